This is an optimization exercise on Yosys and OpenROAD, whose aim is a short achievable clock period and few clock cycles, not a production implementation.
At most, simulation tests tie the RTL to the original design; equivalence was not proved.
The runs stand in the order in which they began. Some may have run side by side, so a run need not build on the results above it, and the first need not be the original design.
Not every run is shown, and edits may drop behaviour that the tests do not exercise.
For run 4, only the layout was checked, not whether the RTL still works.

`constraint.sdc`:
```
create_clock -name core_clock -period 9.0 [get_ports {clk}]
set_input_delay 1.8000 -clock core_clock [delete_from_list [all_inputs] [get_ports {clk}]]
set_output_delay 1.8000 -clock core_clock [all_outputs]
set_load 0.01 [all_outputs]
```
`design.v`:
```
module lerc2_bs_stream (
    input  wire        clk,
    input  wire        rst,
    input  wire        start,
    output wire        start_ready,
    input  wire [31:0] total,
    input  wire [31:0] len,
    input  wire        in_valid,
    output wire        in_ready,
    input  wire [31:0] in_data,
    output wire        code_valid,
    input  wire        code_ready,
    output wire [31:0] code_data,
    output reg         done,
    output reg  [1:0]  err,
    output reg  [7:0]  err_arg
);
    localparam [1:0] E_OK = 2'd0, E_TRUNC = 2'd1, E_WIDTH = 2'd2, E_FIELD = 2'd3;
    localparam [2:0] S_IDLE  = 3'd0,
                     S_HW    = 3'd1,    
                     S_HC    = 3'd2,    
                     S_HK    = 3'd3,    
                     S_CHK   = 3'd4,    
                     S_DATA  = 3'd5;    
    reg [2:0]  state;
    reg [31:0] total_r;
    reg [31:0] cp;           
    reg [31:0] rem;          
    reg [31:0] unfetched;    
    reg [31:0] wreg;
    reg [2:0]  wbytes;       
    wire       byte_avail = (wbytes != 3'd0);
    wire [7:0] byte_data  = wreg[7:0];
    wire       byte_take;
    reg [5:0]  bw;           
    reg [31:0] bc;           
    reg [31:0] bk;           
    reg [1:0]  hidx;         
    reg [31:0] blk_left;     
    reg [34:0] blk_bytes;    
    reg [39:0] bbuf;
    reg [5:0]  bcnt;
    wire hdr_take  = byte_avail &&
                     ((state == S_HW && rem != 32'd0) ||
                      (state == S_HC && !(hidx == 2'd0 && rem < 32'd4)) ||
                      (state == S_HK && !(hidx == 2'd0 && rem < 32'd4)));
    wire data_load = (state == S_DATA) && (bw != 6'd0) && byte_avail &&
                     (blk_bytes != 35'd0) && (bcnt <= 6'd32);
    assign byte_take = hdr_take || data_load;
    wire [39:0] shifted = bbuf >> (bcnt - bw);
    wire [32:0] wmask   = ({1'b0, 32'hFFFF_FFFF} >> (6'd32 - bw));
    assign code_data  = (bw == 6'd0) ? bk : (shifted[31:0] & wmask[31:0]);
    assign code_valid = (state == S_DATA) && ((bw == 6'd0) || (bcnt >= bw));
    wire code_fire = code_valid && code_ready;
    assign start_ready = (state == S_IDLE);
    assign in_ready = (state != S_IDLE) && (unfetched != 32'd0) &&
                      ((wbytes == 3'd0) || (wbytes == 3'd1 && byte_take));
    wire in_fire = in_valid && in_ready;
    wire [37:0] blk_bits  = bc * bw;
    wire [32:0] cp_after  = {1'b0, cp} + {1'b0, bc};
    wire [34:0] rem_bits  = {rem, 3'b000};
    always @(posedge clk) begin
        if (rst) begin
            state     <= S_IDLE;
            total_r   <= 32'd0;
            cp        <= 32'd0;
            rem       <= 32'd0;
            unfetched <= 32'd0;
            wreg      <= 32'd0;
            wbytes    <= 3'd0;
            bw        <= 6'd0;
            bc        <= 32'd0;
            bk        <= 32'd0;
            hidx      <= 2'd0;
            blk_left  <= 32'd0;
            blk_bytes <= 35'd0;
            bbuf      <= 40'd0;
            bcnt      <= 6'd0;
            done      <= 1'b0;
            err       <= E_OK;
            err_arg   <= 8'd0;
        end else begin
            done <= 1'b0;
            if (in_fire) begin
                wreg      <= in_data;
                wbytes    <= (unfetched >= 32'd4) ? 3'd4 : unfetched[2:0];
                unfetched <= (unfetched >= 32'd4) ? unfetched - 32'd4 : 32'd0;
            end else if (byte_take) begin
                wreg   <= {8'd0, wreg[31:8]};
                wbytes <= wbytes - 3'd1;
            end
            if (byte_take)
                rem <= rem - 32'd1;
            case (state)
            S_IDLE: begin
                if (start) begin
                    total_r   <= total;
                    cp        <= 32'd0;
                    rem       <= len;
                    unfetched <= len;
                    wbytes    <= 3'd0;
                    bcnt      <= 6'd0;
                    if (total == 32'd0) begin
                        done    <= 1'b1;
                        err     <= E_OK;
                        err_arg <= 8'd0;
                    end else begin
                        state <= S_HW;
                    end
                end
            end
            S_HW: begin
                if (rem == 32'd0) begin
                    done    <= 1'b1;
                    err     <= E_TRUNC;
                    err_arg <= 8'd0;
                    state   <= S_IDLE;
                end else if (byte_avail) begin
                    if (byte_data > 8'd32) begin
                        done    <= 1'b1;
                        err     <= E_WIDTH;
                        err_arg <= byte_data;
                        state   <= S_IDLE;
                    end else begin
                        bw    <= byte_data[5:0];
                        hidx  <= 2'd0;
                        state <= S_HC;
                    end
                end
            end
            S_HC: begin
                if (hidx == 2'd0 && rem < 32'd4) begin
                    done    <= 1'b1;
                    err     <= E_TRUNC;
                    err_arg <= 8'd0;
                    state   <= S_IDLE;
                end else if (byte_avail) begin
                    bc   <= {byte_data, bc[31:8]};
                    hidx <= hidx + 2'd1;
                    if (hidx == 2'd3) begin
                        if ({byte_data, bc[31:8]} == 32'd0) begin
                            done    <= 1'b1;
                            err     <= E_FIELD;
                            err_arg <= 8'd13;
                            state   <= S_IDLE;
                        end else if (bw == 6'd0) begin
                            state <= S_HK;
                        end else begin
                            bk    <= 32'd0;
                            state <= S_CHK;
                        end
                    end
                end
            end
            S_HK: begin
                if (hidx == 2'd0 && rem < 32'd4) begin
                    done    <= 1'b1;
                    err     <= E_TRUNC;
                    err_arg <= 8'd0;
                    state   <= S_IDLE;
                end else if (byte_avail) begin
                    bk   <= {byte_data, bk[31:8]};
                    hidx <= hidx + 2'd1;
                    if (hidx == 2'd3)
                        state <= S_CHK;
                end
            end
            S_CHK: begin
                if (cp_after > {1'b0, total_r}) begin
                    done    <= 1'b1;
                    err     <= E_FIELD;
                    err_arg <= 8'd13;
                    state   <= S_IDLE;
                end else if ({1'b0, blk_bits} > {4'd0, rem_bits}) begin
                    done    <= 1'b1;
                    err     <= E_TRUNC;
                    err_arg <= 8'd0;
                    state   <= S_IDLE;
                end else begin
                    blk_left  <= bc;
                    blk_bytes <= (blk_bits + 38'd7) >> 3;
                    bcnt      <= 6'd0;
                    state     <= S_DATA;
                end
            end
            S_DATA: begin
                if (data_load) begin
                    blk_bytes <= blk_bytes - 35'd1;
                    bbuf      <= {bbuf[31:0], byte_data};
                end
                if (code_fire) begin
                    cp       <= cp + 32'd1;
                    blk_left <= blk_left - 32'd1;
                    if (blk_left == 32'd1) begin
                        bcnt <= 6'd0;
                        if (cp + 32'd1 == total_r) begin
                            done    <= 1'b1;
                            err     <= E_OK;
                            err_arg <= 8'd0;
                            state   <= S_IDLE;
                        end else begin
                            state <= S_HW;
                        end
                    end else begin
                        bcnt <= bcnt + (data_load ? 6'd8 : 6'd0) - bw;
                    end
                end else if (data_load) begin
                    bcnt <= bcnt + 6'd8;
                end
            end
            default: state <= S_IDLE;
            endcase
        end
    end
endmodule
```
`config.mk`:
```
export PLATFORM = sky130hd
export DESIGN_NAME = lerc2_bs_stream
export DESIGN_NICKNAME = lerc2_bs_stream
export VERILOG_FILES = /design/flow/design.v
export SDC_FILE = /design/flow/constraint.sdc
export NUM_CORES = 4
export LEC_CHECK = 0
export CAP_MARGIN = 20
export CORE_MARGIN = 2
export CORE_UTILIZATION = 40
export PLACE_DENSITY = 0.6
export SLEW_MARGIN = 20
```
`run.sh`:
```
#!/bin/bash
# synth_recipe.tcl (not shown) runs the flow's synth.tcl, then flattens the netlist and writes it again
# the make line also repeats each setting of config.mk as NAME=value (left out here)
make -C /OpenROAD-flow-scripts/flow DESIGN_CONFIG=/design/flow/config.mk WORK_HOME=/design/flow/orfs CLKGATE_MAP_FILE= SYNTH_SCRIPT=/design/flow/synth_recipe.tcl finish
```
==> results.sh, run 1 <==
export IMPL_status="no timing/DRC/antenna violations"
export IMPL_yosysTopAreaCell="dfxtp_1"
export IMPL_wl_mm=97.3
export IMPL_clock_sinks=362
export IMPL_root_buffer="clkbuf_16"
export IMPL_drc=0
export IMPL_ioPinCount=147
export IMPL_synth_seq_cells=362
export IMPL_final_hold_violation_count=0
export IMPL_grt_usage=0.235
export IMPL_path_clk_slew_ns=0.06
export IMPL_area_growth_pct=12.2
export IMPL_clkLatencyLatePin_ns=0.61
export IMPL_cap_violations=0
export IMPL_maxSlewViolCount=0
export IMPL_coreArea_um2=77600
export IMPL_grt_max_degree=182
export IMPL_skew_ns=0.0459
export IMPL_required_ns=9.50
export IMPL_ff2ff_setup_slack_ns=0.78
export IMPL_dpl_cell_count=5160
export IMPL_hold_class="flop to flop"
export IMPL_synth_cell_types=97
export IMPL_synth_nets=4579
export IMPL_r2r_end="err[1]"
export IMPL_r2r_start="bw[1]"
export IMPL_syn_inst=4181
export IMPL_synth_avg_cell_area_um2=7.51
export IMPL_synth_top_cells_by_area="dfxtp_1 23%, fa_1 8.1%, ha_1 6.8%"
export IMPL_place_congestion=0.915
export IMPL_dieWidth_um=284
export IMPL_seq_area_frac_synth=0.231
export IMPL_clock_fmax_mhz=122
export IMPL_start_kind="flop"
export IMPL_via_per_inst=5.66
export IMPL_synth_top_cell_area_share=0.231
export IMPL_dieArea_um2=80700
export IMPL_path_class="flop to flop"
export IMPL_final_setup_viol_count=0
export IMPL_grt_pass1_vias=28100
export IMPL_synthTopCellsByCount="551 x nand2_1, 362 x dfxtp_1, 355 x a21oi_1, 322 x nor2_1, 292 x inv_1"
export IMPL_numCtsBuffers=45
export IMPL_cts_htree_levels=2
export IMPL_grt_first_pass_wirelength_mm=156
export IMPL_max_slew_worst_pin_slew_ns=0.984
export IMPL_cts_tree="done"
export IMPL_cp_startpoint="bw[1]"
export IMPL_min_period_over_period=0.913
export IMPL_ys_flop_type="dfxtp_1"
export IMPL_cts_buffer_depth=3
export IMPL_crit_end="err[1]"
export IMPL_crit_fanout=23
export IMPL_end_kind="flop"
export IMPL_nNetsFinal=4565
export IMPL_netlist_area_um2=31400
export IMPL_cp_data_arrival_time_ns=8.71
export IMPL_layoutNonFillerInstCount=5240
export IMPL_die_h_um=284
export IMPL_cts_setup_buffers=0
export IMPL_synth_edf_count=0
export IMPL_gr_total_overflow=0
export IMPL_reg2reg_depth=25
export IMPL_drt_iter0_drc=2228
export IMPL_io_buffers=146
export IMPL_drt_pass1_iterations=5
export IMPL_post_drt_wl_per_cell_um=18.6
export IMPL_min_period_ns=8.22
export IMPL_worstHoldStart="bk[0]"
export IMPL_relSlewSlack=0.344
export IMPL_drtAntennaViolNets=0
export IMPL_antenna_found_initial=3
export IMPL_ys_warn_count=1
export IMPL_hpwl_mm=72.4
export IMPL_num_rows=102
export IMPL_rsz0062_at_grt="false"
export IMPL_ys_async_sr_fraction=0
export IMPL_synth_most_common_cell="nand2_1"
export IMPL_diodes=0
export IMPL_num_vias=29600
export IMPL_initial_utilization=0.404
export IMPL_final_setup_tns_ns=0
export IMPL_drive_gt1_frac=0.0510
==> layer usage <==
layer  GRT usage  wire [um]  vias up
li1            -          -    14600
met1       0.332      45500    14000
met2       0.372      43600      845
met3      0.0340       5510      150
met4      0.0695       2730        0
met5           0          0        -
==> critical path: stages, from the launching register on <==
cell and delay, ns:
dfxtp_1 0.78, buf_4 0.33, nand2_1 0.10, fa_1 0.55, fa_1 0.44, fa_1 0.55
inv_1 0.04, ha_1 0.38, a21oi_1 0.29, o211ai_1 0.13, a41oi_1 0.36, o21ai_0 0.22
a2111oi_0 0.58, nor3_1 0.12, nor3b_1 0.30, inv_1 0.14, ha_1 0.22, nor2_1 0.09
o21ai_0 0.12, a2111oi_0 0.42, a31oi_1 0.17, nor3_1 0.18, nand3b_1 0.28, or2_2 0.42
nand3_1 0.49, mux2_2 0.41
==> placed cells by master (no fill, tap or decap), types with 18 or more instances in the layout <==
cell type          n
nor3_1           109
nand2_1          549
nor4_1            60
o21ai_0          243
and2_1           155
a22o_1            24
nand2b_1          21
or3_1             36
a21oi_1          355
xnor2_1          112
and4_1            18
a221oi_1          21
clkdlybuf4s50_1  145
and3_1            41
a31oi_1           29
nor2_1           321
buf_4             55
a211oi_1         109
dfxtp_1          361
ha_1             169
nand3_1          142
nand4_1           54
or2_2             18
fa_1             127
clkbuf_16         45
o21a_1            27
a21o_1            43
inv_1            292
mux2i_1          150
xor2_1            47
nor2b_1           21
==> cells by family after synthesis <==
kind of cell	after synthesis	share of synthesized area
flops	362	0.231
buf+inv	557	0.0680
compound gates	1035	0.207
xor+xnor	163	0.0455
fa+ha+maj	297	0.149
simple gates	1604	0.247
mux	163	0.0525
==> registers in the layout, summed over array words and instances, names as in the netlist <==
register,cells
total_r,32
err,2
bc,32
bw,6
wreg,32
hidx,2
wbytes,3
state,3
blk_left,32
done,1
rem,32
bbuf,40
blk_bytes,35
cp,32
bcnt,6
unfetched,32
bk,32
err_arg,8
==> per-stage QoR <==
stage,utilization,hold WS (ns),cell area (um2),setup WS [ns]
after CTS,0.453,0.458,35200,0.795
after detailed placement,0.434,0.449,33600,0.804
after global routing,0.454,0.480,35200,0.000582
final,0.454,0.456,35200,0.785
after floorplan,-,0.431,31400,1.97
after global placement,0.434,0.441,33600,0.884
==> worst min-delay path by stage <==
stage	slack [ns]	cells past startpoint	end
detailed placement	0.45	2	bk[0]
CTS	0.46	2	bk[0]
global placement	0.44	2	bk[0]
floorplan	0.43	2	bk[5]
finish	0.46	2	bk[0]
global route	0.48	2	wreg[28]
==> repair_timing <==
action	CTS	global route
endpoints found under the setup margin	0	1
hold buffers	0	0
resized for setup	0	1
==> final cells by class <==
type                            instances  area [um2]
Fill cell                            8024       42400
Multi-Input combinational cell       3262       22100
Sequential cell                       362        7250
Timing Repair Buffer                  202        1900
Tap cell                             1040        1300
Clock buffer                           61        1300
Inverter                              294        1100
Clock inverter                         19         238
Testbench counts, summed over its fixed seeds: cycles 49,063.
Power of run 1 is not shown: the default activity estimate is doubtful for this run.
==> run 2: changes to the inputs <==
==> design.v (replaced) <==
module lerc2_bs_stream (
    input  wire        clk,
    input  wire        rst,
    input  wire        start,
    output wire        start_ready,
    input  wire [31:0] total,
    input  wire [31:0] len,
    input  wire        in_valid,
    output wire        in_ready,
    input  wire [31:0] in_data,
    output wire        code_valid,
    input  wire        code_ready,
    output wire [31:0] code_data,
    output reg         done,
    output reg  [1:0]  err,
    output reg  [7:0]  err_arg
);
    localparam [1:0] E_OK = 2'd0, E_TRUNC = 2'd1, E_WIDTH = 2'd2, E_FIELD = 2'd3;
    localparam [1:0] P_A = 2'd0, P_B1 = 2'd1, P_B2 = 2'd2, P_STOP = 2'd3;
    reg         active;          
    assign start_ready = !active;
    wire        accept = start && !active;
    reg [255:0] mem;
    reg [3:0]   wpw;             
    reg         in_rdy;
    assign in_ready = in_rdy;
    wire        wr = in_valid && in_rdy;
    wire [5:0]  wpb = {wpw, 2'b00};
    reg         q_end   [0:1];
    reg [5:0]   q_w     [0:1];
    reg [31:0]  q_c     [0:1];
    reg [31:0]  q_k     [0:1];
    reg [8:0]   q_s     [0:1];   
    reg [31:0]  q_m     [0:1];   
    reg [1:0]   q_err   [0:1];
    reg [7:0]   q_arg   [0:1];
    reg         q_rd, q_wr;      
    reg [1:0]   q_n;             
    reg [1:0]   pst;
    reg [31:0]  rem;             
    reg [31:0]  left;            
    reg [33:0]  gap;             
    reg [5:0]   pp;              
    reg [5:0]   hw;
    reg [31:0]  hc, hk;
    reg         h0;              
    reg [34:0]  adv;             
    reg         cgt;             
    reg [8:0]   hs;
    reg [31:0]  hm;
    wire [511:0] mem2 = {mem, mem};
    wire [71:0]  hb = mem2 >> {pp[4:0], 3'b000};
    wire [7:0]   b0 = hb[7:0];
    wire [31:0]  bc = hb[39:8];
    wire [31:0]  bk = hb[71:40];
    wire [37:0] prod_x = {6'd0, hc} * {32'd0, hw} + (h0 ? 38'd79 : 38'd47);
    wire q_full = (q_n == 2'd2);
    wire rem0   = (rem == 32'd0);
    wire rem_l5 = (rem < 32'd5);
    wire rem_l9 = (rem < 32'd9);
    wire gap1   = !gap[33] && (gap[32:0] >= 33'd1);
    wire gap5   = !gap[33] && (gap[32:0] >= 33'd5);
    wire gap9   = !gap[33] && (gap[32:0] >= 33'd9);
    reg         a_end, a_go;
    reg [1:0]   a_err;
    reg [7:0]   a_arg;
    always @(*) begin
        a_end = 1'b0; a_go = 1'b0; a_err = E_OK; a_arg = 8'd0;
        if (left == 32'd0) begin
            a_end = 1'b1;
        end else if (rem0) begin
            a_end = 1'b1; a_err = E_TRUNC;
        end else if (gap1) begin
            if (b0 > 8'd32) begin
                a_end = 1'b1; a_err = E_WIDTH; a_arg = b0;
            end else if (rem_l5) begin
                a_end = 1'b1; a_err = E_TRUNC;
            end else if (gap5) begin
                if (bc == 32'd0) begin
                    a_end = 1'b1; a_err = E_FIELD; a_arg = 8'd13;
                end else if (b0 == 8'd0) begin
                    if (rem_l9) begin
                        a_end = 1'b1; a_err = E_TRUNC;
                    end else if (gap9) begin
                        a_go = 1'b1;
                    end
                end else begin
                    a_go = 1'b1;
                end
            end
        end
    end
    wire a_push = (pst == P_A) && a_end && !q_full;
    wire b2_bad_c = cgt;
    wire b2_bad_t = (adv[34:32] != 3'd0) || (adv[31:0] > rem);
    wire b2_push  = (pst == P_B2) && !q_full;
    wire b2_ok    = b2_push && !b2_bad_c && !b2_bad_t;
    wire q_push   = a_push || b2_push;
    reg         bv;              
    reg [5:0]   bw;
    reg [31:0]  bcnt;
    reg [31:0]  bkr;
    reg [31:0]  bm;
    reg [8:0]   es;              
    reg         end_pend;
    reg [1:0]   end_err;
    reg [7:0]   end_arg;
    reg         ov, sv;
    reg [31:0]  od, sd;
    assign code_valid = ov;
    assign code_data  = od;
    wire [5:0] fb    = es[8:3];                  
    wire [5:0] av_d  = wpb - fb - 6'd5;          
    wire       avail = !av_d[5];
    wire       fire  = bv && !sv && ((bw == 6'd0) || avail);
    wire       last  = fire && (bcnt == 32'd1);
    wire       slot_free = !bv || last;
    wire       h_end = q_end[q_rd];
    wire       q_ne  = (q_n != 2'd0);
    wire       load  = slot_free && q_ne && !h_end;
    wire       take_end = slot_free && q_ne && h_end && !end_pend;
    wire       q_pop = load || take_end;
    wire [39:0] xw  = mem2 >> {fb[4:0], 3'b000};
    wire [39:0] xb  = {xw[7:0], xw[15:8], xw[23:16], xw[31:24], xw[39:32]};
    wire [39:0] xs  = xb >> (~es[2:0]);
    wire [31:0] code = (xs[31:0] & bm) | bkr;
    wire [5:0] sp_now  = wpb - fb;
    wire [5:0] sp_next = wpb + 6'd4 - fb;
    wire [8:0] es_next = load ? q_s[q_rd] : (fire ? es + {3'd0, bw} : es);
    wire [5:0] fb_next = es_next[8:3];
    always @(posedge clk) begin
        if (rst) begin
            active   <= 1'b0;
            wpw      <= 4'd0;
            in_rdy   <= 1'b0;
            q_rd     <= 1'b0;
            q_wr     <= 1'b0;
            q_n      <= 2'd0;
            pst      <= P_STOP;
            rem      <= 32'd0;
            left     <= 32'd0;
            gap      <= 34'd0;
            pp       <= 6'd0;
            bv       <= 1'b0;
            es       <= 9'd0;
            end_pend <= 1'b0;
            ov       <= 1'b0;
            sv       <= 1'b0;
            done     <= 1'b0;
            err      <= E_OK;
            err_arg  <= 8'd0;
        end else begin
            done <= 1'b0;
            if (wr) begin
                mem[{wpw[2:0], 5'd0} +: 32] <= in_data;
                wpw <= wpw + 4'd1;
            end
            if (active) begin
                if (wr) in_rdy <= ((wpb + 6'd4 - fb_next) <= 6'd28);
                else    in_rdy <= ((wpb - fb_next) <= 6'd28);
            end
            begin : parser
                reg [33:0] g;
                g = gap;
                case (pst)
                P_A: if (a_go) begin
                    hw  <= b0[5:0];
                    hc  <= bc;
                    hk  <= (b0 == 8'd0) ? bk : 32'd0;
                    h0  <= (b0 == 8'd0);
                    pst <= P_B1;
                end else if (a_push) begin
                    pst <= P_STOP;
                end
                P_B1: begin
                    adv <= prod_x[37:3];
                    cgt <= (hc > left);
                    hs  <= {pp + (h0 ? 6'd9 : 6'd5), 3'b000} + {3'd0, hw} - 9'd33;
                    hm  <= h0 ? 32'd0 : (32'hFFFF_FFFF >> (6'd32 - hw));
                    pst <= P_B2;
                end
                P_B2: if (b2_push) begin
                    if (b2_ok) begin
                        rem  <= rem - adv[31:0];
                        left <= left - hc;
                        pp   <= pp + adv[5:0];
                        g    = g - {1'b0, adv[32:0]};
                        pst  <= P_A;
                    end else begin
                        pst  <= P_STOP;
                    end
                end
                default: ;
                endcase
                if (wr) g = g + 34'd4;
                gap <= g;
            end
            if (q_push) begin
                q_end[q_wr] <= a_push || !b2_ok;
                q_w[q_wr]   <= hw;
                q_c[q_wr]   <= hc;
                q_k[q_wr]   <= hk;
                q_s[q_wr]   <= hs;
                q_m[q_wr]   <= hm;
                q_err[q_wr] <= a_push ? a_err : (b2_bad_c ? E_FIELD : E_TRUNC);
                q_arg[q_wr] <= a_push ? a_arg : (b2_bad_c ? 8'd13 : 8'd0);
                q_wr <= !q_wr;
            end
            if (q_pop) q_rd <= !q_rd;
            q_n <= q_n + {1'b0, q_push} - {1'b0, q_pop};
            if (fire) begin
                bcnt <= bcnt - 32'd1;
                es   <= es + {3'd0, bw};
            end
            if (load) begin
                bv   <= 1'b1;
                bw   <= q_w[q_rd];
                bcnt <= q_c[q_rd];
                bkr  <= q_k[q_rd];
                bm   <= q_m[q_rd];
                es   <= q_s[q_rd];
            end else if (last) begin
                bv <= 1'b0;
            end
            if (take_end) begin
                end_pend <= 1'b1;
                end_err  <= q_err[q_rd];
                end_arg  <= q_arg[q_rd];
            end
            if (ov && !code_ready) begin
                if (fire) begin
                    sv <= 1'b1;
                    sd <= code;
                end
            end else begin
                if (sv) begin
                    od <= sd;
                    sv <= 1'b0;
                    ov <= 1'b1;
                end else if (fire) begin
                    od <= code;
                    ov <= 1'b1;
                end else begin
                    ov <= 1'b0;
                end
            end
            if (active && end_pend && !sv && (!ov || code_ready)) begin
                done     <= 1'b1;
                err      <= end_err;
                err_arg  <= end_arg;
                active   <= 1'b0;
                in_rdy   <= 1'b0;
                pst      <= P_STOP;
                bv       <= 1'b0;
                end_pend <= 1'b0;
            end
            if (accept) begin
                active   <= 1'b1;
                in_rdy   <= 1'b1;
                wpw      <= 4'd0;
                q_rd     <= 1'b0;
                q_wr     <= 1'b0;
                q_n      <= 2'd0;
                pst      <= P_A;
                rem      <= len;
                left     <= total;
                gap      <= 34'd0;
                pp       <= 6'd0;
                bv       <= 1'b0;
                es       <= 9'd0;
                end_pend <= 1'b0;
            end
        end
    end
endmodule
--- a/config.mk
+++ b/config.mk
@@ -5,8 +5,10 @@
 export SDC_FILE = /design/flow/constraint.sdc
 export NUM_CORES = 4
 export LEC_CHECK = 0
+export ABC_CLOCK_PERIOD_IN_PS = 3000
 export CAP_MARGIN = 20
 export CORE_MARGIN = 2
 export CORE_UTILIZATION = 40
 export PLACE_DENSITY = 0.6
+export SETUP_SLACK_MARGIN = 5
 export SLEW_MARGIN = 20
==> results.sh, run 2 <==
export IMPL_status="no timing/DRC/antenna violations"
export IMPL_die_h_um=430
export IMPL_end_kind="flop"
export IMPL_drtAntennaViolNets=0
export IMPL_nNetsFinal=6948
export IMPL_ff2ff_setup_slack_ns=3.49
export IMPL_min_period_ns=5.51
export IMPL_hold_end="q_s[0][7]"
export IMPL_relSlewSlack=0.194
export IMPL_whs_ns=0.410
export IMPL_layout_common_cells="824 x edfxtp_1, 579 x mux4_2, 553 x nand2_1, 418 x nor2_1, 305 x mux2i_1"
export IMPL_num_vias=59800
export IMPL_hpwl_mm=176
export IMPL_grt_first_pass_wirelength_mm=408
export IMPL_drt_iter0_drc=8787
export IMPL_synth_seq_cells=965
export IMPL_grt_pass1_vias=57000
export IMPL_crit_path_frequent_cell="fa_1"
export IMPL_r2r_end="adv[34]"
export IMPL_ys_warn_count=1
export IMPL_num_rows=156
export IMPL_min_period_over_period=0.612
export IMPL_area_growth_pct=21.0
export IMPL_grt_max_degree=145
export IMPL_drc=0
export IMPL_mostFrequentLayoutCell="edfxtp_1"
export IMPL_skew_ns=0.0787
export IMPL_wl_mm=285
export IMPL_initial_utilization=0.402
export IMPL_synth_avg_cell_area_um2=11.7
export IMPL_io_buffers=146
export IMPL_layoutNonFillerInstCount=8960
export IMPL_r2r_start="hw[0]"
export IMPL_numCtsBuffers=109
export IMPL_clkLatencyLatePin_ns=0.80
export IMPL_required_ns=9.54
export IMPL_post_drt_wl_per_cell_um=31.9
export IMPL_rsz0062_at_grt="true"
export IMPL_final_hold_violation_count=0
export IMPL_seq_area_frac_synth=0.380
export IMPL_final_setup_viol_count=0
export IMPL_clock_fmax_mhz=181
export IMPL_cp_data_arrival_time_ns=6.05
export IMPL_worstPathCellList="clkinvlp_4 -> buf_12 -> nor2_4 -> fa_1 -> fa_1 -> fa_1 -> inv_1 -> fa_1 -> inv_2 -> ha_4 -> a211oi_2 -> o211ai_1 -> nand2_1 -> a21boi_4 -> a31o_4 -> a41oi_4 -> a31oi_4 -> a221o_1 -> a211oi_2 -> o21bai_1 -> xnor2_1"
export IMPL_coreArea_um2=181000
export IMPL_dpl_cell_count=8333
export IMPL_path_class="flop to flop"
export IMPL_yosysTopAreaCell="edfxtp_1"
export IMPL_ys_async_sr_fraction=0
export IMPL_dieArea_um2=185000
export IMPL_path_clk_slew_ns=0.06
export IMPL_final_setup_tns_ns=0
export IMPL_worstHoldStart="hs[7]"
export IMPL_place_congestion=0.980
export IMPL_synth_nets=6665
export IMPL_via_per_inst=6.68
export IMPL_drt_pass1_iterations=8
export IMPL_dieWidth_um=430
export IMPL_syn_inst=6206
export IMPL_ys_flop_type="edfxtp_1"
export IMPL_synth_most_common_cell="edfxtp_1"
export IMPL_synth_top_cell_area_share=0.341
export IMPL_root_buffer="clkbuf_16"
export IMPL_cpPeakStageDelay_ns=0.50
export IMPL_reg2reg_depth=21
export IMPL_cts_buffer_depth=3
export IMPL_cts_htree_levels=3
export IMPL_antenna_found_initial=15
export IMPL_start_kind="flop"
export IMPL_grt_usage=0.299
export IMPL_synth_edf_count=824
export IMPL_max_slew_worst_pin_slew_ns=1.21
export IMPL_cts_hold_buf=0
export IMPL_synth_top_cells_by_area="edfxtp_1 34%, mux4_2 18%, mux2i_1 4.7%"
export IMPL_netlist_area_um2=72600
export IMPL_hold_class="flop to flop"
export IMPL_cts_tree="done"
export IMPL_maxSlewViolCount=0
export IMPL_gr_total_overflow=0
export IMPL_crit_fanout=4
export IMPL_synth_cell_types=94
export IMPL_worstHoldPathCells=0
export IMPL_drive_gt1_frac=0.279
export IMPL_ioPinCount=147
export IMPL_largest_register_ffs=256
export IMPL_clock_sinks=965
export IMPL_synthTopCellsByCount="824 x edfxtp_1, 575 x mux4_2, 564 x nand2_1, 454 x nor2_1, 343 x mux2i_1"
export IMPL_slowest_stage="fa_1"
export IMPL_cap_violations=0
-- run 2: cell count changes in the layout (fill, tap and decap cells not counted), sizes merged, moves of 54 or more --
cell / change
mux2i: +193
and2: -107
a21oi: -54
dfxtp: -221
nand3: -68
nor2: +132
nor2b: +100
mux2: +192
buf: +405
edfxtp: +824
mux4: +590
a22o: +156
clkbuf: +86
ha: +58
-- run 2: final cells by class --
cell class,count,area [um2]
Fill cell,15600,92700
Multi-Input combinational cell,4508,43900
Sequential cell,965,27600
Timing Repair Buffer,640,8460
Tap cell,2370,2970
Clock buffer,136,2910
Inverter,259,1080
Clock inverter,68,837
Timing Repair inverter,6,37.5
Antenna cell,8,20.0
-- run 2: cells by family after synthesis --
logic type / share of synthesized area
mux: 0.263
xor+xnor: 0.0226
flops: 0.380
fa+ha+maj: 0.0752
simple gates: 0.101
compound gates: 0.115
buf+inv: 0.0432
-- run 2: worst max-delay path by stage --
stage / startpoint / to / slack (ns)
floorplan: pp[1] / q_arg[1][0] / 2.49
global route: hw[3] / adv[34] / 3.19
CTS: hw[0] / adv[32] / 3.62
detailed placement: hw[2] / adv[32] / 2.39
finish: hw[0] / adv[34] / 3.49
global placement: hw[2] / adv[32] / 2.33
-- run 2: per-layer routing --
layer  global-route usage  wire length (um)
met1                0.383            104000
met2                0.457            127000
met3               0.0925             36500
met4                0.152             18800
met5                    0               152
-- run 2: what timing repair did --
item	in CTS	in global routing
setup endpoints to repair	792	619
setup buffers	232	89
cloned	82	12
pin swaps	89	81
gates resized for setup	424	183
-- run 2: critical path: cells and delay by family (launching register included) --
| family | cells | cell delay, ns |
|---|---|---|
| AOI/OAI and AO/OA | 9 | 1.78 |
| xor gates and xnor gates | 1 | 0.13 |
| adders and majority gates | 5 | 2.09 |
| buffers and inverters | 4 | 0.52 |
| DFF | 1 | 0.49 |
| and+or+nand+nor | 2 | 0.25 |
-- run 2: metrics by stage --
| step | worst slack (ns) | area (um2) | utilization |
|---|---|---|---|
| 2_1_floorplan | 2.49 | 72900 | - |
| 3_3_place_gp | 2.33 | 76000 | 0.421 |
| 3_5_place_dp | 2.39 | 76100 | 0.421 |
| 4_1_cts | 3.62 | 86000 | 0.477 |
| 5_1_grt | 3.19 | 87800 | 0.486 |
| 6_report | 3.49 | 87800 | 0.486 |
Testbench counts for the RTL of run 2, summed over its fixed seeds: cycles 26,516.
Power of run 2 is not shown: the default activity estimate is doubtful for this run.
==> run 3: changes to the inputs <==
--- a/config.mk
+++ b/config.mk
@@ -5,10 +5,8 @@
 export SDC_FILE = /design/flow/constraint.sdc
 export NUM_CORES = 4
 export LEC_CHECK = 0
-export ABC_CLOCK_PERIOD_IN_PS = 3000
 export CAP_MARGIN = 20
 export CORE_MARGIN = 2
 export CORE_UTILIZATION = 40
 export PLACE_DENSITY = 0.6
-export SETUP_SLACK_MARGIN = 5
 export SLEW_MARGIN = 20
==> results.sh, run 3 <==
export IMPL_layout_setup_ws_ns=1.74
export IMPL_hold_end="q_m[1][30]"
export IMPL_status="no timing/DRC/antenna violations"
export IMPL_synth_edf_count=824
export IMPL_min_period_over_period=0.806
export IMPL_wl_mm=252
export IMPL_num_rows=156
export IMPL_syn_inst=6206
export IMPL_drive_gt1_frac=0.182
export IMPL_path_clk_slew_ns=0.06
export IMPL_gr_total_overflow=0
export IMPL_dieWidth_um=430
export IMPL_worstPathCellList="inv_1 -> nor2_1 -> fa_1 -> inv_1 -> fa_1 -> inv_1 -> fa_1 -> inv_1 -> fa_1 -> inv_1 -> ha_1 -> inv_1 -> a2111oi_0 -> nand4_1 -> a21boi_0 -> buf_4 -> a31o_2 -> a41oi_1 -> a31oi_1 -> a221o_1 -> a211oi_1 -> o21bai_1 -> xnor2_1"
export IMPL_final_setup_viol_count=0
export IMPL_layout_common_cells="824 x edfxtp_1, 575 x mux4_2, 560 x nand2_1, 450 x nor2_1, 342 x mux2i_1"
export IMPL_hpwl_mm=176
export IMPL_largest_register_ffs=256
export IMPL_worstHoldStart="hm[30]"
export IMPL_mostFrequentLayoutCell="edfxtp_1"
export IMPL_grt_usage=0.268
export IMPL_cts_buffer_depth=3
export IMPL_grt_max_degree=170
export IMPL_slowest_stage="inv_1"
export IMPL_synth_top_cells_by_area="edfxtp_1 34%, mux4_2 18%, mux2i_1 4.7%"
export IMPL_max_slew_worst_pin_slew_ns=1.34
export IMPL_start_kind="flop"
export IMPL_synthTopCellsByCount="824 x edfxtp_1, 575 x mux4_2, 564 x nand2_1, 454 x nor2_1, 343 x mux2i_1"
export IMPL_clock_sinks=965
export IMPL_clkLatencyLatePin_ns=0.81
export IMPL_ys_async_sr_fraction=0
export IMPL_seq_area_frac_synth=0.380
export IMPL_ys_warn_count=1
export IMPL_cts_htree_levels=3
export IMPL_maxSlewViolCount=0
export IMPL_reg2reg_depth=23
export IMPL_area_growth_pct=9.77
export IMPL_synth_seq_cells=965
export IMPL_netlist_area_um2=72600
export IMPL_end_kind="flop"
export IMPL_synth_nets=6665
export IMPL_root_buffer="clkbuf_16"
export IMPL_relSlewSlack=0.108
export IMPL_final_setup_tns_ns=0
export IMPL_synth_avg_cell_area_um2=11.7
export IMPL_path_class="flop to flop"
export IMPL_synth_most_common_cell="edfxtp_1"
export IMPL_cpPeakStageDelay_ns=0.79
export IMPL_coreArea_um2=181000
export IMPL_nNetsFinal=6550
export IMPL_skew_ns=0.0853
export IMPL_synth_cell_types=94
export IMPL_post_drt_wl_per_cell_um=29.5
export IMPL_io_buffers=146
export IMPL_postCtsResizedCells=0
export IMPL_drtAntennaViolNets=0
export IMPL_crit_path_frequent_cell="inv_1"
export IMPL_cp_data_arrival_time_ns=7.78
export IMPL_r2r_end="adv[34]"
export IMPL_grt_first_pass_wirelength_mm=370
export IMPL_drt_pass1_iterations=7
export IMPL_r2r_start="hw[1]"
export IMPL_drt_iter0_drc=6955
export IMPL_antenna_found_initial=15
export IMPL_via_per_inst=6.49
export IMPL_die_h_um=430
export IMPL_cap_violations=0
export IMPL_worstHoldPathCells=0
export IMPL_cts_setup_buffers=0
export IMPL_hold_class="flop to flop"
export IMPL_num_vias=55500
export IMPL_grt_pass1_vias=53300
export IMPL_crit_fanout=22
export IMPL_cts_hold_buf=0
export IMPL_ioPinCount=147
export IMPL_final_hold_violation_count=0
export IMPL_required_ns=9.53
export IMPL_cts_tree="done"
export IMPL_initial_utilization=0.402
export IMPL_ff2ff_setup_slack_ns=1.74
export IMPL_drc=0
export IMPL_min_period_ns=7.26
export IMPL_yosysTopAreaCell="edfxtp_1"
export IMPL_rsz0062_at_grt="false"
export IMPL_ys_flop_type="edfxtp_1"
export IMPL_numCtsBuffers=113
export IMPL_clock_fmax_mhz=138
export IMPL_place_congestion=0.955
export IMPL_dieArea_um2=185000
export IMPL_synth_top_cell_area_share=0.341
export IMPL_dp_slack_ns=1.84
[run 3: cell counts after synthesis]
No cell type changed its count.
[run 3: layer usage]
| layer | GRT usage | up-vias | routed length [um] |
|---|---|---|---|
| met5 | 0 | - | 162 |
| met4 | 0.116 | 24 | 12900 |
| met3 | 0.0611 | 649 | 26400 |
| met2 | 0.414 | 3335 | 114000 |
| met1 | 0.361 | 27800 | 98500 |
| li1 | - | 23700 | - |
[run 3: area by class of cell]
| type | instances | area [um2] |
|---|---|---|
| timing repair buffer | 245 | 2350 |
| multi-input combinational | 4507 | 42100 |
| sequential | 965 | 27600 |
| inverter | 259 | 973 |
| clock buffer | 139 | 2990 |
| tap | 2370 | 2970 |
| clock inverter | 64 | 714 |
| antenna | 6 | 15.0 |
| fill | 16600 | 101000 |
[run 3: worst max path at each step]
stage,from,end,slack [ns],depth (start not counted)
4_1_cts,hw[1],adv[34],1.84,23
5_1_grt,hw[1],adv[34],1.22,23
2_1_floorplan,pp[0],q_arg[1][0],0.54,14
3_3_place_gp,hw[1],adv[34],1.89,23
3_5_place_dp,hw[1],adv[32],1.84,23
6_report,hw[1],adv[34],1.74,23
[run 3: cells by family after synthesis]
group / after synthesis / share of synthesized area
buf+inv: 734 / 0.0432
xor+xnor: 187 / 0.0226
mux: 1138 / 0.263
simple gates: 1592 / 0.101
fa+ha+maj: 358 / 0.0752
compound gates: 1232 / 0.115
flops: 965 / 0.380
[run 3: critical path: cells and delay by family (launching register included)]
kind	cells	cell delay, ns
AOI/OAI and AO/OA	8	2.29
xor gates and xnor gates	1	0.08
adders and majority gates	5	2.31
buffers and inverters	7	1.20
DFF	1	0.69
and+or+nand+nor	2	0.38
[run 3: metrics by stage]
stage	util	cell area, um2	hold slack, ns	std cells
2_1_floorplan	-	72600	0.421	6206
3_3_place_gp	0.420	75900	0.423	8342
3_5_place_dp	0.420	75900	0.429	8343
4_1_cts	0.441	79600	0.422	8546
5_1_grt	0.441	79700	0.451	8550
6_report	0.441	79700	0.414	8555
Power of run 3 is not shown: the default activity estimate is doubtful for this run.
==> run 4: changes to the inputs <==
==> design.v (replaced) <==
module lerc2_bs_stream (
    input  wire        clk,
    input  wire        rst,
    input  wire        start,
    output wire        start_ready,
    input  wire [31:0] total,
    input  wire [31:0] len,
    input  wire        in_valid,
    output wire        in_ready,
    input  wire [31:0] in_data,
    output wire        code_valid,
    input  wire        code_ready,
    output wire [31:0] code_data,
    output reg         done,
    output reg  [1:0]  err,
    output reg  [7:0]  err_arg
);
    localparam [1:0] E_OK = 2'd0, E_TRUNC = 2'd1, E_WIDTH = 2'd2, E_FIELD = 2'd3;
    localparam [1:0] P_A = 2'd0, P_B1 = 2'd1, P_B2 = 2'd2, P_STOP = 2'd3;
    reg         active;          
    assign start_ready = !active;
    wire        accept = start && !active;
    reg [255:0] mem;
    reg [3:0]   wpw;             
    reg         in_rdy;
    assign in_ready = in_rdy;
    wire        wr = in_valid && in_rdy;
    wire [5:0]  wpb = {wpw, 2'b00};
    wire [511:0] mem2 = {mem, mem};
    reg         q_end   [0:1];
    reg [5:0]   q_w     [0:1];
    reg         q_z     [0:1];   
    reg [31:0]  q_c     [0:1];
    reg         q_one   [0:1];   
    reg [31:0]  q_k     [0:1];
    reg [8:0]   q_s     [0:1];   
    reg [31:0]  q_m     [0:1];   
    reg [1:0]   q_err   [0:1];
    reg [7:0]   q_arg   [0:1];
    reg         q_rd, q_wr;      
    reg [1:0]   q_n;             
    wire        q_full  = q_n[1];
    wire        q_ne    = (q_n != 2'd0);
    reg [1:0]   pst;
    reg         first;           
    reg [31:0]  rem;             
    reg [31:0]  left;            
    reg [33:0]  gap;             
    reg [5:0]   pp;              
    reg [5:0]   hw;
    reg [31:0]  hc, hk;
    reg         h0;              
    reg         hone;            
    reg         cgt;             
    reg [8:0]   hs;
    reg [31:0]  hm;
    reg [34:0]  p0, p1;          
    wire [71:0] hb_mem = mem2 >> {pp[4:0], 3'b000};
    wire        a_byp  = first && wr && (wpw == 4'd1);
    wire [71:0] hb     = a_byp ? {8'd0, in_data, mem[31:0]} : hb_mem;
    wire [7:0]  b0 = hb[7:0];
    wire [31:0] bc = hb[39:8];
    wire [31:0] bk = hb[71:40];
    wire rem0   = (rem == 32'd0);
    wire rem_l5 = (rem < 32'd5);
    wire rem_l9 = (rem < 32'd9);
    wire gap1   = !gap[33] && (gap[32:0] >= 33'd1);
    wire gap5   = (!gap[33] && (gap[32:0] >= 33'd5)) || a_byp;
    wire gap9   = !gap[33] && (gap[32:0] >= 33'd9);
    reg         a_end, a_go;
    reg [1:0]   a_err;
    reg [7:0]   a_arg;
    always @(*) begin
        a_end = 1'b0; a_go = 1'b0; a_err = E_OK; a_arg = 8'd0;
        if (left == 32'd0) begin
            a_end = 1'b1;
        end else if (rem0) begin
            a_end = 1'b1; a_err = E_TRUNC;
        end else if (gap1) begin
            if (b0 > 8'd32) begin
                a_end = 1'b1; a_err = E_WIDTH; a_arg = b0;
            end else if (rem_l5) begin
                a_end = 1'b1; a_err = E_TRUNC;
            end else if (gap5) begin
                if (bc == 32'd0) begin
                    a_end = 1'b1; a_err = E_FIELD; a_arg = 8'd13;
                end else if (b0 == 8'd0) begin
                    if (rem_l9) begin
                        a_end = 1'b1; a_err = E_TRUNC;
                    end else if (gap9) begin
                        a_go = 1'b1;
                    end
                end else begin
                    a_go = 1'b1;
                end
            end
        end
    end
    wire [39:0] hl8   = h0 ? 40'd72 : 40'd40;
    wire [39:0] x40   = {5'd0, p0} + {2'd0, p1, 3'b000};
    wire [39:0] r_t   = {5'd0, rem, 3'b000} - {5'd0, p0} - {2'd0, p1, 3'b000} - hl8;
    wire        b2_bad_t = r_t[39];
    wire        b2_ok    = !cgt && !b2_bad_t;
    wire [39:0] g_t   = {{3{gap[33]}}, gap, 3'b000} - {5'd0, p0} - {2'd0, p1, 3'b000} - hl8
                        + (wr ? 40'd32 : 40'd0);
    wire [8:0]  x_lo  = p0[8:0] + {p1[5:0], 3'b000};
    wire [8:0]  adv_lo = x_lo + (h0 ? 9'd79 : 9'd47);
    reg         bv;              
    reg [5:0]   bw;
    reg         bz;              
    reg [31:0]  bcnt;
    reg         bone;            
    reg [31:0]  bkr;
    reg [31:0]  bm;
    reg [8:0]   es;              
    reg         end_pend;
    reg [1:0]   end_err;
    reg [7:0]   end_arg;
    reg         x1v;
    reg [39:0]  x1d;
    reg [2:0]   x1sh;
    reg [31:0]  x1m, x1k;
    reg         ov, sv;
    reg [31:0]  od, sd;
    assign code_valid = ov;
    assign code_data  = od;
    wire [5:0] fb    = es[8:3];                  
    wire [5:0] av_d  = wpb - fb - 6'd5;          
    wire       avail = !av_d[5];
    wire       room  = !(x1v && ov && sv);
    wire       fire  = bv && room && (bz || avail);
    wire       last  = fire && bone;
    wire       slot_free = !bv || last;
    wire       h_end = q_end[q_rd];
    wire       b2_go = (pst == P_B2) && !q_full;
    wire       load_q   = slot_free && q_ne && !h_end;
    wire       load_b   = slot_free && !q_ne && b2_go;       
    wire       take_end = slot_free && q_ne && h_end && !end_pend;
    wire       q_pop  = load_q || take_end;
    wire       a_push = (pst == P_A) && a_end && !q_full;
    wire       b2_push = b2_go && !(load_b && b2_ok);
    wire       q_push = a_push || b2_push;
    wire [39:0] xw   = mem2 >> {fb[4:0], 3'b000};
    wire [39:0] x1n  = {xw[7:0], xw[15:8], xw[23:16], xw[31:24], xw[39:32]};
    wire [39:0] xs   = x1d >> x1sh;
    wire [31:0] code = (xs[31:0] & x1m) | x1k;
    wire [5:0] sp_w  = wpb + 6'd4 - fb;
    wire [5:0] sp_nw = wpb - fb;
    always @(posedge clk) begin
        if (rst) begin
            active   <= 1'b0;
            wpw      <= 4'd0;
            in_rdy   <= 1'b0;
            q_rd     <= 1'b0;
            q_wr     <= 1'b0;
            q_n      <= 2'd0;
            pst      <= P_STOP;
            first    <= 1'b0;
            rem      <= 32'd0;
            left     <= 32'd0;
            gap      <= 34'd0;
            pp       <= 6'd0;
            bv       <= 1'b0;
            es       <= 9'd0;
            end_pend <= 1'b0;
            x1v      <= 1'b0;
            ov       <= 1'b0;
            sv       <= 1'b0;
            done     <= 1'b0;
            err      <= E_OK;
            err_arg  <= 8'd0;
        end else begin
            done <= 1'b0;
            if (wr) begin
                mem[{wpw[2:0], 5'd0} +: 32] <= in_data;
                wpw <= wpw + 4'd1;
            end
            if (active)
                in_rdy <= wr ? (sp_w <= 6'd28) : (sp_nw <= 6'd28);
            if (pst == P_A) begin
                hw  <= b0[5:0];
                hc  <= bc;
                hk  <= (b0 == 8'd0) ? bk : 32'd0;
                h0  <= (b0 == 8'd0);
                if (a_go) begin
                    pst   <= P_B1;
                    first <= 1'b0;
                end else if (a_push) begin
                    pst   <= P_STOP;
                end
            end
            if (pst == P_B1) begin
                p0   <= {3'd0, hc} * {32'd0, hw[2:0]};
                p1   <= {3'd0, hc} * {32'd0, hw[5:3]};
                cgt  <= (hc > left);
                hone <= (hc == 32'd1);
                hs   <= {pp + (h0 ? 6'd9 : 6'd5), 3'b000} + {3'd0, hw} - 9'd33;
                hm   <= h0 ? 32'd0 : (32'hFFFF_FFFF >> (6'd32 - hw));
                pst  <= P_B2;
            end
            if (b2_go) begin
                rem  <= r_t[34:3];
                left <= left - hc;
                pp   <= pp + adv_lo[8:3];
                pst  <= b2_ok ? P_A : P_STOP;
            end
            if (b2_go)
                gap <= g_t[36:3];
            else if (wr)
                gap <= gap + 34'd4;
            if (!q_full) begin
                q_end[q_wr] <= (pst == P_A) || !b2_ok;
                q_w[q_wr]   <= hw;
                q_z[q_wr]   <= h0;
                q_c[q_wr]   <= hc;
                q_one[q_wr] <= hone;
                q_k[q_wr]   <= hk;
                q_s[q_wr]   <= hs;
                q_m[q_wr]   <= hm;
                q_err[q_wr] <= (pst == P_A) ? a_err : (cgt ? E_FIELD : E_TRUNC);
                q_arg[q_wr] <= (pst == P_A) ? a_arg : (cgt ? 8'd13 : 8'd0);
            end
            if (q_push) q_wr <= !q_wr;
            if (q_pop)  q_rd <= !q_rd;
            q_n <= q_n + {1'b0, q_push} - {1'b0, q_pop};
            if (fire) begin
                bcnt <= bcnt - 32'd1;
                bone <= (bcnt == 32'd2);
                es   <= es + {3'd0, bw};
                x1d  <= x1n;
                x1sh <= ~es[2:0];
                x1m  <= bm;
                x1k  <= bkr;
            end
            if (slot_free) begin
                if (q_ne) begin
                    bw   <= q_w[q_rd];
                    bz   <= q_z[q_rd];
                    bcnt <= q_c[q_rd];
                    bone <= q_one[q_rd];
                    bkr  <= q_k[q_rd];
                    bm   <= q_m[q_rd];
                end else begin
                    bw   <= hw;
                    bz   <= h0;
                    bcnt <= hc;
                    bone <= hone;
                    bkr  <= hk;
                    bm   <= hm;
                end
                bv <= load_q || (load_b && b2_ok);
            end
            if (load_q)
                es <= q_s[q_rd];
            else if (load_b)
                es <= hs;
            if (take_end) begin
                end_pend <= 1'b1;
                end_err  <= q_err[q_rd];
                end_arg  <= q_arg[q_rd];
            end
            if (ov && !code_ready) begin
                if (x1v && !sv) begin
                    sd <= code;
                    sv <= 1'b1;
                    x1v <= fire;
                end else begin
                    x1v <= x1v || fire;
                end
            end else if (sv) begin
                od <= sd;
                ov <= 1'b1;
                if (x1v) begin
                    sd <= code;
                    x1v <= fire;
                end else begin
                    sv <= 1'b0;
                    x1v <= fire;
                end
            end else if (x1v) begin
                od <= code;
                ov <= 1'b1;
                x1v <= fire;
            end else begin
                ov <= 1'b0;
                x1v <= fire;
            end
            if (active && end_pend && !x1v && !sv && (!ov || code_ready)) begin
                done     <= 1'b1;
                err      <= end_err;
                err_arg  <= end_arg;
                active   <= 1'b0;
                in_rdy   <= 1'b0;
                pst      <= P_STOP;
                bv       <= 1'b0;
                end_pend <= 1'b0;
            end
            if (accept) begin
                active   <= 1'b1;
                in_rdy   <= 1'b1;
                wpw      <= 4'd0;
                q_rd     <= 1'b0;
                q_wr     <= 1'b0;
                q_n      <= 2'd0;
                pst      <= P_A;
                first    <= 1'b1;
                rem      <= len;
                left     <= total;
                gap      <= 34'd0;
                pp       <= 6'd0;
                bv       <= 1'b0;
                es       <= 9'd0;
                end_pend <= 1'b0;
            end
        end
    end
endmodule
--- a/config.mk
+++ b/config.mk
@@ -5,8 +5,10 @@
 export SDC_FILE = /design/flow/constraint.sdc
 export NUM_CORES = 4
 export LEC_CHECK = 0
+export ABC_CLOCK_PERIOD_IN_PS = 2500
 export CAP_MARGIN = 20
 export CORE_MARGIN = 2
 export CORE_UTILIZATION = 40
 export PLACE_DENSITY = 0.6
+export SETUP_SLACK_MARGIN = 5
 export SLEW_MARGIN = 20
==> results.sh, run 4 <==
export IMPL_routed_top_layer="met5"
export IMPL_skew_ns=0.0685
export IMPL_status="no timing/DRC/antenna violations"
export IMPL_largest_register_ffs=256
export IMPL_dieArea_um2=205000
export IMPL_nNetsFinal=8133
export IMPL_drt_iter0_drc=8598
export IMPL_numCtsBuffers=134
export IMPL_final_setup_viol_count=0
export IMPL_grt_max_degree=158
export IMPL_ioPinCount=147
export IMPL_final_hold_violation_count=0
export IMPL_cts_hold_buf=0
export IMPL_grt_usage=0.302
export IMPL_crit_fanout=3
export IMPL_synth_avg_cell_area_um2=10.9
export IMPL_rsz0062_at_grt="true"
export IMPL_start_kind="flop"
export IMPL_cp_data_arrival_time_ns=6.88
export IMPL_synth_top_cells_by_area="edfxtp_1 36%, mux4_2 13%, ha_1 5.6%"
export IMPL_io_buffers=146
export IMPL_wl_met1_mm=127
export IMPL_die_h_um=453
export IMPL_ys_async_sr_fraction=0
export IMPL_hpwl_mm=209
export IMPL_fillers=17900
export IMPL_worst_path_buf_inv=3
export IMPL_end_kind="flop"
export IMPL_coreArea_um2=200000
export IMPL_ys_flop_type="edfxtp_1"
export IMPL_synth_most_common_cell="edfxtp_1"
export IMPL_cts_buffer_depth=3
export IMPL_area_growth_pct=18.4
export IMPL_clock_fmax_mhz=161
export IMPL_place_congestion=0.978
export IMPL_required_ns=9.67
export IMPL_slowest_stage="or4b_4"
export IMPL_synth_top_cell_area_share=0.362
export IMPL_final_setup_tns_ns=0
export IMPL_layout_common_cells="972 x edfxtp_1, 734 x nand2_1, 455 x mux4_2, 445 x nor2_1, 415 x inv_1"
export IMPL_r2r_start="p0[3]"
export IMPL_mostFrequentLayoutCell="edfxtp_1"
export IMPL_post_drt_wl_per_cell_um=31.0
export IMPL_cp_top_family="compound AO/OA/AOI/OAI gates"
export IMPL_min_period_ns=6.20
export IMPL_drtAntennaViolNets=0
export IMPL_drc=0
export IMPL_via_per_inst=6.40
export IMPL_cp_startpoint="p0[3]"
export IMPL_met3WireLength_mm=34.5
export IMPL_cap_violations=0
export IMPL_max_slew_worst_pin_slew_ns=1.23
export IMPL_synth_cell_types=92
export IMPL_synth_seq_cells=1115
export IMPL_grt_first_pass_wirelength_mm=452
export IMPL_initial_utilization=0.403
export IMPL_worstHoldStart="bkr[7]"
export IMPL_netlist_area_um2=80600
export IMPL_hold_class="flop to flop"
export IMPL_dieWidth_um=453
export IMPL_clkLatencyLatePin_ns=0.83
export IMPL_synthTopCellsByCount="972 x edfxtp_1, 767 x nand2_1, 483 x nor2_1, 455 x mux4_2, 447 x inv_1"
export IMPL_num_vias=66200
export IMPL_seq_area_frac_synth=0.398
export IMPL_cts_htree_levels=4
export IMPL_antenna_found_initial=33
export IMPL_min_period_over_period=0.689
export IMPL_clock_sinks=1115
export IMPL_synth_nets=7950
export IMPL_path_class="flop to flop"
export IMPL_maxSlewViolCount=0
export IMPL_drt_pass1_iterations=10
export IMPL_wl_mm=320
export IMPL_relSlewSlack=0.172
export IMPL_syn_inst=7386
export IMPL_grt_pass1_vias=62800
export IMPL_root_buffer="clkbuf_16"
export IMPL_cts_tree="done"
export IMPL_gr_total_overflow=0
export IMPL_ys_warn_count=1
export IMPL_cpPeakStageDelay_ns=0.49
export IMPL_yosysTopAreaCell="edfxtp_1"
export IMPL_drive_gt1_frac=0.224
export IMPL_synth_edf_count=972
export IMPL_path_clk_slew_ns=0.06
export IMPL_num_rows=164
export IMPL_crit_path_frequent_cell="ha_4"
export IMPL_wl_met2_mm=137
-- run 4: cell types whose count changed after synthesis, sizes merged, moves of 38 or more --
| cell | delta |
|---|---|
| a21oi | +98 |
| a22o | +84 |
| clkbuf | +102 |
| edfxtp | +148 |
| ha | +130 |
| inv | +196 |
| mux2 | -54 |
| mux2i | +38 |
| mux4 | -135 |
| nand2 | +203 |
| o21ai | +132 |
| o22ai | +58 |
| xnor2 | +61 |
-- run 4: path summary, 6_finish.rpt --
kind	to	slack, ns	cells past startpoint
setup / recovery	q_n[1]	2.80	31
hold / removal	x1k[7]	0.40	0
setup reg to reg	q_n[1]	2.80	31
hold reg to reg	x1k[7]	0.40	0
-- run 4: what timing repair did --
item | 4_1_cts | 5_1_grt
setup buffers | 211 | 96
cloned | 24 | 10
pin swaps | 187 | 187
resized for setup | 445 | 244
setup endpoints to repair | 480 | 248
-- run 4: kinds of logic (layout without fill, tap and decap cells) --
family / Yosys count / in the layout / synth area share
adder cells (fa/ha/maj): 463 / 463 / 0.0817
other: 0 / 9 / 0
multiplexers: 987 / 987 / 0.196
AO/OA/AOI/OAI: 1733 / 1733 / 0.143
AND/OR/NAND/NOR: 1780 / 1785 / 0.0976
flip-flops: 1115 / 1115 / 0.398
XOR/XNOR: 276 / 276 / 0.0300
buffers and inverters: 1032 / 1313 / 0.0536
-- run 4: cell type report --
type | instances | area [um2] | area share
flip-flops and latches | 1115 | 32100 | 0.337
multi-input cells | 5244 | 46700 | 0.489
well taps | 2656 | 3320 | 0.0349
diodes | 9 | 22.5 | 0.000236
clock buffers | 164 | 3500 | 0.0367
inverters | 452 | 1750 | 0.0184
repair buffers | 622 | 6930 | 0.0727
clock inverters | 75 | 1070 | 0.0112
-- run 4: metrics by stage --
step	std cells	instance area [um2]	hold WS (ns)	utilization	setup slack (ns)
2_1_floorplan	7386	80900	0.400	-	2.72
3_3_place_gp	9745	84200	0.401	0.421	1.76
3_5_place_dp	9745	84200	0.405	0.421	1.88
4_1_cts	10200	93200	0.401	0.466	2.95
5_1_grt	10300	95300	0.418	0.477	2.59
6_report	10300	95400	0.402	0.477	2.80
-- run 4: per-layer routing --
metal  global-route usage  up-vias
met3               0.0800      988
met5                    0        -
met4                0.172       24
met1                0.402    33100
li1                     -    28100
met2                0.443     3975
Power of run 4 is not shown: the default activity estimate is doubtful for this run.
==> run 5: changes to the inputs <==
==> design.v (replaced) <==
module lerc2_bs_stream (
    input  wire        clk,
    input  wire        rst,
    input  wire        start,
    output wire        start_ready,
    input  wire [31:0] total,
    input  wire [31:0] len,
    input  wire        in_valid,
    output wire        in_ready,
    input  wire [31:0] in_data,
    output wire        code_valid,
    input  wire        code_ready,
    output wire [31:0] code_data,
    output reg         done,
    output reg  [1:0]  err,
    output reg  [7:0]  err_arg
);
    localparam [1:0] E_OK = 2'd0, E_TRUNC = 2'd1, E_WIDTH = 2'd2, E_FIELD = 2'd3;
    localparam [1:0] P_A1 = 2'd0, P_A2 = 2'd1, P_B2 = 2'd2, P_STOP = 2'd3;
    reg         active;          
    assign start_ready = !active;
    wire        accept = start && !active;
    reg [255:0] mem;
    reg [3:0]   wpw;             
    reg         in_rdy;
    assign in_ready = in_rdy;
    wire        wr = in_valid && in_rdy;
    wire [5:0]  wpb = {wpw, 2'b00};
    reg         q_end   [0:1];
    reg [5:0]   q_w     [0:1];
    reg         q_z     [0:1];   
    reg [31:0]  q_c     [0:1];
    reg         q_one   [0:1];   
    reg [8:0]   q_s     [0:1];   
    reg [31:0]  q_sh    [0:1];   
    reg [31:0]  q_m     [0:1];   
    reg [1:0]   q_err   [0:1];
    reg [7:0]   q_arg   [0:1];
    reg         q_rd, q_wr;      
    reg [1:0]   q_v;             
    wire        q_full  = q_v[0] && q_v[1];
    wire        q_ne    = q_v[0] || q_v[1];
    reg [1:0]   pst;
    reg         first;           
    reg [31:0]  rem;             
    reg [31:0]  left;            
    reg         lzero;           
    reg [31:0]  left_n;          
    reg [33:0]  gap;             
    reg [1:0]   wacc;            
    reg [5:0]   pp;              
    reg [31:0]  php;             
    reg [5:0]   hw;
    reg [31:0]  hc;
    reg         h0;              
    reg         hone;            
    reg         cgt;             
    reg [8:0]   hs;
    reg [31:0]  hm;
    reg [8:0]   xs9, xc9;        
    reg [39:0]  rsum, rcar;      
    reg [39:0]  gsum, gcar;      
    reg [31:0]  hsh;             
    reg [8:0]   pa;              
    reg         cv;              
    reg [7:0]   hb0;             
    reg         hbcz;            
    reg         hg1, hg5, hg9;   
    reg         tr;              
    wire [39:0] hb_mem;
    genvar gi, gk;
    generate
        for (gi = 0; gi < 40; gi = gi + 1) begin : g_hb
            wire [31:0] t;
            for (gk = 0; gk < 32; gk = gk + 1) begin : g_k
                assign t[gk] = php[gk] & mem[8 * ((gk + gi / 8) % 32) + gi % 8];
            end
            assign hb_mem[gi] = |t;
        end
    endgenerate
    wire        a_bsel = first && (wpw == 4'd1);
    wire        a_byp  = a_bsel && wr;
    wire [39:0] hb     = a_bsel ? {in_data[7:0], mem[31:0]} : hb_mem;
    wire rem0   = (rem == 32'd0);
    wire rem_l5 = (rem < 32'd5);
    wire rem_l9 = (rem < 32'd9);
    wire [33:0] gap_e = gap + {30'd0, wacc, 2'b00};    
    wire gap1   = !gap_e[33] && (gap_e[32:0] >= 33'd1);
    wire gap5   = !gap_e[33] && (gap_e[32:0] >= 33'd5);
    wire gap9   = !gap_e[33] && (gap_e[32:0] >= 33'd9);
    function [12:0] a_dec;       
        input [7:0] b0;
        input       bcz;         
        input       g1, g5, g9;
        begin
            a_dec = 13'd0;
            if (lzero)
                a_dec = {1'b0, 1'b1, E_OK, 8'd0, 1'b0};
            else if (rem0)
                a_dec = {1'b0, 1'b1, E_TRUNC, 8'd0, 1'b0};
            else if (g1) begin
                if (b0 > 8'd32)
                    a_dec = {1'b0, 1'b1, E_WIDTH, b0, 1'b0};
                else if (rem_l5)
                    a_dec = {1'b0, 1'b1, E_TRUNC, 8'd0, 1'b0};
                else if (g5) begin
                    if (bcz)
                        a_dec = {1'b0, 1'b1, E_FIELD, 8'd13, 1'b0};
                    else if (b0 == 8'd0) begin
                        if (rem_l9)
                            a_dec = {1'b0, 1'b1, E_TRUNC, 8'd0, 1'b0};
                        else if (g9)
                            a_dec = {1'b1, 1'b0, E_OK, 8'd0, 1'b0};
                    end else
                        a_dec = {1'b1, 1'b0, E_OK, 8'd0, 1'b0};
                end
            end
        end
    endfunction
    wire [12:0] ad   = a_dec(hb0, hbcz, hg1, hg5, hg9);
    wire        a_go  = ad[12];
    wire        a_end = ad[11];
    wire [1:0]  a_err = ad[10:9];
    wire [7:0]  a_arg = ad[8:1];
    wire [39:0] m0 = hw[0] ? {8'd0, hc}         : 40'd0;
    wire [39:0] m1 = hw[1] ? {7'd0, hc, 1'b0}   : 40'd0;
    wire [39:0] m2 = hw[2] ? {6'd0, hc, 2'd0}   : 40'd0;
    wire [39:0] m3 = hw[3] ? {5'd0, hc, 3'd0}   : 40'd0;
    wire [39:0] m4 = hw[4] ? {4'd0, hc, 4'd0}   : 40'd0;
    wire [39:0] m5 = hw[5] ? {3'd0, hc, 5'd0}   : 40'd0;
    wire [39:0] sa = m0 ^ m1 ^ m2;
    wire [39:0] ca = {((m0 & m1) | (m0 & m2) | (m1 & m2)), 1'b0};
    wire [39:0] sb = m3 ^ m4 ^ m5;
    wire [39:0] cb = {((m3 & m4) | (m3 & m5) | (m4 & m5)), 1'b0};
    wire [39:0] sd = sa ^ ca ^ sb;
    wire [39:0] cd = {((sa & ca) | (sa & sb) | (ca & sb)), 1'b0};
    wire [39:0] se = sd ^ cd ^ cb;
    wire [39:0] ce = {((sd & cd) | (sd & cb) | (cd & cb)), 1'b0};
    wire [32:0] lmc = {1'b0, left} - {1'b0, hc};       
    function [79:0] csa3;        
        input [39:0] a, b, c;
        csa3 = {((a & b) | (a & c) | (b & c)) << 1, a ^ b ^ c};
    endfunction
    wire [39:0] kh  = 40'd6 - (h0 ? 40'd72 : 40'd40);
    wire [79:0] n1  = csa3(~m1, ~m2, ~m3);
    wire [79:0] n2  = csa3(n1[79:40], ~m4, ~m5);
    wire [79:0] r1  = csa3({5'd0, rem, 3'b000}, kh, ~m0);
    wire [79:0] r2  = csa3(r1[39:0], r1[79:40], n1[39:0]);
    wire [79:0] r3  = csa3(r2[39:0], r2[79:40], n2[39:0]);
    wire [79:0] r4  = csa3(r3[39:0], r3[79:40], n2[79:40]);
    wire [79:0] g1  = csa3({{3{gap[33]}}, gap, 3'b000}, kh, ~m0);
    wire [79:0] g2  = csa3(g1[39:0], g1[79:40], n1[39:0]);
    wire [79:0] g3  = csa3(g2[39:0], g2[79:40], n2[39:0]);
    wire [79:0] g4  = csa3(g3[39:0], g3[79:40], n2[79:40]);
    wire [6:0]  hw7  = {1'b0, hw} + 7'd7;
    wire [2:0]  ho   = h0 ? 3'd4 : hw7[5:3];
    wire [8:0]  hs_n = {pp + {3'd0, ho}, hw7[2:0]};
    function [31:0] rotl;        
        input [31:0] v;
        input [2:0]  k;
        case (k)
        3'd0:    rotl = v;
        3'd1:    rotl = {v[30:0], v[31]};
        3'd2:    rotl = {v[29:0], v[31:30]};
        3'd3:    rotl = {v[28:0], v[31:29]};
        default: rotl = {v[27:0], v[31:28]};
        endcase
    endfunction
    wire [39:0] r_t = rsum + rcar;
    wire [39:0] g_t = gsum + gcar;
    wire [8:0]  pn  = pa + xs9 + xc9;
    wire        c_ok  = !cgt && !tr;
    reg         bv;              
    reg         sp;              
    reg         x1sp;            
    reg [5:0]   bw;
    reg         bz;              
    reg [31:0]  bcnt;
    reg         bone;            
    reg [31:0]  bm;
    reg [8:0]   es;              
    reg [31:0]  fbh;             
    reg         end_pend;
    reg [1:0]   end_err;
    reg [7:0]   end_arg;
    reg         x1v;
    reg [39:0]  x1d;
    reg [2:0]   x1sh;
    reg [31:0]  x1m;
    reg         x1z;             
    reg         ov, sv;
    reg [31:0]  od, sd_r;
    assign code_valid = ov;
    assign code_data  = od;
    wire [5:0] fb    = es[8:3];                  
    reg        avr;              
    wire       room  = !(x1v && ov && sv);       
    wire       c_bad = sp && cv && !c_ok;        
    wire       fire  = bv && !c_bad && room && (bz || avr);
    wire       x1bad = x1v && x1sp && c_bad;      
    wire       x1mv  = x1v && !x1bad;
    wire       last  = fire && bone;
    wire       slot_free = !bv || last;
    wire       h_end = q_end[q_rd];
    wire       c_go  = cv && !q_full;
    wire       load_q   = slot_free && q_ne && !h_end;
    wire       load_a2  = slot_free && !q_ne && (pst == P_A2) && a_go;
    wire       load_b2  = slot_free && !q_ne && (pst == P_B2) && !sp;
    wire       load_h   = load_a2 || load_b2;
    wire       take_end = slot_free && q_ne && h_end && !end_pend;
    wire       q_pop  = load_q || take_end;
    wire       a1_ld  = ((pst == P_A1) && (!cv || c_go)) || (pst == P_A2);
    wire       a_push = (pst == P_A2) && a_end && !q_full;
    wire       c_push = c_go && !(sp && c_ok);
    wire       q_push = a_push || c_push;
    wire [39:0] xw;
    generate
        for (gi = 0; gi < 40; gi = gi + 1) begin : g_xw
            wire [31:0] t;
            for (gk = 0; gk < 32; gk = gk + 1) begin : g_k
                assign t[gk] = fbh[gk] & mem[8 * ((gk + gi / 8) % 32) + gi % 8];
            end
            assign xw[gi] = |t;
        end
    endgenerate
    wire [39:0] x1n  = {xw[7:0], xw[15:8], xw[23:16], xw[31:24], xw[39:32]};
    wire [39:0] xsh  = x1d >> x1sh;
    wire [31:0] code = x1z ? {x1d[7:0], x1d[15:8], x1d[23:16], x1d[31:24]}
                           : (xsh[31:0] & x1m);
    wire [5:0]  eb3 = {3'd0, es[2:0]} + {1'b0, bw[4:0]} + {bw[5], 5'd0};
    wire [2:0]  ei  = eb3[5:3];
    wire [8:0]  es_f = {fb + {3'd0, ei}, eb3[2:0]};
    wire [31:0] fbh_f = rotl(fbh, ei);
    wire [31:0] hsh_n = rotl(php, ho);
    wire [31:0] hm_n  = h0 ? 32'd0 : (32'hFFFF_FFFF >> (6'd32 - hw));
    wire        hone_n = (hc == 32'd1);
    wire [8:0]  es_n = load_q ? q_s[q_rd] : load_h ? hs_n : fire ? es_f : es;
    function av;                 
        input [5:0] w, f;
        reg   [5:0] d;
        begin
            d  = w - f - 6'd5;
            av = !d[5];
        end
    endfunction
    wire [3:0] av0 = {av(wpb, q_s[q_rd][8:3]), av(wpb, hs_n[8:3]),
                      av(wpb, es_f[8:3]), av(wpb, fb)};
    wire [3:0] av1 = {av(wpb + 6'd4, q_s[q_rd][8:3]), av(wpb + 6'd4, hs_n[8:3]),
                      av(wpb + 6'd4, es_f[8:3]), av(wpb + 6'd4, fb)};
    wire [3:0] avw = wr ? av1 : av0;
    wire       avr_n = load_q ? avw[3] : load_h ? avw[2] : fire ? avw[1] : avw[0];
    wire [5:0] sp_w  = wpb + 6'd4 - fb;
    wire [5:0] sp_nw = wpb - fb;
    always @(posedge clk) begin
        if (rst) begin
            active   <= 1'b0;
            wpw      <= 4'd0;
            in_rdy   <= 1'b0;
            q_rd     <= 1'b0;
            q_wr     <= 1'b0;
            q_v      <= 2'd0;
            pst      <= P_STOP;
            cv       <= 1'b0;
            first    <= 1'b0;
            rem      <= 32'd0;
            left     <= 32'd0;
            lzero    <= 1'b1;
            gap      <= 34'd0;
            wacc     <= 2'd0;
            pp       <= 6'd0;
            php      <= 32'd1;
            bv       <= 1'b0;
            sp       <= 1'b0;
            es       <= 9'd0;
            avr      <= 1'b0;
            fbh      <= 32'd1;
            end_pend <= 1'b0;
            x1v      <= 1'b0;
            ov       <= 1'b0;
            sv       <= 1'b0;
            done     <= 1'b0;
            err      <= E_OK;
            err_arg  <= 8'd0;
        end else begin
            done <= 1'b0;
            if (wr) begin
                mem[{wpw[2:0], 5'd0} +: 32] <= in_data;
                wpw <= wpw + 4'd1;
            end
            if (active)
                in_rdy <= wr ? (sp_w <= 6'd28) : (sp_nw <= 6'd28);
            if (a1_ld) begin
                hb0  <= hb[7:0];
                hw   <= hb[5:0];
                hc   <= hb[39:8];
                h0   <= (hb[7:0] == 8'd0);
                hbcz <= (hb[39:8] == 32'd0);
                hg1  <= gap1 || a_byp;
                hg5  <= gap5 || a_byp;
                hg9  <= gap9;
            end
            if (pst == P_A1 && (!cv || c_go))
                pst <= P_A2;
            if (pst == P_A2) begin
                if (a_go) begin
                    pst   <= P_B2;
                    first <= 1'b0;
                end else if (a_push) begin
                    pst   <= P_STOP;
                end
            end
            if (pst == P_A2) begin
                xs9    <= se[8:0];
                xc9    <= ce[8:0];
                rsum   <= r4[39:0];
                rcar   <= r4[79:40];
                gsum   <= g4[39:0];
                gcar   <= g4[79:40];
                cgt    <= lmc[32];
                left_n <= lmc[31:0];
                hone   <= hone_n;
                hs     <= hs_n;
                hsh    <= hsh_n;
                hm     <= hm_n;
                pa     <= {pp + (h0 ? 6'd9 : 6'd5), 3'b111};
            end
            if (pst == P_B2) begin
                rem   <= r_t[34:3];
                tr    <= r_t[39];
                left  <= left_n;
                lzero <= (left_n == 32'd0);
                pp    <= pn[8:3];
                php   <= 32'd1 << pn[7:3];
                gap   <= g_t[36:3];
                wacc  <= wacc + {1'b0, wr};
                cv    <= 1'b1;
                pst   <= P_A1;
            end else if (pst == P_A2 && a_go) begin
                wacc  <= wacc + {1'b0, wr};
            end else begin
                gap  <= gap + {30'd0, wacc, 2'b00};
                wacc <= {1'b0, wr};
            end
            if (c_go) begin
                cv <= 1'b0;
                if (!c_ok) pst <= P_STOP;
            end
            if (!q_full) begin
                q_end[q_wr] <= !cv || !c_ok;
                q_w[q_wr]   <= hw;
                q_z[q_wr]   <= h0;
                q_c[q_wr]   <= hc;
                q_one[q_wr] <= hone;
                q_s[q_wr]   <= hs;
                q_sh[q_wr]  <= hsh;
                q_m[q_wr]   <= hm;
                q_err[q_wr] <= !cv ? a_err : (cgt ? E_FIELD : E_TRUNC);
                q_arg[q_wr] <= !cv ? a_arg : (cgt ? 8'd13 : 8'd0);
            end
            if (q_push) q_wr <= !q_wr;
            if (q_pop)  q_rd <= !q_rd;
            if (q_pop)  q_v[q_rd] <= 1'b0;
            if (q_push) q_v[q_wr] <= 1'b1;
            if (fire) begin
                bcnt <= bcnt - 32'd1;
                bone <= (bcnt == 32'd2);
            end
            if (room) begin
                x1d  <= x1n;
                x1sh <= ~es[2:0];
                x1m  <= bm;
                x1z  <= bz;
            end
            es  <= es_n;
            avr <= avr_n;
            fbh <= load_q ? q_sh[q_rd] : load_h ? hsh_n : fire ? fbh_f : fbh;
            if (slot_free) begin
                if (q_ne) begin
                    bw   <= q_w[q_rd];
                    bz   <= q_z[q_rd];
                    bcnt <= q_c[q_rd];
                    bone <= q_one[q_rd];
                    bm   <= q_m[q_rd];
                end else begin
                    bw   <= hw;
                    bz   <= h0;
                    bcnt <= hc;
                    bone <= hone_n;
                    bm   <= hm_n;
                end
                bv  <= load_q || load_h;
            end
            if (load_h) sp <= 1'b1;
            if (cv) begin
                sp <= 1'b0;
                if (c_bad) bv <= 1'b0;
            end
            if (take_end) begin
                end_pend <= 1'b1;
                end_err  <= q_err[q_rd];
                end_arg  <= q_arg[q_rd];
            end
            if (cv)        x1sp <= 1'b0;
            else if (room) x1sp <= sp;
            if (ov && !code_ready) begin
                if (x1mv && !sv) begin
                    sd_r <= code;
                    sv   <= 1'b1;
                    x1v  <= fire;
                end else begin
                    x1v  <= x1mv || fire;
                end
            end else if (sv) begin
                od <= sd_r;
                ov <= 1'b1;
                if (x1mv) begin
                    sd_r <= code;
                    x1v  <= fire;
                end else begin
                    sv   <= 1'b0;
                    x1v  <= fire;
                end
            end else if (x1mv) begin
                od  <= code;
                ov  <= 1'b1;
                x1v <= fire;
            end else begin
                ov  <= 1'b0;
                x1v <= fire;
            end
            if (active && end_pend && !x1v && !sv && (!ov || code_ready)) begin
                done     <= 1'b1;
                err      <= end_err;
                err_arg  <= end_arg;
                active   <= 1'b0;
                in_rdy   <= 1'b0;
                pst      <= P_STOP;
                cv       <= 1'b0;
                bv       <= 1'b0;
                sp       <= 1'b0;
                end_pend <= 1'b0;
            end
            if (accept) begin
                active   <= 1'b1;
                in_rdy   <= 1'b1;
                wpw      <= 4'd0;
                q_rd     <= 1'b0;
                q_wr     <= 1'b0;
                q_v      <= 2'd0;
                pst      <= P_A1;
                cv       <= 1'b0;
                first    <= 1'b1;
                rem      <= len;
                left     <= total;
                lzero    <= (total == 32'd0);
                gap      <= 34'd0;
                wacc     <= 2'd0;
                pp       <= 6'd0;
                php      <= 32'd1;
                bv       <= 1'b0;
                sp       <= 1'b0;
                es       <= 9'd0;
                avr      <= 1'b0;
                fbh      <= 32'd1;
                end_pend <= 1'b0;
            end
        end
    end
endmodule
==> flow/run.sh (new file) <==
#!/bin/bash
# Standard layout, with timing repair aimed below the clock period: a larger
# setup margin for repair_timing and a tighter delay target for ABC.
set -euo pipefail
bash standard.sh SETUP_SLACK_MARGIN=6.5 ABC_CLOCK_PERIOD_IN_PS=2000 finish > standard_make.log 2>&1
==> standard.sh (new file) <==
#!/bin/bash
# synth_recipe.tcl (not shown) runs the flow's synth.tcl, then flattens the netlist and writes it again
# the make line also repeats each setting of config.mk as NAME=value (left out here)
make -C /OpenROAD-flow-scripts/flow DESIGN_CONFIG=/design/flow/config.mk WORK_HOME=/design/flow/orfs CLKGATE_MAP_FILE= SYNTH_SCRIPT=/design/flow/synth_recipe.tcl "${@:-finish}"
--- a/config.mk
+++ b/config.mk
@@ -7,8 +7,10 @@
 export LEC_CHECK = 0
 export ABC_CLOCK_PERIOD_IN_PS = 2500
 export CAP_MARGIN = 20
+export CELL_PAD_IN_SITES_DETAIL_PLACEMENT = 1
+export CELL_PAD_IN_SITES_GLOBAL_PLACEMENT = 2
 export CORE_MARGIN = 2
-export CORE_UTILIZATION = 40
-export PLACE_DENSITY = 0.6
+export CORE_UTILIZATION = 35
+export PLACE_DENSITY = 0.55
 export SETUP_SLACK_MARGIN = 5
 export SLEW_MARGIN = 20
removed: run.sh
==> results.sh, run 5 <==
export IMPL_r2r_start="hb0[2]"
export IMPL_ys_warn_count=1
export IMPL_synth_most_common_cell="edfxtp_1"
export IMPL_final_hold_violation_count=0
export IMPL_synth_seq_cells=1252
export IMPL_syn_inst=8133
export IMPL_synth_edf_count=1039
export IMPL_worstPathCellList="buf_12 -> nor3_4 -> buf_12 -> xnor2_4 -> buf_6 -> nor2_4 -> buf_12 -> ha_4 -> inv_2 -> fa_2 -> nor2b_2 -> o21ai_1 -> xnor2_1 -> ha_1 -> inv_2 -> ha_4 -> a31oi_4 -> xnor2_2 -> nor2_1 -> a21oi_2 -> xnor2_1 -> o22ai_1 -> a31oi_1 -> nor2_1"
export IMPL_drt_iter0_drc=11100
export IMPL_initial_utilization=0.351
export IMPL_numCtsBuffers=158
export IMPL_cts_tree="done"
export IMPL_clkLatencyLatePin_ns=0.90
export IMPL_worst_path_buf_inv=6
export IMPL_final_setup_tns_ns=0
export IMPL_hpwl_mm=266
export IMPL_synth_top_cells_by_area="edfxtp_1 38%, a22oi_1 7.4%, fa_1 6.8%"
export IMPL_area_growth_pct=34.3
export IMPL_reg2reg_depth=24
export IMPL_num_vias=80800
export IMPL_grt_max_degree=92
export IMPL_ff2ff_setup_slack_ns=4.86
export IMPL_wl_mm=479
export IMPL_relSlewSlack=0.201
export IMPL_hold_end="q_sh[0][31]"
export IMPL_seq_area_frac_synth=0.430
export IMPL_antenna_found_initial=39
export IMPL_grtUsageMet3=0.126
export IMPL_clock_sinks=1252
export IMPL_rsz0062_at_grt="true"
export IMPL_clock_fmax_mhz=241
export IMPL_worstHoldStart="hsh[31]"
export IMPL_drt_pass1_iterations=10
export IMPL_synth_top_cell_area_share=0.378
export IMPL_drtAntennaViolNets=0
export IMPL_grt_usage=0.387
export IMPL_cts_htree_levels=4
export IMPL_skew_ns=0.0969
export IMPL_mostFrequentLayoutCell="edfxtp_1"
export IMPL_end_kind="flop"
export IMPL_yosysTopAreaCell="edfxtp_1"
export IMPL_min_period_over_period=0.460
export IMPL_synth_cell_types=87
export IMPL_required_ns=9.74
export IMPL_via_per_inst=6.71
export IMPL_drive_gt1_frac=0.320
export IMPL_num_rows=178
export IMPL_nNetsFinal=9356
export IMPL_maxSlewViolCount=0
export IMPL_start_kind="flop"
export IMPL_min_period_ns=4.14
export IMPL_status="no timing/DRC/antenna violations"
export IMPL_r2r_end="avr"
export IMPL_io_buffers=146
export IMPL_coreArea_um2=235000
export IMPL_max_slew_worst_pin_slew_ns=1.20
export IMPL_cp_data_arrival_time_ns=4.89
export IMPL_use_met2=0.583
export IMPL_whs_ns=0.401
export IMPL_hold_class="flop to flop"
export IMPL_crit_path_frequent_cell="buf_12"
export IMPL_ys_async_sr_fraction=0
export IMPL_synthTopCellsByCount="1,039 x edfxtp_1, 809 x a22oi_1, 793 x clkbuf_1, 573 x inv_1, 565 x nand2_1"
export IMPL_netlist_area_um2=82400
export IMPL_ys_flop_type="edfxtp_1"
export IMPL_die_h_um=489
export IMPL_drc=0
export IMPL_cap_violations=0
export IMPL_dieWidth_um=489
export IMPL_place_congestion=0.903
export IMPL_final_setup_viol_count=0
export IMPL_grt_util_met1=0.480
export IMPL_crit_cells=24
export IMPL_gr_total_overflow=0
export IMPL_dieArea_um2=239000
export IMPL_path_clk_slew_ns=0.06
export IMPL_path_class="flop to flop"
export IMPL_cp_top_family="adder cells"
export IMPL_post_drt_wl_per_cell_um=39.8
export IMPL_synth_nets=8753
export IMPL_layout_common_cells="1,039 x edfxtp_1, 792 x a22oi_1, 691 x buf_4, 475 x nand2_1, 424 x inv_1"
export IMPL_slowest_stage="edfxtp_1"
export IMPL_cts_buffer_depth=3
export IMPL_grt_busiest_layer="met2"
export IMPL_grt_pass1_vias=81300
export IMPL_cpPeakStageDelay_ns=0.43
export IMPL_grt_first_pass_wirelength_mm=656
export IMPL_worstHoldPathCells=0
export IMPL_largest_register_ffs=256
export IMPL_root_buffer="clkbuf_16"
export IMPL_ioPinCount=147
export IMPL_synth_avg_cell_area_um2=10.1
export IMPL_crit_fanout=4
run 5: changes by cell type after synthesis, moves of 70 or more:
cell,delta
inv_1,+126
a22o_1,+150
clkbuf_1,+414
a21o_1,-74
fa_1,+176
a22oi_1,+783
a21oi_1,-86
a221oi_1,+244
mux2i_1,-160
nand4_1,+198
nand2_1,-202
dfxtp_1,+70
ha_1,-120
mux4_2,-427
run 5: how the worst max path moves through the flow:
stage	from	to	slack [ns]
5_1_grt	hb0[2]	avr	4.72
2_1_floorplan	rst	cgt	2.40
3_3_place_gp	hb0[3]	avr	3.49
4_1_cts	bw[0]	avr	4.95
6_report	hb0[2]	avr	4.86
3_5_place_dp	hb0[1]	fbh[30]	3.38
run 5: kinds of logic after synthesis:
group / count (synthesis) / share of synthesized area
compound gates: 2511 / 0.221
mux: 362 / 0.0499
simple gates: 1827 / 0.106
buf+inv: 1473 / 0.0678
fa+ha+maj: 519 / 0.104
xor+xnor: 189 / 0.0201
flops: 1252 / 0.430
run 5: metal layers:
layer  wire length (um)  share of wire
met3              51900           0.11
met5                256        0.00053
met1             183000           0.38
met4              37500          0.078
met2             206000           0.43
run 5: cell type report:
| type | instances | area (um2) |
|---|---|---|
| clock inverters | 99 | 1370 |
| inverters | 575 | 2270 |
| repair buffers | 1312 | 15000 |
| clock buffers | 195 | 4140 |
| fillers | 24600 | 124000 |
| repair inverters | 1 | 7.51 |
| diodes | 20 | 50.0 |
| well taps | 3150 | 3940 |
| flip-flops and latches | 1252 | 35700 |
| multi-input cells | 5436 | 48200 |
run 5: per-stage QoR:
stage          cells   util  setup slack [ns]  area (um2)
2_1_floorplan   8133      -              2.40       82500
3_3_place_gp   10700  0.367              3.49       86200
3_5_place_dp   10700  0.367              3.38       86200
4_1_cts        11800  0.453              4.95      106000
5_1_grt        12000  0.472              4.72      111000
6_report       12000  0.472              4.86      111000
run 5: worst reg2reg max path: cells and delay by family, from the launching register on:
family	cells	cell delay, ns
AND/OR/NAND/NOR	5	0.59
adder cells (fa/ha/maj)	4	1.00
AO/OA/AOI/OAI	5	0.69
buffers and inverters	6	0.71
XOR/XNOR	4	0.62
flip-flops	1	0.43
run 5: what timing repair did:
action,4_1_cts,5_1_grt
gates resized for setup,1853,658
endpoints found under the setup margin,1994,990
pin swaps,453,385
setup buffers,706,209
cloned,99,9
hold buffers,0,0
Testbench counts for the RTL of run 5, summed over its fixed seeds: cycles 25,999.
Power of run 5 is not shown: the default activity estimate is doubtful for this run.
==> run 6: changes to the inputs <==
--- a/design.v
+++ b/design.v
@@ -33,6 +33,8 @@
     reg         q_one   [0:1];   
     reg [8:0]   q_s     [0:1];   
     reg [31:0]  q_sh    [0:1];   
+    reg [5:0]   q_p     [0:1];   
+    reg [5:0]   q_p1    [0:1];
     reg [31:0]  q_m     [0:1];   
     reg [1:0]   q_err   [0:1];
     reg [7:0]   q_arg   [0:1];
@@ -61,6 +63,7 @@
     reg [39:0]  rsum, rcar;      
     reg [39:0]  gsum, gcar;      
     reg [31:0]  hsh;             
+    reg [5:0]   hp, hp1;         
     reg [8:0]   pa;              
     reg         cv;              
     reg [7:0]   hb0;             
@@ -171,9 +174,10 @@
     wire [8:0]  pn  = pa + xs9 + xc9;
     wire        c_ok  = !cgt && !tr;
     reg         bv;              
-    reg         sp;              
-    reg         x1sp;            
+    reg         bsp;             
     reg [5:0]   bw;
+    reg [2:0]   bwh, bwh1, bwl;  
+    reg [5:0]   ep, ep1;         
     reg         bz;              
     reg [31:0]  bcnt;
     reg         bone;            
@@ -195,23 +199,18 @@
     wire [5:0] fb    = es[8:3];                  
     reg        avr;              
     wire       room  = !(x1v && ov && sv);       
-    wire       c_bad = sp && cv && !c_ok;        
-    wire       fire  = bv && !c_bad && room && (bz || avr);
-    wire       x1bad = x1v && x1sp && c_bad;      
-    wire       x1mv  = x1v && !x1bad;
+    wire       fire  = bv && (!bsp || c_ok) && room && (bz || avr);
     wire       last  = fire && bone;
     wire       slot_free = !bv || last;
     wire       h_end = q_end[q_rd];
     wire       c_go  = cv && !q_full;
     wire       load_q   = slot_free && q_ne && !h_end;
-    wire       load_a2  = slot_free && !q_ne && (pst == P_A2) && a_go;
-    wire       load_b2  = slot_free && !q_ne && (pst == P_B2) && !sp;
-    wire       load_h   = load_a2 || load_b2;
+    wire       load_b2  = slot_free && !q_ne && (pst == P_B2);   
     wire       take_end = slot_free && q_ne && h_end && !end_pend;
     wire       q_pop  = load_q || take_end;
     wire       a1_ld  = ((pst == P_A1) && (!cv || c_go)) || (pst == P_A2);
     wire       a_push = (pst == P_A2) && a_end && !q_full;
-    wire       c_push = c_go && !(sp && c_ok);
+    wire       c_push = c_go && !(bsp && c_ok);
     wire       q_push = a_push || c_push;
     wire [39:0] xw;
     generate
@@ -227,14 +226,14 @@
     wire [39:0] xsh  = x1d >> x1sh;
     wire [31:0] code = x1z ? {x1d[7:0], x1d[15:8], x1d[23:16], x1d[31:24]}
                            : (xsh[31:0] & x1m);
-    wire [5:0]  eb3 = {3'd0, es[2:0]} + {1'b0, bw[4:0]} + {bw[5], 5'd0};
-    wire [2:0]  ei  = eb3[5:3];
-    wire [8:0]  es_f = {fb + {3'd0, ei}, eb3[2:0]};
-    wire [31:0] fbh_f = rotl(fbh, ei);
-    wire [31:0] hsh_n = rotl(php, ho);
-    wire [31:0] hm_n  = h0 ? 32'd0 : (32'hFFFF_FFFF >> (6'd32 - hw));
-    wire        hone_n = (hc == 32'd1);
-    wire [8:0]  es_n = load_q ? q_s[q_rd] : load_h ? hs_n : fire ? es_f : es;
+    wire [3:0]  elo = {1'b0, es[2:0]} + {1'b0, bwl};
+    wire        ec  = elo[3];
+    wire [8:0]  es_f = {ec ? ep1 : ep, elo[2:0]};
+    wire [31:0] fbh_f = ec ? rotl(fbh, bwh1) : rotl(fbh, bwh);
+    wire [5:0]  epa = ep + {3'd0, bwh};
+    wire [5:0]  epb = epa + 6'd1;
+    wire [5:0]  epc = epa + 6'd2;
+    wire [8:0]  es_n = load_q ? q_s[q_rd] : load_b2 ? hs : fire ? es_f : es;
     function av;                 
         input [5:0] w, f;
         reg   [5:0] d;
@@ -243,12 +242,12 @@
             av = !d[5];
         end
     endfunction
-    wire [3:0] av0 = {av(wpb, q_s[q_rd][8:3]), av(wpb, hs_n[8:3]),
-                      av(wpb, es_f[8:3]), av(wpb, fb)};
-    wire [3:0] av1 = {av(wpb + 6'd4, q_s[q_rd][8:3]), av(wpb + 6'd4, hs_n[8:3]),
-                      av(wpb + 6'd4, es_f[8:3]), av(wpb + 6'd4, fb)};
+    wire [3:0] av0 = {av(wpb, q_s[q_rd][8:3]), av(wpb, hs[8:3]),
+                      ec ? av(wpb, ep1) : av(wpb, ep), av(wpb, fb)};
+    wire [3:0] av1 = {av(wpb + 6'd4, q_s[q_rd][8:3]), av(wpb + 6'd4, hs[8:3]),
+                      ec ? av(wpb + 6'd4, ep1) : av(wpb + 6'd4, ep), av(wpb + 6'd4, fb)};
     wire [3:0] avw = wr ? av1 : av0;
-    wire       avr_n = load_q ? avw[3] : load_h ? avw[2] : fire ? avw[1] : avw[0];
+    wire       avr_n = load_q ? avw[3] : load_b2 ? avw[2] : fire ? avw[1] : avw[0];
     wire [5:0] sp_w  = wpb + 6'd4 - fb;
     wire [5:0] sp_nw = wpb - fb;
     always @(posedge clk) begin
@@ -270,7 +269,7 @@
             pp       <= 6'd0;
             php      <= 32'd1;
             bv       <= 1'b0;
-            sp       <= 1'b0;
+            bsp      <= 1'b0;
             es       <= 9'd0;
             avr      <= 1'b0;
             fbh      <= 32'd1;
@@ -318,10 +317,12 @@
                 gcar   <= g4[79:40];
                 cgt    <= lmc[32];
                 left_n <= lmc[31:0];
-                hone   <= hone_n;
+                hone   <= (hc == 32'd1);
                 hs     <= hs_n;
-                hsh    <= hsh_n;
-                hm     <= hm_n;
+                hsh    <= rotl(php, ho);
+                hp     <= hs_n[8:3] + {3'd0, hw[5:3]};
+                hp1    <= hs_n[8:3] + {3'd0, hw[5:3]} + 6'd1;
+                hm     <= h0 ? 32'd0 : (32'hFFFF_FFFF >> (6'd32 - hw));
                 pa     <= {pp + (h0 ? 6'd9 : 6'd5), 3'b111};
             end
             if (pst == P_B2) begin
@@ -353,6 +354,8 @@
                 q_one[q_wr] <= hone;
                 q_s[q_wr]   <= hs;
                 q_sh[q_wr]  <= hsh;
+                q_p[q_wr]   <= hp;
+                q_p1[q_wr]  <= hp1;
                 q_m[q_wr]   <= hm;
                 q_err[q_wr] <= !cv ? a_err : (cgt ? E_FIELD : E_TRUNC);
                 q_arg[q_wr] <= !cv ? a_arg : (cgt ? 8'd13 : 8'd0);
@@ -373,54 +376,68 @@
             end
             es  <= es_n;
             avr <= avr_n;
-            fbh <= load_q ? q_sh[q_rd] : load_h ? hsh_n : fire ? fbh_f : fbh;
+            fbh <= load_q ? q_sh[q_rd] : load_b2 ? hsh : fire ? fbh_f : fbh;
+            if (load_q) begin
+                ep  <= q_p[q_rd];
+                ep1 <= q_p1[q_rd];
+            end else if (load_b2) begin
+                ep  <= hp;
+                ep1 <= hp1;
+            end else if (fire) begin
+                ep  <= ec ? epb : epa;
+                ep1 <= ec ? epc : epb;
+            end
             if (slot_free) begin
                 if (q_ne) begin
                     bw   <= q_w[q_rd];
+                    bwh  <= q_w[q_rd][5:3];
+                    bwh1 <= q_w[q_rd][5:3] + 3'd1;
+                    bwl  <= q_w[q_rd][2:0];
                     bz   <= q_z[q_rd];
                     bcnt <= q_c[q_rd];
                     bone <= q_one[q_rd];
                     bm   <= q_m[q_rd];
                 end else begin
                     bw   <= hw;
+                    bwh  <= hw[5:3];
+                    bwh1 <= hw[5:3] + 3'd1;
+                    bwl  <= hw[2:0];
                     bz   <= h0;
                     bcnt <= hc;
-                    bone <= hone_n;
-                    bm   <= hm_n;
+                    bone <= hone;
+                    bm   <= hm;
                 end
-                bv  <= load_q || load_h;
+                bv  <= load_q || load_b2;
+                bsp <= load_b2;
             end
-            if (load_h) sp <= 1'b1;
             if (cv) begin
-                sp <= 1'b0;
-                if (c_bad) bv <= 1'b0;
+                bsp <= 1'b0;
+                if (bsp && !c_ok) bv <= 1'b0;
             end
             if (take_end) begin
                 end_pend <= 1'b1;
                 end_err  <= q_err[q_rd];
                 end_arg  <= q_arg[q_rd];
             end
-            if (cv)        x1sp <= 1'b0;
-            else if (room) x1sp <= sp;
             if (ov && !code_ready) begin
-                if (x1mv && !sv) begin
+                if (x1v && !sv) begin
                     sd_r <= code;
                     sv   <= 1'b1;
                     x1v  <= fire;
                 end else begin
-                    x1v  <= x1mv || fire;
+                    x1v  <= x1v || fire;
                 end
             end else if (sv) begin
                 od <= sd_r;
                 ov <= 1'b1;
-                if (x1mv) begin
+                if (x1v) begin
                     sd_r <= code;
                     x1v  <= fire;
                 end else begin
                     sv   <= 1'b0;
                     x1v  <= fire;
                 end
-            end else if (x1mv) begin
+            end else if (x1v) begin
                 od  <= code;
                 ov  <= 1'b1;
                 x1v <= fire;
@@ -437,7 +454,7 @@
                 pst      <= P_STOP;
                 cv       <= 1'b0;
                 bv       <= 1'b0;
-                sp       <= 1'b0;
+                bsp      <= 1'b0;
                 end_pend <= 1'b0;
             end
             if (accept) begin
@@ -458,7 +475,7 @@
                 pp       <= 6'd0;
                 php      <= 32'd1;
                 bv       <= 1'b0;
-                sp       <= 1'b0;
+                bsp      <= 1'b0;
                 es       <= 9'd0;
                 avr      <= 1'b0;
                 fbh      <= 32'd1;
==> run.sh (new file) <==
#!/bin/bash
# synth_recipe.tcl (not shown) runs the flow's synth.tcl, then flattens the netlist and writes it again
# the make line also repeats each setting of config.mk as NAME=value (left out here)
make -C /OpenROAD-flow-scripts/flow DESIGN_CONFIG=/design/flow/config.mk WORK_HOME=/design/flow/orfs CLKGATE_MAP_FILE= SYNTH_SCRIPT=/design/flow/synth_recipe.tcl finish
removed: flow/run.sh
removed: standard.sh
==> results.sh, run 6 <==
export IMPL_largest_register_ffs=256
export IMPL_synth_seq_cells=1302
export IMPL_path_class="primary input to flop"
export IMPL_ys_flop_type="edfxtp_1"
export IMPL_via_per_inst=6.67
export IMPL_num_vias=76900
export IMPL_fillers=26500
export IMPL_area_growth_pct=12.0
export IMPL_worstHoldStart="bm[20]"
export IMPL_mostFrequentLayoutCell="edfxtp_1"
export IMPL_drtAntennaViolNets=0
export IMPL_worstPathCellList="clkdlybuf4s50_1 -> nand2_1 -> nor2_4 -> buf_16"
export IMPL_drt_iter0_drc=9611
export IMPL_grt_first_pass_wirelength_mm=617
export IMPL_cp_top_family="buffers and inverters"
export IMPL_ioPinCount=147
export IMPL_dieArea_um2=250000
export IMPL_rsz0062_at_grt="true"
export IMPL_synth_nets=9147
export IMPL_skew_ns=0.0795
export IMPL_place_congestion=0.889
export IMPL_drt_pass1_iterations=8
export IMPL_cts_buffer_depth=3
export IMPL_path_clk_slew_ns=0.06
export IMPL_ys_warn_count=1
export IMPL_cpPeakStageDelay_ns=0.73
export IMPL_slowest_stage="clkdlybuf4s50_1"
export IMPL_worstHoldPathCells=0
export IMPL_die_h_um=500
export IMPL_required_ns=9.44
export IMPL_clock_fmax_mhz=248
export IMPL_worst_path_buf_inv=2
export IMPL_num_rows=181
export IMPL_layout_common_cells="1,089 x edfxtp_1, 795 x a22oi_1, 680 x nand2_1, 560 x inv_1, 478 x nor2_1"
export IMPL_numCtsBuffers=164
export IMPL_synth_top_cell_area_share=0.380
export IMPL_dieWidth_um=500
export IMPL_gr_total_overflow=0
export IMPL_hpwl_mm=281
export IMPL_max_slew_worst_pin_slew_ns=1.17
export IMPL_r2r_start="php[21]"
export IMPL_synth_top_cells_by_area="edfxtp_1 38%, a22oi_1 6.9%, fa_1 6.6%"
export IMPL_synth_avg_cell_area_um2=10.1
export IMPL_cap_violations=0
export IMPL_clkLatencyLatePin_ns=0.87
export IMPL_yosysTopAreaCell="edfxtp_1"
export IMPL_ff2ff_setup_slack_ns=5.12
export IMPL_crit_fanout=172
export IMPL_final_setup_viol_count=0
export IMPL_status="no timing/DRC/antenna violations"
export IMPL_antenna_found_initial=35
export IMPL_maxSlewViolCount=0
export IMPL_initial_utilization=0.353
export IMPL_final_setup_tns_ns=0
export IMPL_ys_async_sr_fraction=0
export IMPL_synth_most_common_cell="edfxtp_1"
export IMPL_grt_usage=0.342
export IMPL_seq_area_frac_synth=0.430
export IMPL_cts_htree_levels=4
export IMPL_cts_hold_buf=0
export IMPL_grt_max_degree=173
export IMPL_relSlewSlack=0.210
export IMPL_root_buffer="clkbuf_16"
export IMPL_final_hold_violation_count=0
export IMPL_clock_sinks=1302
export IMPL_hold_class="flop to flop"
export IMPL_drc=0
export IMPL_io_buffers=146
export IMPL_coreArea_um2=244000
export IMPL_min_period_ns=4.03
export IMPL_drive_gt1_frac=0.0985
export IMPL_nNetsFinal=8780
export IMPL_reg2reg_depth=10
export IMPL_syn_inst=8513
export IMPL_synth_edf_count=1089
export IMPL_wl_mm=438
export IMPL_cp_data_arrival_time_ns=4.47
export IMPL_start_kind="primary input"
export IMPL_hold_end="x1m[20]"
export IMPL_netlist_area_um2=86000
export IMPL_post_drt_wl_per_cell_um=38.0
export IMPL_synthTopCellsByCount="1,089 x edfxtp_1, 795 x a22oi_1, 731 x clkbuf_1, 681 x nand2_1, 563 x inv_1"
export IMPL_min_period_over_period=0.448
export IMPL_grt_pass1_vias=78300
export IMPL_cts_tree="done"
export IMPL_end_kind="flop"
export IMPL_r2r_end="hbcz"
export IMPL_synth_cell_types=86
-- run 6: changes by cell type in the layout (fill, tap and decap cells not counted), sizes merged, moves of 36 or more --
cell | previous run | this run
edfxtp | 1039 | 1089
o22ai | 79 | 43
clkdlybuf4s50 | 67 | 145
a211oi | 70 | 151
nor2 | 444 | 490
buf | 1189 | 235
nand2 | 571 | 681
-- run 6: per-layer routing --
layer	GRT usage	vias to the layer above	part of all wire
li1	-	31300	-
met1	0.444	39400	0.41
met2	0.526	4714	0.44
met3	0.0890	1466	0.094
met4	0.168	20	0.058
met5	0	-	0.00041
-- run 6: cell type report --
class                           count  area [um2]  share of cell area
Sequential cell                  1302       37100               0.386
Inverter                          567        2150              0.0224
Clock buffer                      220        4460              0.0463
Timing Repair Buffer              381        3340              0.0347
Clock inverter                     86        1210              0.0125
Multi-Input combinational cell   5730       43900               0.456
Tap cell                         3202        4010              0.0416
Antenna cell                       41         103             0.00107
-- run 6: how the worst max path moves through the flow --
| stage | from | end | slack [ns] | cells after the start |
|---|---|---|---|---|
| floorplan | rst | cgt | 2.23 | 4 |
| global placement | hw[1] | hp1[5] | 3.69 | 14 |
| detailed placement | start | gap[29] | 3.89 | 8 |
| CTS | hw[1] | hp1[5] | 4.89 | 15 |
| global route | hw[3] | hp1[5] | 4.93 | 14 |
| finish | in_valid | mem[110] | 4.97 | 4 |
-- run 6: worst reg2reg max path: stages (launching register included) --
cell and delay (ns):
dfxtp_2 0.43, buf_4 0.31, buf_4 0.39, a22o_1 0.27, a221oi_1 0.24, nand4_1 0.15
nor3_1 0.56, a21oi_1 0.48, nor4_1 0.49, nand4_1 0.15, nor2_1 0.24
-- run 6: what timing repair did --
| item | CTS | global route |
|---|---|---|
| gates cloned | 4 | 1 |
| pin swaps | 5 | 3 |
| setup buffers | 15 | 24 |
| setup endpoints to repair | 357 | 182 |
| gates resized for setup | 45 | 29 |
-- run 6: cells by family (layout without fill, tap and decap cells) --
group                      Yosys count  after routing  synth area share
AOI/OAI and AO/OA                 2583           2585             0.216
xor gates and xnor gates           208            208            0.0212
adders and majority gates          533            533             0.102
buffers and inverters             1486           1254            0.0656
DFF                               1302           1302             0.430
muxes                              371            371            0.0536
other                                0             41                 0
and+or+nand+nor                   2030           2033             0.112
-- run 6: metrics by stage --
stage	cells	cell area (um2)	util	setup WS, ns	hold slack, ns
finish	11500	96200	0.395	4.97	0.419
global route	11500	96200	0.395	4.93	0.425
CTS	11500	95800	0.393	4.89	0.420
detailed placement	11100	89800	0.369	3.89	0.407
global placement	11100	89800	0.369	3.69	0.402
floorplan	8513	86100	-	2.23	0.400
Testbench counts for the RTL of run 6, summed over its fixed seeds: cycles 26,314.
Power of run 6 is not shown: the default activity estimate is doubtful for this run.
==> run 7: changes to the inputs <==
==> flow/run.sh (new file) <==
#!/bin/bash
# Standard layout, with timing repair aimed below the clock period: a larger
# setup margin for repair_timing and a tighter delay target for ABC.
set -euo pipefail
bash standard.sh SETUP_SLACK_MARGIN=6.5 ABC_CLOCK_PERIOD_IN_PS=2000 finish > standard_make.log 2>&1
==> standard.sh (new file) <==
#!/bin/bash
# synth_recipe.tcl (not shown) runs the flow's synth.tcl, then flattens the netlist and writes it again
# the make line also repeats each setting of config.mk as NAME=value (left out here)
make -C /OpenROAD-flow-scripts/flow DESIGN_CONFIG=/design/flow/config.mk WORK_HOME=/design/flow/orfs CLKGATE_MAP_FILE= SYNTH_SCRIPT=/design/flow/synth_recipe.tcl "${@:-finish}"
removed: run.sh
==> results.sh, run 7 <==
export IMPL_nNetsFinal=9818
export IMPL_synth_edf_count=1089
export IMPL_synth_most_common_cell="edfxtp_1"
export IMPL_multiInputGateArea_um2=50400
export IMPL_relSlewSlack=0.160
export IMPL_ys_async_sr_fraction=0
export IMPL_netlist_area_um2=86000
export IMPL_wl_mm=512
export IMPL_post_drt_wl_per_cell_um=40.7
export IMPL_slowest_stage="edfxtp_1"
export IMPL_cp_top_family="adder cells"
export IMPL_ys_flop_type="edfxtp_1"
export IMPL_wl_met2_mm=219
export IMPL_required_ns=9.64
export IMPL_drive_gt1_frac=0.322
export IMPL_synth_seq_cells=1302
export IMPL_synth_avg_cell_area_um2=10.1
export IMPL_ys_warn_count=1
export IMPL_cts_tree="done"
export IMPL_dpl_cell_count=11100
export IMPL_syn_inst=8513
export IMPL_initial_utilization=0.353
export IMPL_worst_path_buf_inv=4
export IMPL_gr_total_overflow=0
export IMPL_hpwl_mm=283
export IMPL_drtAntennaViolNets=0
export IMPL_maxSlewViolCount=0
export IMPL_synthTopCellsByCount="1,089 x edfxtp_1, 795 x a22oi_1, 731 x clkbuf_1, 681 x nand2_1, 563 x inv_1"
export IMPL_dieWidth_um=500
export IMPL_worstPathCellList="buf_12 -> nor3_4 -> buf_6 -> xor2_4 -> nor2_4 -> buf_12 -> ha_4 -> fa_2 -> xor2_2 -> ha_1 -> buf_4 -> xor2_2 -> nor3_2 -> nand3_1 -> xnor2_1"
export IMPL_hold_class="flop to flop"
export IMPL_num_rows=181
export IMPL_cts_htree_levels=4
export IMPL_ioPinCount=147
export IMPL_place_congestion=0.895
export IMPL_drt_pass1_iterations=10
export IMPL_io_buffers=146
export IMPL_cts_buffer_depth=3
export IMPL_drc=0
export IMPL_grt_max_degree=81
export IMPL_drt_iter0_drc=11400
export IMPL_met3WireLength_mm=57.1
export IMPL_start_kind="flop"
export IMPL_final_setup_viol_count=0
export IMPL_end_kind="flop"
export IMPL_final_setup_tns_ns=0
export IMPL_largest_register_ffs=256
export IMPL_seq_area_frac_synth=0.430
export IMPL_max_slew_worst_pin_slew_ns=1.25
export IMPL_clock_fmax_mhz=287
export IMPL_num_vias=85000
export IMPL_synth_cell_types=86
export IMPL_wl_met1_mm=194
export IMPL_synth_top_cell_area_share=0.380
export IMPL_layoutNonFillerInstCount=12600
export IMPL_root_buffer="clkbuf_16"
export IMPL_synth_nets=9147
export IMPL_cp_data_arrival_time_ns=4.12
export IMPL_skew_ns=0.105
export IMPL_coreArea_um2=244000
export IMPL_min_period_over_period=0.387
export IMPL_final_hold_violation_count=0
export IMPL_area_growth_pct=34.9
export IMPL_numCtsBuffers=164
export IMPL_clkLatencyLatePin_ns=0.91
export IMPL_regArea_um2=37200
export IMPL_min_period_ns=3.48
export IMPL_clock_sinks=1302
export IMPL_routed_top_layer="met5"
export IMPL_mostFrequentLayoutCell="edfxtp_1"
export IMPL_grt_usage=0.388
export IMPL_antenna_found_initial=48
export IMPL_via_per_inst=6.76
export IMPL_yosysTopAreaCell="edfxtp_1"
export IMPL_path_clk_slew_ns=0.06
export IMPL_cts_hold_buf=0
export IMPL_rsz0062_at_grt="true"
export IMPL_cap_violations=0
export IMPL_status="no timing/DRC/antenna violations"
export IMPL_cpPeakStageDelay_ns=0.42
export IMPL_grt_pass1_vias=84500
export IMPL_crit_fanout=3
export IMPL_die_h_um=500
export IMPL_fillers=25500
export IMPL_synth_top_cells_by_area="edfxtp_1 38%, a22oi_1 6.9%, fa_1 6.6%"
export IMPL_layout_common_cells="1,089 x edfxtp_1, 793 x a22oi_1, 702 x buf_4, 592 x nand2_1, 417 x inv_1"
export IMPL_path_class="flop to flop"
export IMPL_grt_first_pass_wirelength_mm=689
export IMPL_dieArea_um2=250000
[run 7: cell families (layout without fill, tap and decap cells)]
group           Yosys count  count (layout)  synth area share
compound gates         2583            2587             0.216
simple gates           2030            2046             0.112
buf+inv                1486            2276            0.0656
flops                  1302            1302             0.430
fa+ha+maj               533             533             0.102
mux                     371             371            0.0536
xor+xnor                208             208            0.0212
other cells               0              51                 0
[run 7: stage by stage]
stage	setup WS (ns)	hold slack, ns	area [um2]	util
2_1_floorplan	2.23	0.400	86100	-
3_3_place_gp	3.78	0.401	89800	0.368
3_5_place_dp	3.73	0.408	89800	0.369
4_1_cts	5.44	0.393	110000	0.452
5_1_grt	5.43	0.415	116000	0.476
6_report	5.52	0.396	116000	0.476
[run 7: repair_timing]
action | CTS | global route
setup endpoints to repair | 2013 | 1273
resized for setup | 1954 | 639
setup buffers | 690 | 264
gates cloned | 85 | 43
pin swaps | 568 | 393
[run 7: cell type report]
| class | count | area share |
|---|---|---|
| multi-input cells | 5745 | 0.434 |
| flip-flops and latches | 1302 | 0.321 |
| repair buffers | 1401 | 0.143 |
| clock buffers | 217 | 0.0375 |
| well taps | 3202 | 0.0345 |
| inverters | 567 | 0.0194 |
| clock inverters | 88 | 0.00880 |
| diodes | 51 | 0.00110 |
| repair inverters | 3 | 0.000280 |
[run 7: routing by layer]
layer,track usage,vias to the layer above
met5,0.00116,-
li1,-,33500
met1,0.483,43300
met4,0.241,36
met3,0.129,2231
met2,0.579,5982
[run 7: final timing paths]
path           from      end  slack (ns)  depth (start not counted)
min reg2reg  bm[30]  x1m[30]        0.40                          0
max           hw[0]   hp1[5]        5.52                         15
max reg2reg   hw[0]   hp1[5]        5.52                         15
min          bm[30]  x1m[30]        0.40                          0
Power of run 7 is not shown: the default activity estimate is doubtful for this run.
==> run 8: changes to the inputs <==
--- a/design.v
+++ b/design.v
@@ -18,7 +18,8 @@
     localparam [1:0] E_OK = 2'd0, E_TRUNC = 2'd1, E_WIDTH = 2'd2, E_FIELD = 2'd3;
     localparam [1:0] P_A1 = 2'd0, P_A2 = 2'd1, P_B2 = 2'd2, P_STOP = 2'd3;
     reg         active;          
-    assign start_ready = !active;
+    reg         sr;              
+    assign start_ready = sr;
     wire        accept = start && !active;
     reg [255:0] mem;
     reg [3:0]   wpw;             
@@ -64,6 +65,7 @@
     reg [39:0]  gsum, gcar;      
     reg [31:0]  hsh;             
     reg [5:0]   hp, hp1;         
+    reg [3:0]   hq, hq1;         
     reg [8:0]   pa;              
     reg         cv;              
     reg [7:0]   hb0;             
@@ -84,6 +86,8 @@
     wire        a_bsel = first && (wpw == 4'd1);
     wire        a_byp  = a_bsel && wr;
     wire [39:0] hb     = a_bsel ? {in_data[7:0], mem[31:0]} : hb_mem;
+    wire [6:0]  hbw7 = {1'b0, hb[5:0]} + 7'd7;
+    wire [3:0]  hq_n = ((hb[7:0] == 8'd0) ? 4'd4 : {1'b0, hbw7[5:3]}) + {1'b0, hb[5:3]};
     wire rem0   = (rem == 32'd0);
     wire rem_l5 = (rem < 32'd5);
     wire rem_l9 = (rem < 32'd9);
@@ -253,6 +257,7 @@
     always @(posedge clk) begin
         if (rst) begin
             active   <= 1'b0;
+            sr       <= 1'b1;
             wpw      <= 4'd0;
             in_rdy   <= 1'b0;
             q_rd     <= 1'b0;
@@ -294,6 +299,8 @@
                 hc   <= hb[39:8];
                 h0   <= (hb[7:0] == 8'd0);
                 hbcz <= (hb[39:8] == 32'd0);
+                hq   <= hq_n;
+                hq1  <= hq_n + 4'd1;
                 hg1  <= gap1 || a_byp;
                 hg5  <= gap5 || a_byp;
                 hg9  <= gap9;
@@ -320,8 +327,8 @@
                 hone   <= (hc == 32'd1);
                 hs     <= hs_n;
                 hsh    <= rotl(php, ho);
-                hp     <= hs_n[8:3] + {3'd0, hw[5:3]};
-                hp1    <= hs_n[8:3] + {3'd0, hw[5:3]} + 6'd1;
+                hp     <= pp + {2'd0, hq};
+                hp1    <= pp + {2'd0, hq1};
                 hm     <= h0 ? 32'd0 : (32'hFFFF_FFFF >> (6'd32 - hw));
                 pa     <= {pp + (h0 ? 6'd9 : 6'd5), 3'b111};
             end
@@ -450,6 +457,7 @@
                 err      <= end_err;
                 err_arg  <= end_arg;
                 active   <= 1'b0;
+                sr       <= 1'b1;
                 in_rdy   <= 1'b0;
                 pst      <= P_STOP;
                 cv       <= 1'b0;
@@ -459,6 +467,7 @@
             end
             if (accept) begin
                 active   <= 1'b1;
+                sr       <= 1'b0;
                 in_rdy   <= 1'b1;
                 wpw      <= 4'd0;
                 q_rd     <= 1'b0;
==> run.sh (new file) <==
#!/bin/bash
# synth_recipe.tcl (not shown) runs the flow's synth.tcl, then flattens the netlist and writes it again
# the make line also repeats each setting of config.mk as NAME=value (left out here)
make -C /OpenROAD-flow-scripts/flow DESIGN_CONFIG=/design/flow/config.mk WORK_HOME=/design/flow/orfs CLKGATE_MAP_FILE= SYNTH_SCRIPT=/design/flow/synth_recipe.tcl finish
removed: flow/run.sh
removed: standard.sh
==> results.sh, run 8 <==
export IMPL_max_slew_worst_pin_slew_ns=1.22
export IMPL_skew_ns=0.0915
export IMPL_die_h_um=502
export IMPL_start_kind="flop"
export IMPL_grt_usage=0.338
export IMPL_grt_first_pass_wirelength_mm=615
export IMPL_clock_fmax_mhz=246
export IMPL_r2r_end="hq1[3]"
export IMPL_synth_seq_cells=1311
export IMPL_r2r_start="php[0]"
export IMPL_cts_tree="done"
export IMPL_clkLatencyLatePin_ns=0.90
export IMPL_mostFrequentLayoutCell="edfxtp_1"
export IMPL_relSlewSlack=0.189
export IMPL_synth_most_common_cell="edfxtp_1"
export IMPL_multiInputGateArea_um2=44300
export IMPL_wl_mm=436
export IMPL_ioPinCount=147
export IMPL_via_per_inst=6.57
export IMPL_place_congestion=0.892
export IMPL_drt_pass1_iterations=8
export IMPL_grt_pass1_vias=79300
export IMPL_initial_utilization=0.353
export IMPL_synth_nets=9267
export IMPL_ys_warn_count=1
export IMPL_nNetsFinal=8903
export IMPL_cap_violations=0
export IMPL_netlist_area_um2=86900
export IMPL_drtAntennaViolNets=0
export IMPL_min_period_ns=4.06
export IMPL_synth_avg_cell_area_um2=10.1
export IMPL_synthTopCellsByCount="1,097 x edfxtp_1, 819 x a22oi_1, 744 x nand2_1, 731 x clkbuf_1, 604 x inv_1"
export IMPL_post_drt_wl_per_cell_um=37.1
export IMPL_maxSlewViolCount=0
export IMPL_hold_class="flop to flop"
export IMPL_ys_flop_type="edfxtp_1"
export IMPL_cts_buffer_depth=3
export IMPL_gr_total_overflow=0
export IMPL_fillers=27000
export IMPL_final_setup_tns_ns=0
export IMPL_regArea_um2=37400
export IMPL_ff2ff_setup_slack_ns=4.94
export IMPL_cpPeakStageDelay_ns=0.45
export IMPL_synth_edf_count=1097
export IMPL_drive_gt1_frac=0.102
export IMPL_min_period_over_period=0.452
export IMPL_dieWidth_um=502
export IMPL_coreArea_um2=246000
export IMPL_path_class="flop to flop"
export IMPL_path_clk_slew_ns=0.06
export IMPL_rsz0062_at_grt="true"
export IMPL_ys_async_sr_fraction=0
export IMPL_synth_cell_types=97
export IMPL_end_kind="flop"
export IMPL_area_growth_pct=12.0
export IMPL_yosysTopAreaCell="edfxtp_1"
export IMPL_dieArea_um2=252000
export IMPL_worstPathCellList="buf_4 -> buf_4 -> a22o_1 -> a221oi_1 -> nand4_1 -> nor3_1 -> a21oi_2 -> nor4_1 -> nand2_1 -> o21ai_0 -> ha_1 -> xnor2_2 -> nand3_1 -> xnor2_1"
export IMPL_drc=0
export IMPL_synth_top_cells_by_area="edfxtp_1 38%, a22oi_1 7.1%, fa_1 6.5%"
export IMPL_reg2reg_depth=14
export IMPL_final_setup_viol_count=0
export IMPL_slowest_stage="dfxtp_2"
export IMPL_clock_sinks=1311
export IMPL_layout_common_cells="1,097 x edfxtp_1, 819 x a22oi_1, 744 x nand2_1, 602 x inv_1, 413 x o21ai_0"
export IMPL_crit_fanout=19
export IMPL_required_ns=9.59
export IMPL_largest_register_ffs=256
export IMPL_io_buffers=146
export IMPL_crit_path_frequent_cell="buf_4"
export IMPL_cp_data_arrival_time_ns=4.65
export IMPL_num_vias=77100
export IMPL_cp_startpoint="php[0]"
export IMPL_cts_htree_levels=4
export IMPL_root_buffer="clkbuf_16"
export IMPL_final_hold_violation_count=0
export IMPL_numCtsBuffers=166
export IMPL_grt_max_degree=155
export IMPL_drt_iter0_drc=10100
export IMPL_num_rows=182
export IMPL_status="no timing/DRC/antenna violations"
export IMPL_synth_top_cell_area_share=0.379
export IMPL_crit_end="hq1[3]"
export IMPL_syn_inst=8626
export IMPL_seq_area_frac_synth=0.428
export IMPL_hpwl_mm=279
export IMPL_antenna_found_initial=43
==> run 8: cell types whose count changed after synthesis, sizes merged, moves of 19 or more <==
cell    previous run  this run
a21oi            348       304
o211ai            21        64
a22oi            795       819
inv              565       606
a22o             387       353
nand2            681       746
nor3             150       131
a211oi           151       110
mux2i            200       180
nor2             489       406
o21ai            332       421
==> run 8: what timing repair did <==
action,in CTS,in global routing
gates resized for setup,26,21
hold buffers,0,0
setup buffers,3,11
setup endpoints to repair,82,98
pin swaps,1,0
gates cloned,0,2
==> run 8: logic make-up (layout without fill, tap and decap cells) <==
group,after synthesis,in the layout,synth area share
other,0,28,0
and+or+nand+nor,2049,2051,0.113
AOI/OAI and AO/OA,2642,2642,0.218
muxes,358,358,0.0516
xor gates and xnor gates,203,203,0.0205
buffers and inverters,1523,1294,0.0664
adders and majority gates,540,540,0.102
DFF,1311,1311,0.428
==> run 8: worst min-delay path by stage <==
stage,start,endpoint,cells past startpoint
floorplan,bm[0],x1m[0],0
global placement,bm[7],x1m[7],0
detailed placement,bm[8],x1m[8],0
CTS,bm[25],x1m[25],0
global route,bm[25],x1m[25],0
finish,bm[25],x1m[25],0
==> run 8: final cells by class <==
cell class | count | share of cell area
Multi-Input combinational cell | 5794 | 0.456
Sequential cell | 1311 | 0.384
Clock buffer | 207 | 0.0463
Tap cell | 3312 | 0.0426
Timing Repair Buffer | 383 | 0.0345
Inverter | 606 | 0.0235
Clock inverter | 98 | 0.0126
Antenna cell | 28 | 0.000720
==> run 8: through the flow <==
step	setup WS [ns]	cells	utilization	instance area [um2]	hold WS (ns)
floorplan	2.37	8626	-	86900	0.400
global placement	4.22	11400	0.370	91100	0.406
detailed placement	4.13	11400	0.370	91100	0.406
CTS	4.86	11700	0.394	97000	0.420
global route	4.84	11700	0.395	97300	0.425
finish	4.94	11700	0.395	97300	0.419
==> run 8: critical path: cells and delay by family, from the launching register on <==
kind / cells / cell delay [ns]
adders and majority gates: 1 / 0.30
buffers and inverters: 2 / 0.66
xor gates and xnor gates: 2 / 0.41
AOI/OAI and AO/OA: 4 / 0.85
and+or+nand+nor: 5 / 1.10
DFF: 1 / 0.45
==> run 8: per-layer routing <==
metal / track usage / share of wire / vias to the layer above
li1: - / - / 31700
met3: 0.0781 / 0.086 / 1567
met1: 0.428 / 0.39 / 39200
met2: 0.538 / 0.45 / 4608
met4: 0.176 / 0.064 / 24
met5: 0.000772 / 0.0010 / -
Testbench counts for the RTL of run 8, summed over its fixed seeds: cycles 26,314.
Power of run 8 is not shown: the default activity estimate is doubtful for this run.
==> run 9: changes to the inputs <==
==> flow/run.sh (new file) <==
#!/bin/bash
# Standard layout, with timing repair aimed below the clock period: a larger
# setup margin for repair_timing and a tighter delay target for ABC.
set -euo pipefail
bash standard.sh SETUP_SLACK_MARGIN=6.5 ABC_CLOCK_PERIOD_IN_PS=2000 finish > standard_make.log 2>&1
==> standard.sh (new file) <==
#!/bin/bash
# synth_recipe.tcl (not shown) runs the flow's synth.tcl, then flattens the netlist and writes it again
# the make line also repeats each setting of config.mk as NAME=value (left out here)
make -C /OpenROAD-flow-scripts/flow DESIGN_CONFIG=/design/flow/config.mk WORK_HOME=/design/flow/orfs CLKGATE_MAP_FILE= SYNTH_SCRIPT=/design/flow/synth_recipe.tcl "${@:-finish}"
removed: run.sh
==> results.sh, run 9 <==
export IMPL_layoutNonFillerInstCount=12800
export IMPL_synth_most_common_cell="edfxtp_1"
export IMPL_rsz0062_at_grt="true"
export IMPL_grt_usage=0.384
export IMPL_area_growth_pct=35.6
export IMPL_whs_ns=0.418
export IMPL_reg2reg_depth=12
export IMPL_hold_class="flop to flop"
export IMPL_numCtsBuffers=166
export IMPL_clkLatencyLatePin_ns=0.91
export IMPL_end_kind="flop"
export IMPL_die_h_um=502
export IMPL_grt_first_pass_wirelength_mm=686
export IMPL_num_rows=182
export IMPL_max_slew_worst_pin_slew_ns=1.28
export IMPL_synth_avg_cell_area_um2=10.1
export IMPL_min_period_ns=3.52
export IMPL_drt_iter0_drc=12200
export IMPL_cp_data_arrival_time_ns=4.16
export IMPL_maxSlewViolCount=0
export IMPL_path_class="flop to flop"
export IMPL_gr_total_overflow=0
export IMPL_worstHoldPathCells=0
export IMPL_dieArea_um2=252000
export IMPL_final_setup_tns_ns=0
export IMPL_drtAntennaViolNets=0
export IMPL_yosysTopAreaCell="edfxtp_1"
export IMPL_crit_fanout=8
export IMPL_ys_flop_type="edfxtp_1"
export IMPL_dieWidth_um=502
export IMPL_nNetsFinal=9927
export IMPL_dpl_cell_count=11400
export IMPL_relSlewSlack=0.147
export IMPL_synth_top_cells_by_area="edfxtp_1 38%, a22oi_1 7.1%, fa_1 6.5%"
export IMPL_grt_max_degree=145
export IMPL_min_period_over_period=0.391
export IMPL_mostFrequentLayoutCell="edfxtp_1"
export IMPL_drt_pass1_iterations=8
export IMPL_place_congestion=0.892
export IMPL_ys_warn_count=1
export IMPL_drive_gt1_frac=0.335
export IMPL_synth_top_cell_area_share=0.379
export IMPL_synth_cell_types=97
export IMPL_required_ns=9.64
export IMPL_clock_fmax_mhz=284
export IMPL_start_kind="flop"
export IMPL_synth_edf_count=1097
export IMPL_syn_inst=8626
export IMPL_coreArea_um2=246000
export IMPL_cts_tree="done"
export IMPL_cap_violations=0
export IMPL_layout_common_cells="1,097 x edfxtp_1, 803 x a22oi_1, 669 x buf_4, 576 x nand2_1, 458 x inv_1"
export IMPL_netlist_area_um2=86900
export IMPL_initial_utilization=0.353
export IMPL_num_vias=85900
export IMPL_synth_nets=9267
export IMPL_status="no timing/DRC/antenna violations"
export IMPL_final_hold_violation_count=0
export IMPL_drc=0
export IMPL_skew_ns=0.0939
export IMPL_antenna_found_initial=42
export IMPL_root_buffer="clkbuf_16"
export IMPL_clock_sinks=1311
export IMPL_largest_register_ffs=256
export IMPL_post_drt_wl_per_cell_um=40.4
export IMPL_seq_area_frac_synth=0.428
export IMPL_cts_buffer_depth=3
export IMPL_wl_mm=516
export IMPL_final_setup_viol_count=0
export IMPL_via_per_inst=6.73
export IMPL_cts_htree_levels=4
export IMPL_hpwl_mm=279
export IMPL_synthTopCellsByCount="1,097 x edfxtp_1, 819 x a22oi_1, 744 x nand2_1, 731 x clkbuf_1, 604 x inv_1"
export IMPL_synth_seq_cells=1311
export IMPL_grt_pass1_vias=84900
export IMPL_path_clk_slew_ns=0.06
export IMPL_io_buffers=146
export IMPL_ys_async_sr_fraction=0
export IMPL_ioPinCount=147
## run 9: through the flow
step                       util  instance area, um2  worst slack [ns]
after floorplan               -               86900              2.37
final                     0.478              118000              5.48
after global routing      0.478              118000              5.46
after CTS                 0.449              111000              5.58
after global placement    0.370               91100              4.22
after detailed placement  0.370               91100              4.13
## run 9: metal layers
layer	track usage	wire length, um	vias up
met3	0.124	55000	2299
li1	-	-	33900
met4	0.236	41600	40
met2	0.600	229000	6006
met1	0.458	190000	43700
met5	0.00598	799	-
## run 9: path summary, 6_finish.rpt
kind / start / to / slack [ns]
worst min-delay path: bm[25] / x1m[25] / 0.42
worst min register to register: bm[25] / x1m[25] / 0.42
worst max-delay path: hw[1] / rsum[3] / 5.48
worst max register to register: hw[1] / rsum[3] / 5.48
## run 9: critical path: stages, from the launching register on
cell        delay (ns)
edfxtp_1          0.36
buf_6             0.11
buf_12            0.19
clkinvlp_4        0.13
buf_8             0.14
buf_12            0.13
nor2_4            0.22
fa_2              0.55
buf_6             0.15
fa_2              0.54
fa_2              0.46
ha_4              0.27
inv_1             0.03
## run 9: area by class of cell
cell class / count / area (um2)
multi-input combinational: 5814 / 51500
timing repair buffer: 1386 / 16400
sequential: 1311 / 37500
fill: 25800 / 129000
clock inverter: 98 / 1230
antenna: 31 / 77.6
timing repair inverter: 1 / 7.51
tap: 3312 / 4140
clock buffer: 207 / 4500
inverter: 606 / 2410
## run 9: timing repair
item                       in CTS  in global routing
gates resized for setup      1854                934
setup endpoints to repair    1868               1203
setup buffers                 597                320
pin swaps                     491                452
hold buffers                    0                  0
cloned                         77                 46
## run 9: kinds of logic after synthesis
family	synth area share
compound gates	0.218
xor+xnor	0.0205
fa+ha+maj	0.102
buf+inv	0.0664
flops	0.428
mux	0.0516
simple gates	0.113
Power of run 9 is not shown: the default activity estimate is doubtful for this run.

-- separate check: timing with driven ports --
Ports are ideal in the flow. The routed layouts listed here were re-timed in OpenROAD.
Step 1: set_driving_cell puts a clkbuf_16 on clk and a buf_2 on each other input, an assumption about the parent block.
Step 2 adds t to the input delays and takes it off the output delays; t is the mean of the earliest and latest rising clock arrival at the registers after step 1. Input paths then give back, and output paths get back, about the clock's delay inside the block.
Three values: ideal ports, drivers, drivers and shift; two values: the first two.
run	shift t [ns]	setup slack, ns	hold WS [ns]
run 1	0.655	0.785 / 0.785 / 0.785	0.456 / 0.456 / 0.456
run 2	0.845	3.490 / 3.490 / 3.490	0.410 / 0.410 / 0.410
run 3	0.856	1.743 / 1.743 / 1.743	0.414 / 0.414 / 0.414
run 4	0.888	2.796 / 2.796 / 2.793	0.402 / 0.402 / 0.402
run 5	0.952	4.857 / 4.857 / 4.857	0.401 / 0.401 / 0.401
run 6	0.937	4.966 / 5.008 / 4.108	0.419 / 0.419 / 0.419
run 7	0.966	5.518 / 5.426 / 5.266	0.396 / 0.396 / 0.396
run 8	0.953	4.936 / 4.936 / 4.273	0.419 / 0.419 / 0.419
run 9	0.971	5.482 / 5.482 / 5.304	0.418 / 0.418 / 0.418
After both steps every run listed still meets setup and hold. For run 6, which loses most, drivers alone change the setup slack by +0.042 ns; drivers and shift together by -0.858 ns.
